From an optimization exercise on the open Yosys and OpenROAD flow, aimed at small area and few clock cycles; shortcuts taken in it are not production practice.
The RTL was checked by simulation tests, not by an equivalence proof against the original design.
The runs stand in the order in which they began. Some may have run side by side, so a run need not build on the results above it, and the first need not be the original design.
Some runs may be left out. An edit can pass the tests and still lose a function that they never use.
Power is estimated from default activity; no workload was simulated.

**flow/config.mk**
```make
export PLATFORM = sky130hd
export DESIGN_NAME = crc_framer
export DESIGN_NICKNAME = crc_framer
export VERILOG_FILES = /design/flow/design.v
export SDC_FILE = /design/flow/constraint.sdc
export NUM_CORES = 4
export LEC_CHECK = 0
export CAP_MARGIN = 20
export CORE_MARGIN = 2
export CORE_UTILIZATION = 40
export SLEW_MARGIN = 20
```
**flow/constraint.sdc**
```tcl
create_clock -name core_clock -period 10.0 [get_ports {clk}]
set_input_delay 2.0000 -clock core_clock [delete_from_list [all_inputs] [get_ports {clk}]]
set_output_delay 2.0000 -clock core_clock [all_outputs]
set_load 0.01 [all_outputs]
```
**flow/design.v**
```verilog
module crc_framer (
  input  wire       clk,
  input  wire       rst,           
  input  wire       host_we,
  input  wire [9:0] host_addr,
  input  wire [7:0] host_wdata,
  output reg  [7:0] host_rdata,
  output wire       busy
);
  localparam integer DATA_BYTES   = 64;    
  localparam integer FRAME_BYTES  = 64;    
  localparam [7:0]   MAX_DATA_LEN = 8'd56;
  localparam [7:0]   P_MARKER     = 8'h03;
  localparam [7:0] CMD_CRC_GEN   = 8'h01;
  localparam [7:0] CMD_CRC_CHECK = 8'h02;
  localparam [7:0] CMD_FRAME     = 8'h10;
  localparam [7:0] CMD_SETUP     = 8'h20;
  localparam [3:0] K_NONE      = 4'd0;
  localparam [3:0] K_OK        = 4'd1;
  localparam [3:0] K_FATAL_ERR = 4'd6;
  localparam [3:0] K_REJECTED  = 4'd8;
  localparam [3:0] R_NONE       = 4'd0;
  localparam [3:0] R_OPEN_FAIL  = 4'd7;
  localparam [3:0] R_BAD_OPCODE = 4'd10;
  localparam [3:0] R_NO_SESSION = 4'd11;
  localparam [3:0] R_RANGE      = 4'd14;
  localparam [1:0] S_IDLE  = 2'd0;
  localparam [1:0] S_SETUP = 2'd1;
  localparam [1:0] S_CRC   = 2'd2;
  localparam [1:0] S_FRAME = 2'd3;
  function [15:0] crc16_byte;
    input [15:0] crc_in;
    input [7:0]  b;
    integer k;
    reg [15:0] c;
    begin
      c = crc_in;
      for (k = 0; k < 8; k = k + 1) begin
        if (b[k] != c[15]) c = {c[14:0], 1'b0} ^ 16'h8005;
        else               c = {c[14:0], 1'b0};
      end
      crc16_byte = c;
    end
  endfunction
  reg [1:0]  state;
  reg        op_check;           
  reg [7:0]  idx;                
  reg [15:0] crc_acc;
  reg [7:0]  last_op;
  reg        done, fatal, reject;
  reg [3:0]  result_kind;
  reg [3:0]  fail_reason;
  reg [7:0]  opcode, param1;
  reg [15:0] param2;
  reg [7:0]  data_len, rx_expect_len, rx_max_len;
  reg [6:0]  bus_addr;
  reg [31:0] exec_time;
  reg [7:0]  wake_cap, nak_cap;
  reg [7:0]  frame_len;
  reg [7:0]  crc_len;
  reg        crc_valid;
  reg [15:0] crc_result;
  reg [15:0] crc_expect;
  reg [8*DATA_BYTES-1:0]  data_buf;
  reg [8*FRAME_BYTES-1:0] frame_buf;
  assign busy = (state != S_IDLE);
  wire [7:0] data_at_idx = (idx < DATA_BYTES) ? data_buf[idx[5:0]*8 +: 8] : 8'h00;
  wire [7:0] n_plus_6 = data_len + 8'd6;
  reg  [7:0] frame_byte;
  always @(*) begin
    if (idx == 8'd0)                frame_byte = P_MARKER;
    else if (idx == 8'd1)           frame_byte = data_len + 8'd7;
    else if (idx == 8'd2)           frame_byte = opcode;
    else if (idx == 8'd3)           frame_byte = param1;
    else if (idx == 8'd4)           frame_byte = param2[7:0];
    else if (idx == 8'd5)           frame_byte = param2[15:8];
    else if (idx < n_plus_6)        frame_byte = data_buf[(idx - 8'd6)*8 +: 8];
    else if (idx == n_plus_6)       frame_byte = crc_acc[7:0];
    else                            frame_byte = crc_acc[15:8];
  end
  wire wr_idle = host_we && (state == S_IDLE);
  always @(posedge clk) begin
    if (rst) begin
      state         <= S_IDLE;
      op_check      <= 1'b0;
      idx           <= 8'd0;
      crc_acc       <= 16'd0;
      last_op       <= 8'd0;
      done          <= 1'b0;
      fatal         <= 1'b0;
      reject        <= 1'b0;
      result_kind   <= K_NONE;
      fail_reason   <= R_NONE;
      opcode        <= 8'd0;
      param1        <= 8'd0;
      param2        <= 16'd0;
      data_len      <= 8'd0;
      rx_expect_len <= 8'd0;
      rx_max_len    <= 8'd0;
      bus_addr      <= 7'd0;
      exec_time     <= 32'd0;
      wake_cap      <= 8'd0;
      nak_cap       <= 8'd0;
      frame_len     <= 8'd0;
      crc_len       <= 8'd0;
      crc_valid     <= 1'b0;
      crc_result    <= 16'd0;
      crc_expect    <= 16'd0;
      data_buf      <= {8*DATA_BYTES{1'b0}};
      frame_buf     <= {8*FRAME_BYTES{1'b0}};
    end else begin
      if (host_we && state != S_IDLE)
        reject <= 1'b1;
      if (wr_idle) begin
        case (host_addr)
          10'h000: begin
            last_op     <= host_wdata;
            done        <= 1'b0;
            result_kind <= K_NONE;
            fail_reason <= R_NONE;
            frame_buf   <= {8*FRAME_BYTES{1'b0}};
            frame_len   <= 8'd0;
            idx         <= 8'd0;
            crc_acc     <= 16'd0;
            case (host_wdata)
              CMD_CRC_GEN, CMD_CRC_CHECK: begin
                op_check <= (host_wdata == CMD_CRC_CHECK);
                state    <= S_CRC;
              end
              CMD_FRAME: begin
                if (data_len > MAX_DATA_LEN) begin
                  reject      <= 1'b1;
                  done        <= 1'b1;
                  result_kind <= K_REJECTED;
                  fail_reason <= R_RANGE;
                end else begin
                  state <= S_FRAME;
                end
              end
              CMD_SETUP: state <= S_SETUP;
              8'h21, 8'h22, 8'h23, 8'h24, 8'h30, 8'h31: begin
                reject      <= 1'b1;
                done        <= 1'b1;
                result_kind <= K_REJECTED;
                fail_reason <= R_NO_SESSION;
              end
              default: begin
                reject      <= 1'b1;
                done        <= 1'b1;
                result_kind <= K_REJECTED;
                fail_reason <= R_BAD_OPCODE;
              end
            endcase
          end
          10'h002: begin
            if (host_wdata[0]) begin
              done        <= 1'b0;
              reject      <= 1'b0;
              result_kind <= K_NONE;
              fail_reason <= R_NONE;
              frame_buf   <= {8*FRAME_BYTES{1'b0}};
              frame_len   <= 8'd0;
            end
          end
          10'h008: opcode           <= host_wdata;
          10'h009: param1           <= host_wdata;
          10'h00A: param2[7:0]      <= host_wdata;
          10'h00B: param2[15:8]     <= host_wdata;
          10'h00C: data_len         <= host_wdata;
          10'h00D: rx_expect_len    <= host_wdata;
          10'h00E: rx_max_len       <= host_wdata;
          10'h00F: bus_addr         <= host_wdata[6:0];
          10'h010: exec_time[7:0]   <= host_wdata;
          10'h011: exec_time[15:8]  <= host_wdata;
          10'h012: exec_time[23:16] <= host_wdata;
          10'h013: exec_time[31:24] <= host_wdata;
          10'h014: wake_cap         <= host_wdata;
          10'h015: nak_cap          <= host_wdata;
          10'h018: crc_len          <= host_wdata;
          10'h01C: crc_expect[7:0]  <= host_wdata;
          10'h01D: crc_expect[15:8] <= host_wdata;
          default: begin
            if (host_addr[9:8] == 2'b01 && host_addr[7:0] < DATA_BYTES)
              data_buf[host_addr[5:0]*8 +: 8] <= host_wdata;
          end
        endcase
      end
      case (state)
        S_SETUP: begin
          fatal       <= 1'b1;
          done        <= 1'b1;
          result_kind <= K_FATAL_ERR;
          fail_reason <= R_OPEN_FAIL;
          state       <= S_IDLE;
        end
        S_CRC: begin
          if (idx == crc_len) begin
            crc_result <= crc_acc;
            if (op_check)
              crc_valid <= (crc_acc == crc_expect);
            done        <= 1'b1;
            result_kind <= K_OK;
            state       <= S_IDLE;
          end else begin
            crc_acc <= crc16_byte(crc_acc, data_at_idx);
            idx     <= idx + 8'd1;
          end
        end
        S_FRAME: begin
          frame_buf[idx[5:0]*8 +: 8] <= frame_byte;
          if (idx != 8'd0 && idx < n_plus_6)
            crc_acc <= crc16_byte(crc_acc, frame_byte);
          if (idx == data_len + 8'd7) begin
            frame_len   <= data_len + 8'd8;
            done        <= 1'b1;
            result_kind <= K_OK;
            state       <= S_IDLE;
          end else begin
            idx <= idx + 8'd1;
          end
        end
        default: ;
      endcase
    end
  end
  always @(*) begin
    host_rdata = 8'h00;
    case (host_addr[9:8])
      2'b00: begin
        case (host_addr[7:0])
          8'h00: host_rdata = last_op;
          8'h01: host_rdata = {3'b000, 1'b0, reject, fatal, done, busy};
          8'h03: host_rdata = {4'd0, result_kind};
          8'h06: host_rdata = {4'd0, fail_reason};
          8'h08: host_rdata = opcode;
          8'h09: host_rdata = param1;
          8'h0A: host_rdata = param2[7:0];
          8'h0B: host_rdata = param2[15:8];
          8'h0C: host_rdata = data_len;
          8'h0D: host_rdata = rx_expect_len;
          8'h0E: host_rdata = rx_max_len;
          8'h0F: host_rdata = {1'b0, bus_addr};
          8'h10: host_rdata = exec_time[7:0];
          8'h11: host_rdata = exec_time[15:8];
          8'h12: host_rdata = exec_time[23:16];
          8'h13: host_rdata = exec_time[31:24];
          8'h14: host_rdata = wake_cap;
          8'h15: host_rdata = nak_cap;
          8'h16: host_rdata = frame_len;
          8'h18: host_rdata = crc_len;
          8'h19: host_rdata = {7'd0, crc_valid};
          8'h1A: host_rdata = crc_result[7:0];
          8'h1B: host_rdata = crc_result[15:8];
          8'h1C: host_rdata = crc_expect[7:0];
          8'h1D: host_rdata = crc_expect[15:8];
          default: host_rdata = 8'h00;
        endcase
      end
      2'b01: if (host_addr[7:0] < DATA_BYTES)  host_rdata = data_buf[host_addr[5:0]*8 +: 8];
      2'b11: if (host_addr[7:0] < FRAME_BYTES) host_rdata = frame_buf[host_addr[5:0]*8 +: 8];
      default: host_rdata = 8'h00;    
    endcase
  end
endmodule
```
**flow/run.sh**
```bash
#!/bin/bash
# synth_recipe.tcl (not shown) runs the flow's synth.tcl, then flattens the netlist and writes it again
# the make line also repeats each setting of config.mk as NAME=value (left out here)
make -C /OpenROAD-flow-scripts/flow DESIGN_CONFIG=/design/flow/config.mk WORK_HOME=/design/flow/orfs CLKGATE_MAP_FILE= SYNTH_SCRIPT=/design/flow/synth_recipe.tcl finish
```
==> flow_summary_export.csv, run 1 <==
group,metric,value,unit
clock_tree,clkLatencyLatePin,0.81,ns
clock_tree,tritoncts,"done",
drt,drt_iter0_drc,8340,
cells_and_area,final_common_cell,"nor2_1",
floorplanning,die_area,0.166,sq mm
timing,hold_viol_final,0,
global_routing,grt_start_max_net_pins,222,
synth,synth_top_area_share,37.9,%
timing,finalCritPeriodShare,85.1,%
clock_tree,ctsHoldBuffers,0,
setup_path,end_kind,"primary output",
synth,ys_seq_area_share,37.9,%
synth,avgSynthCellArea,9.61,sq um
timing,fin_crit,8.51,ns
drt,wl_per_cell,27.5,microns
hold_path,hp-class,"flip-flop to flip-flop",
cells_and_area,nets,6436,
synth,async_flop_share,0,%
cells_and_area,fin_util,44.1,%
drt,dr.pass1.iters,8,
floorplanning,die_w,407,microns
setup_path,start_kind,"input port",
setup_path,worstPathRequired,8.00,ns
timing,worst_pin_slew,1.26,ns
clock_tree,postCtsResizedCells,0,
cells_and_area,drive_above_1_share,15.7,%
synth,synth_edf_count,0,
cells_and_area,instances_no_fill,8661,
floorplanning,initial_utilization,40.4,%
synth,yosysUniqueCellTypes,84,
setup_path,arrival,6.51,ns
floorplanning,rows,147,
place,place_area,0.0664,sq mm
timing,skew,0.0356,ns
synth,synth_area_leader_cell,"dfxtp_1",
global_routing,antenna_found_initial,8,
synth,ys_top_cells_by_area,"dfxtp_1, mux4_2, nor2_1, mux2i_1, a31oi_1",
floorplanning,core_area,0.161,sq mm
flow_run,maxCapViolCount,0,
timing,slew_violations,0,
power_and_ir_drop,p_leak,24.0,nW
drt,drcViolationCount,0,
setup_path,cp_max_fo,73,
cells_and_area,design_area,0.0709,sq mm
synth,yosysWarnings,1,
drt,via_per_inst,6.35,
global_routing,grt-ovfl-total,0,
clock_tree,cts_setup_buffers,0,
drt,finalWirelength,238,mm
power_and_ir_drop,max-vdd-ir-drop,0.188,mV
floorplanning,pin_count,30,
timing,setup_tns,0,ns
timing,maxSlewHeadroom,16.0,%
timing,rsz0062_at_grt,"no",
place,dp.cells,8414,
place,port_buffers,29,
drt,ant_nets,0,
clock_tree,cts_buffers,135,
clock_tree,cts_buffer_depth,3,
clock_tree,clock_sinks,1230,
status,outcome,"finished clean",
clock_tree,cts_root_buf,"clkbuf_16",
clock_tree,cts_max_level,4,
cells_and_area,syn_to_final_growth,9.15,%
synth,ys_seq_elements,1230,
setup_path,critPathKind,"input port to primary output",
power_and_ir_drop,report.power.total,10.4,mW
synth,netlist_area,0.0650,sq mm
drt,vias,54955,
floorplanning,chipHeight,407,microns
cells_and_area,multi_input_comb_area,0.0378,sq mm
timing,max_freq,118,MHz
timing,setup_viol_count_final,0,
cells_and_area,seq_area,0.0246,sq mm
power_and_ir_drop,power_density,146,mW/mm^2
cells_and_area,layout_common_cells,"nor2_1, dfxtp_1, mux4_2, mux2i_1, nand2_1",
cells_and_area,fillCellCount,15071,
global_routing,grt_pass1_wl,349,mm
global_routing,grt_pass1_vias,50050,
place,place_hpwl,155,mm
clock_tree,clkTransAtPathRegs,0.06,ns
synth,ys.flop_type,"dfxtp_1",
place,gp_congestion,1.01,
global_routing,track_usage,28.2,%
synth,syn_inst,6762,
## synth_stat cells, drive strengths merged (24+ instances only)
library cell	instances
nor2	1630
dfxtp	1230
mux4	598
mux2i	587
clkbuf	488
nand2	460
a31oi	451
a21oi	304
nand3	191
buf	155
a22oi	87
xnor2	62
nor3	55
o21ai	45
xor2	33
nand4	26
a221oi	25
ha	24
## worst max-delay path, cell delays in order
cell	delay, ns
buf_8	0.62
buf_12	0.41
mux4_2	0.55
mux4_2	0.60
mux4_2	0.60
a22oi_1	0.65
o21ai_0	0.32
clkdlybuf4s50_1	0.56
## cell families after synthesis
kind of cell / Yosys count / share of synthesized area [%]
buffers and inverters: 666 / 4.29
flip-flops: 1230 / 37.9
AND/OR/NAND/NOR: 2497 / 15.7
multiplexers: 1198 / 30.0
XOR/XNOR: 101 / 1.54
AO/OA/AOI/OAI: 1046 / 10.1
adder cells (fa/ha/maj): 24 / 0.462
## cell type report
class	count	area share (%)
Antenna cell	5	0.0176
Clock inverter	52	0.773
Multi-Input combinational cell	4866	53.3
Clock buffer	190	5.52
Sequential cell	1230	34.7
Inverter	23	0.122
Tap cell	2160	3.81
Timing Repair Buffer	135	1.70
## layer usage
layer	up-vias	part of all wire [%]	global-route usage, %
met3	595	11	7.27
met4	8	4.8	12.1
li1	23863	-	-
met2	3290	43	41.7
met1	27199	41	38.9
met5	-	0.10	0
## where the power goes
| group | total, mW | internal (mW) | switching (mW) | leakage (nW) |
|---|---|---|---|---|
| registers | 4.90 | 4.90 | 0.00121 | 9.90 |
| clock network | 5.10 | 2.94 | 2.16 | 2.19 |
| logic | 0.365 | 0.0882 | 0.277 | 11.9 |
| total | 10.4 | 7.93 | 2.44 | 24.0 |
## per-stage QoR
step	hold WS (ns)	worst slack, ns
2_1_floorplan	0.432	2.91
3_3_place_gp	0.452	1.68
3_5_place_dp	0.451	1.66
4_1_cts	0.459	1.65
5_1_grt	0.482	1.33
6_report	0.461	1.49
## sequential cells by signal, summed over array words and instances, names as in the netlist, 16 cells and up
name,flops
data_buf,512
frame_buf,512
exec_time,32
crc_acc,16
crc_expect,16
crc_result,16
param2,16
## worst paths after layout
path         cells past startpoint                          to  slack [ns]                        from
max                              8               host_rdata[1]        1.49                host_addr[0]
min                              2  exec_time[12]$_SDFFE_PP0P_        0.46  exec_time[12]$_SDFFE_PP0P_
max reg2reg                     14      crc_acc[15]$_SDFF_PP0_        2.84           idx[1]$_SDFF_PP0_
min reg2reg                      2  exec_time[12]$_SDFFE_PP0P_        0.46  exec_time[12]$_SDFFE_PP0P_
Testbench counts, summed over its fixed seeds: cycles 148,599.
==> run 2, diff against run 1 <==
==> flow/design.v (replaced) <==
module crc_framer (
  input  wire       clk,
  input  wire       rst,           
  input  wire       host_we,
  input  wire [9:0] host_addr,
  input  wire [7:0] host_wdata,
  output reg  [7:0] host_rdata,
  output wire       busy
);
  localparam integer K   = 16;            
  localparam integer KB  = 4;             
  localparam integer CB  = 6 - KB;        
  localparam [2:0] RS_NONE  = 3'd0;       
  localparam [2:0] RS_OK    = 3'd1;       
  localparam [2:0] RS_FATAL = 3'd2;       
  localparam [2:0] RS_BAD   = 3'd3;       
  localparam [2:0] RS_NOSES = 3'd4;       
  localparam [2:0] RS_RANGE = 3'd5;       
  function [15:0] crc16_byte;
    input [15:0] crc_in;
    input [7:0]  b;
    integer k;
    reg [15:0] c;
    begin
      c = crc_in;
      for (k = 0; k < 8; k = k + 1) begin
        if (b[k] != c[15]) c = {c[14:0], 1'b0} ^ 16'h8005;
        else               c = {c[14:0], 1'b0};
      end
      crc16_byte = c;
    end
  endfunction
  reg        run;                
  reg        fmode;              
  reg        op_check;           
  reg [7:0]  pos;                
  reg [15:0] crc_acc;            
  reg [7:0]  last_op;
  reg        fatal, reject;
  reg [2:0]  res;
  reg [7:0]  opcode, param1;
  reg [15:0] param2;
  reg [7:0]  data_len, rx_expect_len, rx_max_len;
  reg [6:0]  bus_addr;
  reg [31:0] exec_time;
  reg [7:0]  wake_cap, nak_cap;
  reg [7:0]  crc_len;
  reg        crc_valid;
  reg [15:0] crc_result;
  reg [15:0] crc_expect;
  reg [6:0]  frame_len;          
  reg [7:0]  fh_op, fh_p1;       
  reg [15:0] fh_p2;
  reg [15:0] fcrc;
  reg [8*56-1:0] fpay;           
  reg [8*64-1:0] data_buf;
  assign busy = run;
  wire done = (res != RS_NONE);
  wire       wr     = host_we && !run;
  wire       wr_lo  = wr && host_addr[9:5] == 5'd0;
  wire       wr_cmd = wr_lo && host_addr[4:0] == 5'h00;
  wire       is_frame_cmd = (host_wdata == 8'h10);
  wire [7:0] wd = host_wdata & {8{~rst}};
  function wsel;
    input [4:0] a;
    wsel = wr_lo && host_addr[4:0] == a;
  endfunction
  wire [7:0]  opcode_n   = rst ? 8'd0 : wsel(5'h08) ? host_wdata : opcode;
  wire [7:0]  param1_n   = rst ? 8'd0 : wsel(5'h09) ? host_wdata : param1;
  wire [7:0]  p2lo_n     = rst ? 8'd0 : wsel(5'h0A) ? host_wdata : param2[7:0];
  wire [7:0]  p2hi_n     = rst ? 8'd0 : wsel(5'h0B) ? host_wdata : param2[15:8];
  wire [7:0]  data_len_n = rst ? 8'd0 : wsel(5'h0C) ? host_wdata : data_len;
  always @(posedge clk) begin
    opcode   <= opcode_n;
    param1   <= param1_n;
    param2   <= {p2hi_n, p2lo_n};
    data_len <= data_len_n;
    if (rst || wsel(5'h0D)) rx_expect_len    <= wd;
    if (rst || wsel(5'h0E)) rx_max_len       <= wd;
    if (rst || wsel(5'h0F)) bus_addr         <= wd[6:0];
    if (rst || wsel(5'h10)) exec_time[7:0]   <= wd;
    if (rst || wsel(5'h11)) exec_time[15:8]  <= wd;
    if (rst || wsel(5'h12)) exec_time[23:16] <= wd;
    if (rst || wsel(5'h13)) exec_time[31:24] <= wd;
    if (rst || wsel(5'h14)) wake_cap         <= wd;
    if (rst || wsel(5'h15)) nak_cap          <= wd;
    if (rst || wsel(5'h18)) crc_len          <= wd;
    if (rst || wsel(5'h1C)) crc_expect[7:0]  <= wd;
    if (rst || wsel(5'h1D)) crc_expect[15:8] <= wd;
    if (rst || wr_cmd)      last_op          <= wd;
  end
  genvar gi;
  generate
    for (gi = 0; gi < 64; gi = gi + 1) begin : g_data
      always @(posedge clk)
        if (rst || (wr && host_addr == 10'h100 + gi))
          data_buf[8*gi +: 8] <= wd;
    end
  endgenerate
  wire [CB-1:0]  csel  = run ? pos[5:KB] : host_addr[5:KB];
  wire [8*K-1:0] chunk = data_buf[csel*(8*K) +: 8*K];
  wire [8*K-1:0] edata = (pos[7:6] == 2'b00) ? chunk : {8*K{1'b0}};
  wire        emode_f = run ? fmode : host_wdata[4];
  wire [7:0]  elen    = emode_f ? data_len : crc_len;
  wire [7:0]  rem     = elen - pos;
  wire        last    = (rem <= K);
  wire [KB:0] cnt     = last ? rem[KB:0] : K[KB:0];
  wire [15:0] ein     = emode_f ? crc_acc : {16{run}} & crc_acc;
  reg [15:0] st [0:K];
  integer j;
  always @(*) begin
    st[0] = ein;
    for (j = 0; j < K; j = j + 1)
      st[j+1] = crc16_byte(st[j], edata[8*j +: 8]);
  end
  wire [15:0] eout = st[cnt];
  wire [15:0] crc_h_n = crc16_byte(crc16_byte(crc16_byte(crc16_byte(crc16_byte(
                          16'h0000, data_len_n + 8'd7), opcode_n), param1_n),
                          p2lo_n), p2hi_n);
  wire start_crc   = wr_cmd && (host_wdata == 8'h01 || host_wdata == 8'h02);
  wire start_frame = wr_cmd && is_frame_cmd && data_len <= 8'd56;
  wire go          = (start_crc || start_frame) && !last;
  always @(posedge clk) begin
    if (rst) begin
      run      <= 1'b0;
      fmode    <= 1'b0;
      op_check <= 1'b0;
      pos      <= 8'd0;
    end else if (run) begin
      if (last) begin
        run   <= 1'b0;
        fmode <= 1'b0;
        pos   <= 8'd0;
      end else begin
        pos   <= pos + K[7:0];
      end
    end else if (go) begin
      run      <= 1'b1;
      fmode    <= host_wdata[4];
      op_check <= host_wdata[1];
      pos      <= K[7:0];
    end
  end
  always @(posedge clk) begin
    if (run && !last) crc_acc <= eout;
    else if (go)      crc_acc <= eout;
    else              crc_acc <= crc_h_n;
  end
  wire fin_crc   = run ? (last && !fmode) : (start_crc && last);
  wire fin_chk   = fin_crc && (run ? op_check : host_wdata[1]);
  wire fin_frame = run ? (last && fmode) : (start_frame && last);
  always @(posedge clk) begin
    if (rst || fin_crc) crc_result <= rst ? 16'd0 : eout;
    if (rst || fin_chk) crc_valid  <= !rst && (eout == crc_expect);
    if (fin_frame)      fcrc       <= eout;
  end
  always @(posedge clk) begin
    if (rst) begin
      fatal     <= 1'b0;
      reject    <= 1'b0;
      res       <= RS_NONE;
      frame_len <= 7'd0;
    end else begin
      if (host_we && run)
        reject <= 1'b1;
      if (run) begin
        if (last) begin
          res <= RS_OK;
          if (fmode) frame_len <= data_len[6:0] + 7'd8;
        end
      end else if (wr_cmd) begin
        res       <= RS_NONE;
        frame_len <= 7'd0;
        case (host_wdata)
          8'h01, 8'h02: if (last) res <= RS_OK;
          8'h10: begin
            if (data_len > 8'd56) begin
              reject <= 1'b1;
              res    <= RS_RANGE;
            end else if (last) begin
              frame_len <= data_len[6:0] + 7'd8;
              res       <= RS_OK;
            end
          end
          8'h20: begin
            fatal <= 1'b1;
            res   <= RS_FATAL;
          end
          8'h21, 8'h22, 8'h23, 8'h24, 8'h30, 8'h31: begin
            reject <= 1'b1;
            res    <= RS_NOSES;
          end
          default: begin
            reject <= 1'b1;
            res    <= RS_BAD;
          end
        endcase
      end else if (wsel(5'h02) && host_wdata[0]) begin
        reject    <= 1'b0;
        res       <= RS_NONE;
        frame_len <= 7'd0;
      end
    end
  end
  always @(posedge clk) begin
    if (wr_cmd && is_frame_cmd) begin
      fh_op <= opcode;
      fh_p1 <= param1;
      fh_p2 <= param2;
      fpay  <= data_buf[8*56-1:0];
    end
  end
  wire [5:0] fa = host_addr[5:0];
  reg  [7:0] fbyte;
  always @(*) begin
    case (fa)
      6'd0: fbyte = 8'h03;
      6'd1: fbyte = {1'b0, frame_len - 7'd1};
      6'd2: fbyte = fh_op;
      6'd3: fbyte = fh_p1;
      6'd4: fbyte = fh_p2[7:0];
      6'd5: fbyte = fh_p2[15:8];
      6'd62, 6'd63: fbyte = 8'h00;
      default: fbyte = fpay[(fa - 6'd6)*8 +: 8];
    endcase
    if ({1'b0, fa} == frame_len - 7'd2) fbyte = fcrc[7:0];
    if ({1'b0, fa} == frame_len - 7'd1) fbyte = fcrc[15:8];
  end
  wire fvalid = ({1'b0, fa} < frame_len);
  reg [3:0] kind, reason;
  always @(*) begin
    case (res)
      RS_OK:    begin kind = 4'd1; reason = 4'd0;  end
      RS_FATAL: begin kind = 4'd6; reason = 4'd7;  end
      RS_BAD:   begin kind = 4'd8; reason = 4'd10; end
      RS_NOSES: begin kind = 4'd8; reason = 4'd11; end
      RS_RANGE: begin kind = 4'd8; reason = 4'd14; end
      default:  begin kind = 4'd0; reason = 4'd0;  end
    endcase
  end
  always @(*) begin
    host_rdata = 8'h00;
    case (host_addr[9:8])
      2'b00: begin
        case (host_addr[7:0])
          8'h00: host_rdata = last_op;
          8'h01: host_rdata = {3'b000, 1'b0, reject, fatal, done, busy};
          8'h03: host_rdata = {4'd0, kind};
          8'h06: host_rdata = {4'd0, reason};
          8'h08: host_rdata = opcode;
          8'h09: host_rdata = param1;
          8'h0A: host_rdata = param2[7:0];
          8'h0B: host_rdata = param2[15:8];
          8'h0C: host_rdata = data_len;
          8'h0D: host_rdata = rx_expect_len;
          8'h0E: host_rdata = rx_max_len;
          8'h0F: host_rdata = {1'b0, bus_addr};
          8'h10: host_rdata = exec_time[7:0];
          8'h11: host_rdata = exec_time[15:8];
          8'h12: host_rdata = exec_time[23:16];
          8'h13: host_rdata = exec_time[31:24];
          8'h14: host_rdata = wake_cap;
          8'h15: host_rdata = nak_cap;
          8'h16: host_rdata = {1'b0, frame_len};
          8'h18: host_rdata = crc_len;
          8'h19: host_rdata = {7'd0, crc_valid};
          8'h1A: host_rdata = crc_result[7:0];
          8'h1B: host_rdata = crc_result[15:8];
          8'h1C: host_rdata = crc_expect[7:0];
          8'h1D: host_rdata = crc_expect[15:8];
          default: host_rdata = 8'h00;
        endcase
      end
      2'b01: if (host_addr[7:6] == 2'b00) host_rdata = chunk[host_addr[KB-1:0]*8 +: 8];
      2'b11: if (host_addr[7:6] == 2'b00 && fvalid) host_rdata = fbyte;
      default: host_rdata = 8'h00;
    endcase
  end
endmodule
==> run 2 against run 1 <==
Critical path depth up 3. Cell area fell by 2.6%. Sequential share of layout area is 16 points higher. Synthesized area is 6.0% lower. Maximum frequency is 12% lower. Die area fell by 5.9%. Sequential cell count fell by 27. Routed wire length decreased by 1.8%. Clock-buffer cell count down 29. Critical path type unchanged.
==> flow_summary_export.csv, run 2 <==
group,metric,value,unit
global_routing,track_usage,29.6,%
synth,yosysWarnings,2,
setup_path,slowest_delay,1.00,ns
synth,ys_seq_elements,1203,
setup_path,cp_top_family,"buffers and inverters",
setup_path,critPathKind,"input port to primary output",
cells_and_area,nets,4359,
timing,hold_viol_final,0,
drt,drcViolationCount,0,
cells_and_area,registers.top_by_ff_count,"data_buf",
place,place_area,0.0649,sq mm
cells_and_area,final_common_cell,"edfxtp_1",
setup_path,critPathSlowestCell,"o311ai_0",
hold_path,hp-class,"flip-flop to flip-flop",
clock_tree,cts_setup_buffers,0,
synth,yosys.area_share.simple,5.88,%
synth,synth_comb_area_leader,"XOR/XNOR gates",
cells_and_area,top_regs,"data_buf (512), fpay (448), exec_time (32)",
timing,max_freq,103,MHz
synth,synth_edf_count,1128,
setup_path,path_cells,"buf_2 > mux2_8 > buf_12 > buf_12 > buf_4 > buf_4 > mux4_2 > mux4_2 > o311ai_0 > o221ai_1 > clkdlybuf4s50_1",
drt,finalWirelength,234,mm
timing,slew_violations,0,
setup_path,worstRegToRegCells,21,
clock_tree,cts_buffers,130,
drt,vias,40071,
setup_path,arrival,7.68,ns
cells_and_area,design_area,0.0691,sq mm
synth,ys.flop_type,"edfxtp_1",
synth,ys_top_cells_by_area,"edfxtp_1, mux4_2, xnor2_1, xor2_1, dfxtp_1",
clock_tree,cts_max_level,4,
drt,dr.pass1.iters,6,
clock_tree,clkLatencyLatePin,0.76,ns
synth,synth_xor_area_share,15.2,%
setup_path,start_kind,"input port",
setup_path,r2r_start,"run$_SDFF_PP0_",
timing,rsz0062_at_grt,"no",
synth,synth_compound_area_share,7.27,%
synth,synth_area_leader_cell,"edfxtp_1",
timing,finalCritPeriodShare,96.8,%
flow_run,maxCapViolCount,0,
cells_and_area,syn_to_final_growth,13.1,%
place,port_buffers,29,
status,outcome,"finished clean",
setup_path,end_kind,"primary output",
cells_and_area,layout_common_cells,"edfxtp_1, xnor2_1, nand2_1, nor2_1, mux4_2",
floorplanning,chipHeight,395,microns
clock_tree,cts_root_buf,"clkbuf_16",
setup_path,cp-endpoint,"host_rdata[3]",
floorplanning,rows,143,
drt,via_per_inst,6.21,
global_routing,grt-ovfl-total,0,
cells_and_area,drive_above_1_share,17.6,%
timing,worst_pin_slew,1.22,ns
cells_and_area,instances_no_fill,6453,
setup_path,worst-path-buf-inv,6,
synth,ys_seq_area_share,57.9,%
global_routing,grt_start_max_net_pins,137,
global_routing,grt_pass1_wl,318,mm
setup_path,crit_start,"host_addr[4]",
setup_path,cp_num_cells,11,
synth,async_flop_share,0,%
global_routing,antenna_found_initial,15,
synth,syn_inst,4144,
clock_tree,postCtsResizedCells,0,
clock_tree,ctsHoldBuffers,0,
drt,wl_per_cell,36.3,microns
timing,setup_viol_count_final,0,
floorplanning,pin_count,30,
cells_and_area,largest_reg_flops,512,
place,place_hpwl,176,mm
clock_tree,clkTransAtPathRegs,0.06,ns
timing,fin_crit,9.68,ns
place,dp.cells,6217,
drt,drt_iter0_drc,6235,
drt,ant_nets,0,
clock_tree,cts_buffer_depth,3,
clock_tree,clock_sinks,1203,
hold_path,hp-start,"data_buf[100]$_DFFE_PP_",
global_routing,grt_pass1_vias,37983,
place,gp_congestion,1.01,
setup_path,timing.rr.end,"crc_valid$_DFFE_PP_",
setup_path,cp_max_fo,50,
setup_path,worstPathRequired,8.00,ns
floorplanning,core_area,0.152,sq mm
synth,synth_commonest_cells,"edfxtp_1, xnor2_1, nand2_1",
synth,yosysUniqueCellTypes,95,
setup_path,reg2reg_slack,1.18,ns
synth,yosys.cell_count.top_type,"edfxtp_1",
synth,netlist_area,0.0611,sq mm
synth,synth_top_area_share,55.5,%
synth,avgSynthCellArea,14.7,sq um
floorplanning,initial_utilization,40.2,%
synth,synth_mux_area_share,11.6,%
timing,maxSlewHeadroom,17.5,%
floorplanning,die_w,395,microns
synth,synthAdderAreaFrac,0.389,%
floorplanning,die_area,0.156,sq mm
clock_tree,tritoncts,"done",
timing,skew,0.0294,ns
==> run 2: changes by cell type after synthesis, moves of 56 or more <==
cell / delta
edfxtp_1: +1128
a31oi_1: -437
dfxtp_1: -1155
mux4_2: -344
nand2_1: -147
nand3_1: -129
xnor2_1: +389
xnor3_1: +56
clkbuf_1: -371
nor2_1: -1341
mux2i_1: -459
xor2_1: +212
a21oi_1: -185
==> run 2: per-stage QoR <==
| step | TNS [ns] | util (%) | hold slack (ns) | setup slack, ns |
|---|---|---|---|---|
| detailed placement | -0.00806 | 42.8 | 0.428 | -0.00806 |
| CTS | 0 | 45.5 | 0.424 | 0.538 |
| finish | 0 | 45.5 | 0.421 | 0.322 |
| floorplan | -340.88 | - | 0.417 | -2.04 |
| global placement | 0 | 42.8 | 0.425 | 0.0960 |
| global route | 0 | 45.5 | 0.451 | 0.376 |
==> run 2: area by class of cell <==
cell class,instances,area [sq um]
fillers,13531,82700
flip-flops and latches,1203,35400
multi-input cells,2707,24900
clock buffers,161,3450
well taps,2030,2540
repair buffers,236,1950
clock inverters,70,666
inverters,41,154
diodes,5,12.5
==> run 2: cell families (layout without fill, tap and decap cells) <==
kind of cell    Yosys count  count (layout)
mux                     389             389
fa+ha+maj                19              19
flops                  1203            1203
other cells               2               7
xor+xnor                837             837
compound gates          629             629
simple gates            831             831
buf+inv                 234             508
==> run 2: how the worst min path moves through the flow <==
stage / endpoint / cells after the start
global route: fpay[34]$_DFFE_PP_ / 0
finish: fpay[100]$_DFFE_PP_ / 0
CTS: fpay[100]$_DFFE_PP_ / 0
floorplan: fpay[385]$_DFFE_PP_ / 0
global placement: fpay[350]$_DFFE_PP_ / 0
detailed placement: fpay[371]$_DFFE_PP_ / 0
==> run 2: worst register-to-register path, cell delays in order, from the launching register on <==
cell,delay (ns)
dfxtp_1,0.88
buf_4,0.40
or2_1,0.76
nand2_1,0.49
xor2_2,0.31
xnor3_1,0.30
xnor2_2,0.28
xor3_2,0.51
xor3_2,0.49
xor2_2,0.19
buf_4,0.21
xor2_4,0.34
xnor3_2,0.66
xnor2_2,0.32
xor2_1,0.45
xor3_2,0.48
xnor3_2,0.50
xnor2_1,0.17
or3_1,0.37
nand3_1,0.18
xor2_1,0.24
nor4_2,0.06
==> run 2: per-layer routing <==
layer,vias up,part of all wire [%],GRT usage [%],routed length (microns)
li1,16226,-,-,-
met1,20826,39,40.1,91300
met2,2539,46,46.3,107000
met3,472,10,6.33,23800
met4,8,4.9,12.3,11500
met5,-,0.024,0,55
Testbench counts for the RTL of run 2, summed over its fixed seeds: cycles 36,035.
Power of run 2 is not shown: default switching activity piles up to over one toggle a cycle in this logic, so the estimate is an artifact.
==> run 3, diff against run 2 <==
--- a/flow/design.v
+++ b/flow/design.v
@@ -46,5 +46,6 @@
   reg [7:0]  wake_cap, nak_cap;
   reg [7:0]  crc_len;
-  reg        crc_valid;
+  reg        vlive;              
+  reg        vreg;               
   reg [15:0] crc_result;
   reg [15:0] crc_expect;
@@ -99,6 +100,13 @@
   endgenerate
   wire [CB-1:0]  csel  = run ? pos[5:KB] : host_addr[5:KB];
-  wire [8*K-1:0] chunk = data_buf[csel*(8*K) +: 8*K];
-  wire [8*K-1:0] edata = (pos[7:6] == 2'b00) ? chunk : {8*K{1'b0}};
+  wire           ctail = run && pos[7:6] != 2'b00;    
+  reg  [8*K-1:0] chunk;
+  integer ci;
+  always @(*) begin
+    chunk = {8*K{1'b0}};
+    for (ci = 0; ci < 64 / K; ci = ci + 1)
+      chunk = chunk | (data_buf[ci*(8*K) +: 8*K] & {8*K{csel == ci && !ctail}});
+  end
+  wire [8*K-1:0] edata = chunk;
   wire        emode_f = run ? fmode : host_wdata[4];
   wire [7:0]  elen    = emode_f ? data_len : crc_len;
@@ -115,4 +123,23 @@
   end
   wire [15:0] eout = st[cnt];
+  wire [15:0] sa = crc_acc;
+  wire [15:0] m64;
+  assign m64[0]  = sa[0] ^ sa[1] ^ sa[2] ^ sa[3] ^ sa[4] ^ sa[5] ^ sa[6] ^ sa[7] ^ sa[14] ^ sa[15];
+  assign m64[1]  = sa[0] ^ sa[1] ^ sa[2] ^ sa[3] ^ sa[4] ^ sa[5] ^ sa[6] ^ sa[7] ^ sa[8] ^ sa[15];
+  assign m64[2]  = sa[0] ^ sa[8] ^ sa[9] ^ sa[14] ^ sa[15];
+  assign m64[3]  = sa[1] ^ sa[9] ^ sa[10] ^ sa[15];
+  assign m64[4]  = sa[2] ^ sa[10] ^ sa[11];
+  assign m64[5]  = sa[3] ^ sa[11] ^ sa[12];
+  assign m64[6]  = sa[4] ^ sa[12] ^ sa[13];
+  assign m64[7]  = sa[5] ^ sa[13] ^ sa[14];
+  assign m64[8]  = sa[0] ^ sa[6] ^ sa[14] ^ sa[15];
+  assign m64[9]  = sa[1] ^ sa[7] ^ sa[15];
+  assign m64[10] = sa[2] ^ sa[8];
+  assign m64[11] = sa[3] ^ sa[9];
+  assign m64[12] = sa[4] ^ sa[10];
+  assign m64[13] = sa[5] ^ sa[11];
+  assign m64[14] = sa[6] ^ sa[12];
+  assign m64[15] = sa[0] ^ sa[1] ^ sa[2] ^ sa[3] ^ sa[4] ^ sa[5] ^ sa[6] ^ sa[13] ^ sa[14] ^ sa[15];
+  wire skip = ctail && rem > 8'd64;
   wire [15:0] crc_h_n = crc16_byte(crc16_byte(crc16_byte(crc16_byte(crc16_byte(
                           16'h0000, data_len_n + 8'd7), opcode_n), param1_n),
@@ -133,5 +160,5 @@
         pos   <= 8'd0;
       end else begin
-        pos   <= pos + K[7:0];
+        pos   <= pos + (skip ? 8'd64 : K[7:0]);
       end
     end else if (go) begin
@@ -143,5 +170,5 @@
   end
   always @(posedge clk) begin
-    if (run && !last) crc_acc <= eout;
+    if (run && !last) crc_acc <= skip ? m64 : eout;
     else if (go)      crc_acc <= eout;
     else              crc_acc <= crc_h_n;
@@ -152,5 +179,16 @@
   always @(posedge clk) begin
     if (rst || fin_crc) crc_result <= rst ? 16'd0 : eout;
-    if (rst || fin_chk) crc_valid  <= !rst && (eout == crc_expect);
+  end
+  wire rx_eq     = (crc_result == crc_expect);
+  wire crc_valid = vlive ? rx_eq : vreg;
+  wire vfreeze   = fin_crc || wsel(5'h1C) || wsel(5'h1D);
+  always @(posedge clk) begin
+    if (rst) begin
+      vlive <= 1'b0;
+      vreg  <= 1'b0;
+    end else if (vfreeze) begin
+      vreg  <= crc_valid;
+      vlive <= fin_chk;
+    end
     if (fin_frame)      fcrc       <= eout;
   end
@@ -212,16 +250,12 @@
   end
   wire [5:0] fa = host_addr[5:0];
+  wire [8*64-1:0] fimg = {16'h0000, fpay, fh_p2, fh_p1, fh_op,
+                          1'b0, frame_len - 7'd1, 8'h03};
   reg  [7:0] fbyte;
-  always @(*) begin
-    case (fa)
-      6'd0: fbyte = 8'h03;
-      6'd1: fbyte = {1'b0, frame_len - 7'd1};
-      6'd2: fbyte = fh_op;
-      6'd3: fbyte = fh_p1;
-      6'd4: fbyte = fh_p2[7:0];
-      6'd5: fbyte = fh_p2[15:8];
-      6'd62, 6'd63: fbyte = 8'h00;
-      default: fbyte = fpay[(fa - 6'd6)*8 +: 8];
-    endcase
+  integer fi;
+  always @(*) begin
+    fbyte = 8'h00;
+    for (fi = 0; fi < 64; fi = fi + 1)
+      fbyte = fbyte | (fimg[fi*8 +: 8] & {8{fa == fi}});
     if ({1'b0, fa} == frame_len - 7'd2) fbyte = fcrc[7:0];
     if ({1'b0, fa} == frame_len - 7'd1) fbyte = fcrc[15:8];
--- a/flow/config.mk
+++ b/flow/config.mk
@@ -8,4 +8,6 @@
 export CAP_MARGIN = 20
 export CORE_MARGIN = 2
-export CORE_UTILIZATION = 40
+export CORE_UTILIZATION = 55
+export CTS_CLUSTER_DIAMETER = 80
+export CTS_CLUSTER_SIZE = 30
 export SLEW_MARGIN = 20
==> run 3 against run 2 <==
Sequential share of layout area is 3.4 points higher. Via count grew 13%. Core utilization rose by 15 points. Cell area fell by 6.2%. Routed wire length increased by 20%. Register-to-register slack lost 0.04 ns. Synthesized cell count rose by 5.6%. Critical path depth is 4 higher.
==> flow_summary_export.csv, run 3 <==
group,metric,value,unit
timing,worst_pin_slew,1.35,ns
synth,yosysUniqueCellTypes,104,
flow_run,maxCapViolCount,0,
synth,synth_area_leader_cell,"edfxtp_1",
clock_tree,clock_sinks,1204,
place,place_area,0.0629,sq mm
floorplanning,pin_count,30,
timing,slew_violations,0,
synth,synth_edf_count,1127,
floorplanning,chipHeight,332,microns
drt,dr.pass1.iters,7,
setup_path,cp_max_fo,13,
global_routing,grt_start_max_net_pins,180,
floorplanning,die_w,332,microns
cells_and_area,syn_to_final_growth,9.20,%
timing,fin_crit,9.71,ns
clock_tree,tritoncts,"done",
synth,syn_inst,4375,
cells_and_area,instances_no_fill,5964,
drt,via_per_inst,7.62,
global_routing,grtUsageMet3,18.7,%
synth,yosys.cell_count.top_type,"edfxtp_1",
hold_path,hp-class,"flip-flop to flip-flop",
synth,avgSynthCellArea,13.6,sq um
cells_and_area,layout_common_cells,"edfxtp_1, xnor2_1, buf_4, nand2_1, nor2_1",
synth,synth_comb_area_leader,"compound AO/OA/AOI/OAI gates",
clock_tree,cts_root_buf,"clkbuf_16",
clock_tree,cts_max_level,2,
clock_tree,clkLatencyLatePin,0.77,ns
cells_and_area,final_common_cell,"edfxtp_1",
synth,yosysWarnings,2,
clock_tree,ctsHoldBuffers,0,
timing,skew,0.0831,ns
global_routing,use_met1,62.8,%
cells_and_area,design_area,0.0648,sq mm
global_routing,grt-ovfl-total,0,
synth,yosys.area_share.simple,6.74,%
drt,wl_per_cell,47.2,microns
global_routing,grt_pass1_wl,372,mm
global_routing,busiest_layer,"met2",
clock_tree,cts_buffers,53,
synth,synth_mux_area_share,3.81,%
cells_and_area,registers.top_by_ff_count,"data_buf",
drt,drcViolationCount,0,
clock_tree,cts_buffer_depth,3,
timing,setup_viol_count_final,0,
drt,finalWirelength,282,mm
timing,rsz0062_at_grt,"no",
setup_path,arrival,7.71,ns
global_routing,grt_pass1_vias,41155,
timing,finalCritPeriodShare,97.1,%
setup_path,critPathKind,"input port to primary output",
place,port_buffers,29,
synth,ys_seq_elements,1204,
timing,max_freq,103,MHz
synth,synthAdderAreaFrac,0.401,%
synth,ys_top_cells_by_area,"edfxtp_1, xnor2_1, mux2i_1, dfxtp_1, xnor3_1",
clock_tree,postCtsResizedCells,0,
place,dp.cells,5869,
synth,ys_seq_area_share,59.7,%
status,outcome,"finished clean",
setup_path,end_kind,"primary output",
cells_and_area,top_regs,"data_buf (512), fpay (448), exec_time (32)",
floorplanning,core_area,0.107,sq mm
timing,maxSlewHeadroom,9.99,%
global_routing,track_usage,50.3,%
place,place_hpwl,209,mm
synth,synth_compound_area_share,13.9,%
place,gp_congestion,1.11,
global_routing,antenna_found_initial,23,
synth,synth_commonest_cells,"edfxtp_1, xnor2_1, nand2_1",
synth,async_flop_share,0,%
timing,setup_tns,0,ns
cells_and_area,nets,4563,
floorplanning,rows,120,
drt,ant_nets,0,
setup_path,worstPathRequired,8.00,ns
floorplanning,initial_utilization,55.4,%
clock_tree,cts_setup_buffers,0,
timing,hold_viol_final,0,
global_routing,grtUsageMet2,70.5,%
clock_tree,clkTransAtPathRegs,0.12,ns
drt,drt_iter0_drc,9147,
synth,synth_top_area_share,57.1,%
floorplanning,die_area,0.110,sq mm
synth,synth_xor_area_share,13.2,%
drt,vias,45424,
synth,ys.flop_type,"edfxtp_1",
synth,netlist_area,0.0593,sq mm
cells_and_area,largest_reg_flops,512,
setup_path,start_kind,"input port",
cells_and_area,drive_above_1_share,13.3,%
run 3: logic make-up after synthesis:
| group | after synthesis |
|---|---|
| other cells | 2 |
| fa+ha+maj | 19 |
| simple gates | 877 |
| buf+inv | 287 |
| compound gates | 1109 |
| flops | 1204 |
| xor+xnor | 659 |
| mux | 218 |
run 3: layer usage:
| layer | wire length [microns] | vias to the layer above |
|---|---|---|
| met4 | 28700 | 18 |
| met2 | 116000 | 4369 |
| met3 | 43200 | 1069 |
| li1 | - | 17372 |
| met5 | 116 | - |
| met1 | 93900 | 22596 |
run 3: per-stage QoR:
step / setup WS (ns) / hold slack, ns / utilization (%)
2_1_floorplan: -0.0937 / 0.426 / -
3_3_place_gp: 0.352 / 0.428 / 58.8
3_5_place_dp: 0.222 / 0.431 / 58.8
4_1_cts: 0.824 / 0.428 / 60.4
5_1_grt: 0.534 / 0.439 / 60.5
6_report: 0.293 / 0.436 / 60.5
run 3: cell type report:
| cell class | instances | area [sq um] |
|---|---|---|
| antenna | 11 | 27.5 |
| clock buffer | 58 | 1350 |
| clock inverter | 24 | 393 |
| fill | 8406 | 42300 |
| inverter | 36 | 148 |
| multi-input combinational | 2884 | 23000 |
| sequential | 1204 | 35400 |
| tap | 1403 | 1760 |
| timing repair buffer | 344 | 2750 |
run 3: worst paths after layout:
kind	depth (start not counted)	slack, ns	startpoint	end
worst min register to register	0	0.44	data_buf[70]$_DFFE_PP_	fpay[70]$_DFFE_PP_
worst min-delay path	0	0.44	data_buf[70]$_DFFE_PP_	fpay[70]$_DFFE_PP_
worst max-delay path	15	0.29	host_addr[1]	host_rdata[7]
worst max register to register	20	1.14	run$_SDFF_PP0_	crc_result[15]$_SDFFCE_PP0P_
run 3: critical path: stages:
cell,delay [ns]
clkdlybuf4s50_1,1.03
nand2b_1,0.51
nor2_4,0.24
a22oi_1,0.42
buf_4,0.26
nand4_1,0.24
nor2_1,0.31
a31oi_1,0.12
o21ai_0,0.57
nand4_1,0.63
mux2i_1,0.33
nor2_1,0.07
o21ai_0,0.16
nand3_1,0.19
clkdlybuf4s50_1,0.57
Testbench counts for the RTL of run 3, summed over its fixed seeds: cycles 35,279.
Power of run 3 is left out for the same reason.
==> run 4, diff against run 3 <==
--- a/flow/config.mk
+++ b/flow/config.mk
@@ -10,4 +10,4 @@
 export CORE_UTILIZATION = 55
 export CTS_CLUSTER_DIAMETER = 80
-export CTS_CLUSTER_SIZE = 30
+export CTS_CLUSTER_SIZE = 25
 export SLEW_MARGIN = 20
==> run 4 against run 3 <==
Setup slack worse by 0.064 ns. Maximum frequency down 0.66%. Highest routed layer unchanged. Sequential share of layout area down 0.13 points. Critical endpoint unchanged. Critical path depth down 1. Core utilization up 0.14 points. Hold slack worse by 0.012 ns. Synthesized cell count unchanged. Via count up 0.22%.
==> flow_summary_export.csv, run 4 <==
group,metric,value,unit
clock_tree,postCtsResizedCells,0,
timing,setup_slack,0.229,ns
synth,synth_area_leader_cell,"edfxtp_1",
timing,max_freq,102,MHz
cells_and_area,top_regs,"data_buf (512), fpay (448), exec_time (32)",
synth,syn_inst,4375,
floorplanning,die_area,0.110,sq mm
timing,maxSlewHeadroom,13.7,%
cells_and_area,drive_above_1_share,13.3,%
timing,rsz0062_at_grt,"no",
global_routing,grt_start_max_net_pins,180,
setup_path,cp_max_fo,10,
synth,ys_seq_area_share,59.7,%
place,port_buffers,29,
global_routing,track_usage,50.4,%
synth,ys_seq_elements,1204,
cells_and_area,final_common_cell,"edfxtp_1",
global_routing,antenna_found_initial,18,
clock_tree,clkTransAtPathRegs,0.10,ns
timing,slew_violations,0,
synth,ys_top_cells_by_area,"edfxtp_1, xnor2_1, mux2i_1, dfxtp_1, xnor3_1",
clock_tree,cts_setup_buffers,0,
global_routing,grt-ovfl-total,0,
setup_path,reg2reg_slack,1.18,ns
place,post-place-ws,0.222,ns
timing,setup_viol_count_final,0,
clock_tree,clkLatencyLatePin,0.80,ns
drt,finalWirelength,283,mm
timing,hold_viol_final,0,
status,outcome,"finished clean",
clock_tree,cts_buffers,59,
drt,drt_iter0_drc,9095,
place,dp.cells,5869,
cells_and_area,largest_reg_flops,512,
floorplanning,die_w,332,microns
cells_and_area,layout_common_cells,"edfxtp_1, xnor2_1, buf_4, nand2_1, nor2_1",
floorplanning,initial_utilization,55.4,%
cells_and_area,fillCellCount,8396,
timing,fin_crit,9.77,ns
floorplanning,rows,120,
cells_and_area,syn_to_final_growth,9.46,%
timing,skew,0.0852,ns
setup_path,worstPathRequired,8.00,ns
place,place_hpwl,209,mm
synth,async_flop_share,0,%
synth,synth_commonest_cells,"edfxtp_1, xnor2_1, nand2_1",
drt,via_per_inst,7.62,
synth,avgSynthCellArea,13.6,sq um
global_routing,grt_pass1_wl,372,mm
drt,drcViolationCount,0,
synth,yosysUniqueCellTypes,104,
hold_path,hp-class,"flip-flop to flip-flop",
synth,ys.flop_type,"edfxtp_1",
cells_and_area,instances_no_fill,5974,
floorplanning,core_area,0.107,sq mm
global_routing,grt_pass1_vias,41336,
timing,finalCritPeriodShare,97.7,%
clock_tree,cts_max_level,2,
clock_tree,ctsHoldBuffers,0,
synth,synth_edf_count,1127,
drt,vias,45524,
cells_and_area,nets,4572,
timing,worst_pin_slew,1.29,ns
cells_and_area,design_area,0.0649,sq mm
synth,yosysWarnings,2,
setup_path,arrival,7.77,ns
synth,netlist_area,0.0593,sq mm
synth,yosys.cell_count.top_type,"edfxtp_1",
synth,synth_top_area_share,57.1,%
clock_tree,cts_buffer_depth,3,
floorplanning,chipHeight,332,microns
drt,ant_nets,0,
flow_run,maxCapViolCount,0,
clock_tree,cts_root_buf,"clkbuf_16",
setup_path,critPathKind,"input port to primary output",
floorplanning,pin_count,30,
timing,hold_ws,0.425,ns
drt,wl_per_cell,47.3,microns
place,gp_congestion,1.11,
place,place_area,0.0629,sq mm
clock_tree,tritoncts,"done",
setup_path,start_kind,"input port",
cells_and_area,registers.top_by_ff_count,"data_buf",
setup_path,end_kind,"primary output",
drt,dr.pass1.iters,10,
clock_tree,clock_sinks,1204,
==> run 4: path summary, 6_finish.rpt <==
kind,startpoint,end,cells after the start
max,host_addr[1],host_rdata[7],14
min,data_buf[66]$_DFFE_PP_,fpay[66]$_DFFE_PP_,0
max reg2reg,run$_SDFF_PP0_,crc_result[15]$_SDFFCE_PP0P_,20
min reg2reg,data_buf[66]$_DFFE_PP_,fpay[66]$_DFFE_PP_,0
==> run 4: logic make-up after synthesis <==
kind of cell | Yosys count | synth area share, %
xor+xnor | 659 | 13.2
flops | 1204 | 59.7
compound gates | 1109 | 13.9
mux | 218 | 3.81
buf+inv | 287 | 2.21
fa+ha+maj | 19 | 0.401
simple gates | 877 | 6.74
other cells | 2 | 0.0127
==> run 4: final cells by class <==
type                            count  area, sq um  area share, %
Sequential cell                  1204        35400           54.5
Multi-Input combinational cell   2884        22900           35.4
Timing Repair Buffer              347         2810           4.32
Tap cell                         1403         1760           2.70
Clock buffer                       69         1520           2.35
Clock inverter                     17          305          0.470
Inverter                           36          148          0.227
Antenna cell                       14         35.0         0.0540
==> run 4: per-layer routing <==
| layer | share of wire [%] | up-vias | wire length [microns] | track usage [%] |
|---|---|---|---|---|
| li1 | - | 17399 | - | - |
| met1 | 33 | 22573 | 93900 | 63.0 |
| met2 | 41 | 4489 | 116000 | 70.7 |
| met3 | 16 | 1055 | 44300 | 18.9 |
| met4 | 10 | 8 | 29100 | 39.3 |
| met5 | 0.020 | - | 57 | 0 |
==> run 4: worst max-delay path, stage by stage <==
cell	delay, ns
clkdlybuf4s50_1	0.84
nand2_1	0.51
nor2_2	0.28
a22oi_1	0.79
nand4_1	0.39
nor2_1	0.31
a31oi_1	0.11
o21ai_0	0.57
nand4_1	0.65
mux2i_1	0.34
nor2_1	0.06
o21ai_0	0.15
nand3_1	0.18
clkdlybuf4s50_1	0.56
==> run 4: per-stage QoR <==
step / TNS (ns) / utilization (%)
after floorplan: -44.99 / -
final: 0 / 60.6
after CTS: 0 / 60.5
after global routing: 0 / 60.6
after detailed placement: 0 / 58.8
after global placement: 0 / 58.8
Power of run 4 is left out for the same reason.
==> run 5, diff against run 4 <==
--- a/flow/design.v
+++ b/flow/design.v
@@ -35,4 +35,5 @@
   reg        op_check;           
   reg [7:0]  pos;                
+  reg        spec;               
   reg [15:0] crc_acc;            
   reg [7:0]  last_op;
@@ -99,6 +100,7 @@
     end
   endgenerate
-  wire [CB-1:0]  csel  = run ? pos[5:KB] : host_addr[5:KB];
-  wire           ctail = run && pos[7:6] != 2'b00;    
+  wire           own   = run || (host_we && host_addr[9:8] == 2'b00);
+  wire [CB-1:0]  csel  = own ? pos[5:KB] : host_addr[5:KB];
+  wire           ctail = own && pos[7:6] != 2'b00;    
   reg  [8*K-1:0] chunk;
   integer ci;
@@ -109,10 +111,19 @@
   end
   wire [8*K-1:0] edata = chunk;
-  wire        emode_f = run ? fmode : host_wdata[4];
-  wire [7:0]  elen    = emode_f ? data_len : crc_len;
-  wire [7:0]  rem     = elen - pos;
-  wire        last    = (rem <= K);
-  wire [KB:0] cnt     = last ? rem[KB:0] : K[KB:0];
-  wire [15:0] ein     = emode_f ? crc_acc : {16{run}} & crc_acc;
+  function [KB:0] clip;
+    input [7:0] n;
+    clip = (n <= K) ? n[KB:0] : K[KB:0];
+  endfunction
+  wire [7:0]  rem_run  = (fmode ? data_len : crc_len) - pos;
+  wire [7:0]  rem_c    = crc_len - pos;
+  wire        last_run = (rem_run <= K);
+  wire        lastF    = (data_len <= K);
+  wire        lastC    = (rem_c <= K);
+  wire        last     = run ? last_run : (host_wdata[4] ? lastF : lastC);
+  wire [7:0]  rem      = run ? rem_run : rem_c;
+  wire [KB:0] cnt      = run ? clip(rem_run) :
+                         host_addr[4:0] != 5'h00 ? K[KB:0] :
+                         host_wdata[4] ? clip(data_len) : clip(rem_c);
+  wire [15:0] ein      = crc_acc & {16{run || spec || (host_wdata[4] && !host_addr[4])}};
   reg [15:0] st [0:K];
   integer j;
@@ -142,4 +153,5 @@
   assign m64[15] = sa[0] ^ sa[1] ^ sa[2] ^ sa[3] ^ sa[4] ^ sa[5] ^ sa[6] ^ sa[13] ^ sa[14] ^ sa[15];
   wire skip = ctail && rem > 8'd64;
+  wire [15:0] enext = skip ? m64 : eout;
   wire [15:0] crc_h_n = crc16_byte(crc16_byte(crc16_byte(crc16_byte(crc16_byte(
                           16'h0000, data_len_n + 8'd7), opcode_n), param1_n),
@@ -147,5 +159,12 @@
   wire start_crc   = wr_cmd && (host_wdata == 8'h01 || host_wdata == 8'h02);
   wire start_frame = wr_cmd && is_frame_cmd && data_len <= 8'd56;
-  wire go          = (start_crc || start_frame) && !last;
+  wire frame_fb    = start_frame && spec;
+  wire go          = (start_crc && !last) || (start_frame && (spec || !last));
+  wire wr_data     = wr && host_addr[9:6] == 4'b0100;
+  wire wr_len      = wsel(5'h18);
+  wire ahead_start = wr_len && !spec && host_wdata > K;
+  wire ahead_step  = spec && wr_lo && !wr_cmd && !wr_len && rem_c > K;
+  wire spec_n      = !rst && !run && !wr_cmd && !wr_data &&
+                     (spec ? !wr_len : ahead_start);
   always @(posedge clk) begin
     if (rst) begin
@@ -166,15 +185,25 @@
       fmode    <= host_wdata[4];
       op_check <= host_wdata[1];
+      pos      <= frame_fb ? 8'd0 : pos + (skip ? 8'd64 : K[7:0]);
+    end else if (ahead_start) begin
       pos      <= K[7:0];
+    end else if (ahead_step) begin
+      pos      <= pos + (skip ? 8'd64 : K[7:0]);
+    end else if (!spec_n) begin
+      pos      <= 8'd0;
     end
   end
   always @(posedge clk) begin
-    if (run && !last) crc_acc <= skip ? m64 : eout;
-    else if (go)      crc_acc <= eout;
-    else              crc_acc <= crc_h_n;
+    spec <= spec_n;
+    if (rst)
+      crc_acc <= crc_h_n;
+    else if ((run && !last) || (go && !frame_fb) || ahead_start || ahead_step)
+      crc_acc <= enext;
+    else if (!spec_n)
+      crc_acc <= crc_h_n;
   end
   wire fin_crc   = run ? (last && !fmode) : (start_crc && last);
   wire fin_chk   = fin_crc && (run ? op_check : host_wdata[1]);
-  wire fin_frame = run ? (last && fmode) : (start_frame && last);
+  wire fin_frame = run ? (last && fmode) : (start_frame && last && !spec);
   always @(posedge clk) begin
     if (rst || fin_crc) crc_result <= rst ? 16'd0 : eout;
@@ -216,5 +245,5 @@
               reject <= 1'b1;
               res    <= RS_RANGE;
-            end else if (last) begin
+            end else if (last && !spec) begin
               frame_len <= data_len[6:0] + 7'd8;
               res       <= RS_OK;
==> run 5 against run 4 <==
The layout now fails its checks (negative setup slack). Synthesized area fell by 1.5%. Sequential cell count up 1. Register-to-register slack improved by 0.47 ns. Cell area decreased by 0.18%. Maximum frequency is 3.7% lower. Synthesized cell count down 1.6%. First-iteration DRC count up 13%. Critical path depth unchanged. Final cell count rose by 1.2%. Critical path type unchanged. Critical endpoint is now host_rdata[6]. Largest cell class unchanged.
==> flow_summary_export.csv, run 5 <==
group,metric,value,unit
cells_and_area,fin_util,61.5,%
timing,slew_violations,0,
cells_and_area,registers.top_by_ff_count,"data_buf",
floorplanning,pin_count,30,
clock_tree,clock_sinks,1205,
clock_tree,cts_root_buf,"clkbuf_16",
setup_path,start_kind,"input port",
synth,ys_seq_area_share,60.9,%
setup_path,end_kind,"primary output",
place,place_area,0.0629,sq mm
global_routing,grt-ovfl-total,0,
timing,setup_slack,-0.143,ns
timing,hold_viol_final,0,
timing,skew,0.0629,ns
floorplanning,chipHeight,330,microns
floorplanning,die_w,330,microns
setup_path,critPathKind,"input port to primary output",
setup_path,critPathSlowestCell,"clkdlybuf4s50_1",
floorplanning,core_area,0.105,sq mm
global_routing,track_usage,52.1,%
cells_and_area,multi_input_comb_area,0.0220,sq mm
setup_path,worstPathRequired,8.00,ns
drt,via_per_inst,7.60,
drt,wl_per_cell,47.3,microns
drt,dr.pass1.iters,9,
cells_and_area,seq_area,0.0356,sq mm
status,outcome,"complete, but fails checks",
clock_tree,cts_max_level,2,
timing,rsz0062_at_grt,"no",
cells_and_area,design_area,0.0648,sq mm
synth,yosysWarnings,2,
synth,synth_top_area_share,58.8,%
synth,ys.flop_type,"edfxtp_1",
clock_tree,clkTransAtPathRegs,0.10,ns
clock_tree,tritoncts,"done",
cells_and_area,drive_above_1_share,13.6,%
synth,ys_top_cells_by_area,"edfxtp_1, xnor2_1, xnor3_1, a22oi_1, xor2_1",
timing,finalCritPeriodShare,101,%
synth,syn_inst,4303,
timing,fin_crit,10.14,ns
global_routing,grt_pass1_wl,375,mm
cells_and_area,layout_common_cells,"edfxtp_1, buf_4, nand2_1, xnor2_1, a22oi_1",
setup_path,path_cells,"clkdlybuf4s50_1 > nor2_1 > nand2_1 > nor2_1 > buf_4 > a22oi_1 > nand4_1 > or4_1 > nor4_2 > o21ai_0 > mux2i_1 > o221ai_1 > buf_4 > clkdlybuf4s50_1",
cells_and_area,top_regs,"data_buf (512), fpay (448), exec_time (32)",
clock_tree,clkLatencyLatePin,0.77,ns
clock_tree,cts_buffers,60,
drt,ant_nets,0,
clock_tree,ctsHoldBuffers,0,
global_routing,antenna_found_initial,19,
hold_path,hp-class,"flip-flop to flip-flop",
place,post-place-ws,0.119,ns
status,failed_checks,"negative setup slack",
place,place_hpwl,218,mm
synth,synth_commonest_cells,"edfxtp_1, nand2_1, xnor2_1",
drt,finalWirelength,286,mm
floorplanning,rows,119,
timing,worst_pin_slew,1.33,ns
cells_and_area,fillCellCount,8190,
place,gp_congestion,1.15,
global_routing,grt_pass1_vias,41572,
synth,netlist_area,0.0584,sq mm
floorplanning,initial_utilization,55.5,%
drt,vias,45941,
setup_path,cp_max_fo,9,
clock_tree,cts_setup_buffers,0,
cells_and_area,final_common_cell,"edfxtp_1",
synth,yosysUniqueCellTypes,104,
drt,drcViolationCount,0,
cells_and_area,largest_reg_flops,512,
flow_run,maxCapViolCount,0,
clock_tree,cts_buffer_depth,3,
timing,maxSlewHeadroom,10.5,%
global_routing,grt_start_max_net_pins,189,
floorplanning,die_area,0.109,sq mm
setup_path,slowest_delay,0.91,ns
place,port_buffers,29,
setup_path,arrival,8.14,ns
synth,ys_seq_elements,1205,
drt,drt_iter0_drc,10305,
synth,synth_edf_count,1143,
synth,avgSynthCellArea,13.6,sq um
cells_and_area,syn_to_final_growth,10.9,%
cells_and_area,nets,4661,
clock_tree,postCtsResizedCells,0,
timing,max_freq,98.6,MHz
synth,yosys.cell_count.top_type,"edfxtp_1",
timing,setup_viol_count_final,2,
synth,synth_area_leader_cell,"edfxtp_1",
synth,async_flop_share,0,%
## run 5: cell types whose count changed in the layout (fill, tap and decap cells not counted), moves of 31 or more
cell      before  now
nand2_1      295  381
a222oi_1      38   88
xnor3_1       58   92
a221oi_1     127   88
nand3_1       94   61
xor2_1       147  183
a21oi_1      153  122
a21o_1         2   61
buf_4        307  392
o22ai_1      115   48
mux2i_1      196   54
a221o_1       49   10
o31ai_1       66    9
a22oi_1      137  214
## run 5: worst paths after layout
check,from,endpoint,slack (ns),cells past startpoint
worst max-delay path,host_addr[1],host_rdata[6],-0.14,14
worst min-delay path,data_buf[0]$_DFFE_PP_,fpay[0]$_DFFE_PP_,0.43,0
worst min register to register,data_buf[0]$_DFFE_PP_,fpay[0]$_DFFE_PP_,0.43,0
worst max register to register,run$_SDFF_PP0_,crc_acc[0]$_DFFE_PP_,1.65,23
## run 5: routing by layer
metal | global-route usage (%) | part of all wire [%] | vias to the layer above
met5 | 0.826 | 0.067 | -
met4 | 30.0 | 7.8 | 20
met3 | 27.5 | 19 | 979
met2 | 70.1 | 39 | 5067
met1 | 66.7 | 34 | 22517
li1 | - | - | 17358
## run 5: worst max-delay path, delay by kind of cell
| family | cells | cell delay [ns] |
|---|---|---|
| compound gates | 3 | 0.79 |
| buf+inv | 4 | 1.89 |
| mux | 1 | 0.16 |
| simple gates | 6 | 3.24 |
## run 5: area by class of cell
cell class	count	area share (%)
Sequential cell	1205	54.9
Multi-Input combinational cell	2859	34.0
Timing Repair Buffer	428	5.18
Tap cell	1391	2.69
Clock buffer	66	2.35
Clock inverter	20	0.456
Inverter	61	0.353
Antenna cell	14	0.0541
## run 5: kinds of logic after synthesis
group | share of synthesized area, %
other cells | 0.0129
buf+inv | 1.67
fa+ha+maj | 0.553
xor+xnor | 13.7
simple gates | 7.49
compound gates | 13.9
flops | 60.9
mux | 1.70
## run 5: metrics by stage
step           cells  TNS [ns]  hold slack [ns]
5_1_grt         6030         0            0.427
2_1_floorplan   4305   -493.47            0.419
6_report        6044    -0.203            0.432
3_5_place_dp    5943         0            0.429
4_1_cts         6029         0            0.435
3_3_place_gp    5943         0            0.425
Testbench counts for the RTL of run 5, summed over its fixed seeds: cycles 33,628.
Power of run 5 is left out for the same reason.
==> run 6, diff against run 5 <==
--- a/flow/config.mk
+++ b/flow/config.mk
@@ -11,3 +11,4 @@
 export CTS_CLUSTER_DIAMETER = 80
 export CTS_CLUSTER_SIZE = 25
+export SETUP_SLACK_MARGIN = 1.4
 export SLEW_MARGIN = 20
==> run 6 against run 5 <==
Now clean on timing, DRC and antenna. Non-clock buffer count is 87 higher. Clock-buffer cell count stayed put. Core utilization is 1.8 points higher. Hold slack hardly changed. Die area stayed put. Via count is 1.2% higher. Synthesized cell count stayed put. Synthesized area stayed put. Sequential share of layout area is 1.6 points lower. Largest cell class unchanged.
==> flow_summary_export.csv, run 6 <==
group,metric,value,unit
setup_path,start_kind,"input port",
cells_and_area,largest_reg_flops,512,
place,port_buffers,29,
synth,ys.flop_type,"edfxtp_1",
cells_and_area,drive_above_1_share,19.0,%
timing,finalCritPeriodShare,88.3,%
drt,finalWirelength,289,mm
clock_tree,clock_sinks,1205,
setup_path,timing.rr.end,"crc_acc[15]$_DFFE_PP_",
timing,max_freq,113,MHz
drt,via_per_inst,7.58,
floorplanning,initial_utilization,55.5,%
place,place_hpwl,218,mm
global_routing,grt-ovfl-total,0,
synth,yosys.cell_count.top_type,"edfxtp_1",
global_routing,antenna_found_initial,26,
cells_and_area,layout_common_cells,"edfxtp_1, buf_4, nand2_1, xnor2_1, a22oi_1",
timing,maxSlewHeadroom,14.2,%
synth,synth_area_leader_cell,"edfxtp_1",
synth,ys_top_cells_by_area,"edfxtp_1, xnor2_1, xnor3_1, a22oi_1, xor2_1",
timing,fin_crit,8.83,ns
drt,dr.pass1.iters,13,
synth,synth_edf_count,1143,
clock_tree,ctsHoldBuffers,0,
clock_tree,clkLatencyLatePin,0.77,ns
flow_run,maxCapViolCount,0,
timing,setup_tns,0,ns
floorplanning,die_area,0.109,sq mm
clock_tree,cts_buffers,60,
timing,slew_violations,0,
synth,avgSynthCellArea,13.6,sq um
timing,rsz0062_at_grt,"yes",
global_routing,grt_pass1_vias,41829,
cells_and_area,fin_util,63.4,%
floorplanning,core_area,0.105,sq mm
drt,drcViolationCount,0,
drt,drt_iter0_drc,10637,
cells_and_area,top_regs,"data_buf (512), fpay (448), exec_time (32)",
setup_path,critPathSlowestCell,"a222oi_1",
hold_path,hp-start,"data_buf[425]$_DFFE_PP_",
cells_and_area,syn_to_final_growth,14.2,%
clock_tree,tritoncts,"done",
setup_path,worstRegToRegCells,22,
hold_path,hold_depth,0,
setup_path,arrival,6.83,ns
drt,ant_nets,0,
global_routing,grt_start_max_net_pins,189,
hold_path,hp-class,"flip-flop to flip-flop",
setup_path,critPathKind,"input port to primary output",
hold_path,holdPathEnd,"fpay[425]$_DFFE_PP_",
floorplanning,pin_count,30,
clock_tree,cts_buffer_depth,3,
synth,ys_seq_elements,1205,
setup_path,r2r_start,"pos[4]$_SDFFE_PP0N_",
cells_and_area,final_common_cell,"edfxtp_1",
timing,worst_pin_slew,1.28,ns
status,outcome,"finished clean",
floorplanning,die_w,330,microns
synth,yosysWarnings,2,
timing,setup_viol_count_final,0,
clock_tree,clkTransAtPathRegs,0.10,ns
clock_tree,cts_max_level,2,
setup_path,path_cells,"clkdlybuf4s50_1 > or3b_4 > nand2_1 > o21ai_4 > buf_12 > buf_4 > buf_12 > a222oi_1 > nand2_2 > mux4_2 > nand2_1 > o211ai_1 > nand3_1 > o221ai_1 > clkdlybuf4s50_1",
global_routing,track_usage,52.4,%
setup_path,slowest_delay,0.59,ns
synth,syn_inst,4303,
clock_tree,cts_root_buf,"clkbuf_16",
timing,hold_ws,0.432,ns
global_routing,grt_pass1_wl,377,mm
synth,ys_seq_area_share,60.9,%
floorplanning,chipHeight,330,microns
cells_and_area,fillCellCount,7950,
drt,vias,46491,
setup_path,worstPathRequired,8.00,ns
synth,synth_top_area_share,58.8,%
timing,skew,0.0565,ns
synth,synth_commonest_cells,"edfxtp_1, nand2_1, xnor2_1",
cells_and_area,nets,4750,
timing,hold_viol_final,0,
setup_path,reg2reg_slack,1.99,ns
drt,wl_per_cell,47.1,microns
floorplanning,rows,119,
synth,netlist_area,0.0584,sq mm
synth,async_flop_share,0,%
place,gp_congestion,1.15,
cells_and_area,registers.top_by_ff_count,"data_buf",
setup_path,cp_max_fo,54,
setup_path,end_kind,"primary output",
synth,yosysUniqueCellTypes,104,
==> run 6: stage by stage <==
stage / instance area (sq um) / setup WS [ns] / std cells
floorplan: 58400 / -1.03 / 4305
global placement: 62900 / 0.203 / 5943
detailed placement: 62900 / 0.119 / 5943
CTS: 65400 / 1.36 / 6064
global route: 66700 / 1.32 / 6122
finish: 66700 / 1.17 / 6131
==> run 6: cell type report <==
cell class | instances | area (sq um) | area share (%)
well taps | 1391 | 1740 | 2.61
multi-input cells | 2861 | 23100 | 34.6
clock buffers | 66 | 1520 | 2.28
diodes | 12 | 30.0 | 0.0450
clock inverters | 20 | 295 | 0.443
flip-flops and latches | 1205 | 35600 | 53.3
inverters | 61 | 229 | 0.343
repair buffers | 515 | 4220 | 6.32
==> run 6: how the worst max path moves through the flow <==
| stage | start | endpoint | slack (ns) | depth (start not counted) |
|---|---|---|---|---|
| 2_1_floorplan | host_addr[8] | fh_op[0]$_DFFE_PP_ | -1.03 | 7 |
| 3_3_place_gp | host_we | crc_acc[15]$_DFFE_PP_ | 0.20 | 25 |
| 3_5_place_dp | host_we | crc_acc[15]$_DFFE_PP_ | 0.12 | 26 |
| 4_1_cts | host_addr[0] | host_rdata[3] | 1.36 | 19 |
| 5_1_grt | host_we | crc_acc[1]$_DFFE_PP_ | 1.32 | 30 |
| 6_report | host_we | host_rdata[5] | 1.17 | 15 |
==> run 6: worst max-delay path, delay by kind of cell <==
kind                   cells  cell delay, ns
multiplexers               1            0.55
buffers and inverters      5            1.60
AO/OA/AOI/OAI              4            1.23
AND/OR/NAND/NOR            5            1.31
==> run 6: routing by layer <==
layer	wire, microns	track usage [%]	part of all wire, %
met4	21800	28.9	7.6
met2	114000	71.1	40
met5	619	1.52	0.21
met3	54100	27.8	19
met1	97800	66.9	34
==> run 6: repair_timing <==
action / 4_1_cts / 5_1_grt
resized for setup: 105 / 165
pin swaps: 32 / 66
cloned: 3 / 1
setup buffers: 32 / 53
endpoints found under the hold margin: 0 / 0
setup endpoints to repair: 25 / 24
==> run 6: cells by family (layout without fill, tap and decap cells) <==
group | after synthesis | count (layout) | synth area share (%)
multiplexers | 89 | 89 | 1.70
AO/OA/AOI/OAI | 1089 | 1089 | 13.9
other | 2 | 16 | 0.0129
buffers and inverters | 241 | 662 | 1.67
XOR/XNOR | 698 | 698 | 13.7
flip-flops | 1205 | 1205 | 60.9
AND/OR/NAND/NOR | 953 | 955 | 7.49
adder cells (fa/ha/maj) | 26 | 26 | 0.553
Power of run 6 is left out for the same reason.
==> run 7, diff against run 6 <==
--- a/flow/config.mk
+++ b/flow/config.mk
@@ -6,9 +6,9 @@
 export NUM_CORES = 4
 export LEC_CHECK = 0
-export CAP_MARGIN = 20
+export CAP_MARGIN = 40
 export CORE_MARGIN = 2
 export CORE_UTILIZATION = 55
 export CTS_CLUSTER_DIAMETER = 80
 export CTS_CLUSTER_SIZE = 25
-export SETUP_SLACK_MARGIN = 1.4
+export SETUP_SLACK_MARGIN = 1.0
 export SLEW_MARGIN = 20
==> run 7 against run 6 <==
Highest routed layer unchanged. Maximum frequency is 3.4% lower. Register-to-register slack worse by 0.05 ns. Sequential share of layout area is 1.0 points higher. Setup slack worse by 0.31 ns. Synthesized cell count stayed put. First-iteration DRC count is 1.4% lower. Hold slack better by 0.012 ns. Largest cell class unchanged. Critical path type unchanged. Routed wire length is 0.82% lower. Clock skew is 0.017 ns higher.
==> flow_summary_export.csv, run 7 <==
group,metric,value,unit
status,outcome,"finished clean",
hold_path,hold_depth,0,
place,place_hpwl,221,mm
synth,synth_area_leader_cell,"edfxtp_1",
clock_tree,cts_buffers,59,
timing,slew_violations,0,
floorplanning,pin_count,30,
timing,worst_pin_slew,1.31,ns
setup_path,cp_num_cells,20,
clock_tree,cts_root_buf,"clkbuf_16",
cells_and_area,fillCellCount,8078,
clock_tree,clkLatencyLatePin,0.77,ns
synth,syn_inst,4303,
cells_and_area,design_area,0.0654,sq mm
synth,synth_top_area_share,58.8,%
clock_tree,cts_buffer_depth,3,
timing,finalCritPeriodShare,91.3,%
synth,netlist_area,0.0584,sq mm
setup_path,worstPathRequired,8.00,ns
global_routing,grt_start_max_net_pins,189,
clock_tree,cts_max_level,2,
cells_and_area,nets,4702,
timing,hold_viol_final,0,
setup_path,worst-path-buf-inv,7,
cells_and_area,top_regs,"data_buf (512), fpay (448), exec_time (32)",
global_routing,grt-ovfl-total,0,
cells_and_area,registers.top_by_ff_count,"data_buf",
synth,yosysWarnings,2,
timing,setup_viol_count_final,0,
synth,yosysUniqueCellTypes,104,
global_routing,antenna_found_initial,26,
setup_path,cp_top_family,"buffers and inverters",
floorplanning,die_w,330,microns
timing,max_freq,109,MHz
synth,synth_edf_count,1143,
drt,finalWirelength,286,mm
flow_run,maxCapViolCount,0,
place,gp_congestion,1.15,
place,place_area,0.0633,sq mm
drt,ant_nets,0,
drt,vias,45968,
cells_and_area,largest_reg_flops,512,
setup_path,start_kind,"input port",
hold_path,hp-class,"flip-flop to flip-flop",
clock_tree,tritoncts,"done",
clock_tree,clock_sinks,1205,
setup_path,slowest_delay,0.75,ns
floorplanning,initial_utilization,55.5,%
synth,yosys.cell_count.top_type,"edfxtp_1",
setup_path,cp_max_fo,26,
floorplanning,chipHeight,330,microns
clock_tree,ctsHoldBuffers,0,
floorplanning,rows,119,
drt,via_per_inst,7.55,
cells_and_area,layout_common_cells,"edfxtp_1, buf_4, nand2_1, xnor2_1, a22oi_1",
cells_and_area,final_common_cell,"edfxtp_1",
setup_path,critPathMostFrequentCell,"buf_4",
clock_tree,clkTransAtPathRegs,0.10,ns
cells_and_area,syn_to_final_growth,12.0,%
global_routing,grt_pass1_wl,375,mm
synth,avgSynthCellArea,13.6,sq um
drt,drt_iter0_drc,10492,
synth,ys_top_cells_by_area,"edfxtp_1, xnor2_1, xnor3_1, a22oi_1, xor2_1",
setup_path,critPathSlowestCell,"a221oi_1",
timing,rsz0062_at_grt,"yes",
floorplanning,die_area,0.109,sq mm
timing,maxSlewHeadroom,12.4,%
synth,ys_seq_elements,1205,
setup_path,path_cells,"clkdlybuf4s50_1 > buf_4 > or2_1 > clkbuf_8 > nor2_1 > buf_4 > a22o_1 > a221oi_1 > nand4_1 > nor3_1 > a21oi_1 > buf_4 > a21oi_1 > nor2_1 > a21oi_1 > nor2_1 > a31oi_1 > o21ai_0 > buf_4 > clkdlybuf4s50_1",
synth,synth_commonest_cells,"edfxtp_1, nand2_1, xnor2_1",
timing,skew,0.0739,ns
setup_path,worstRegToRegCells,20,
setup_path,end_kind,"primary output",
floorplanning,core_area,0.105,sq mm
drt,drcViolationCount,0,
global_routing,track_usage,52.1,%
place,port_buffers,29,
synth,ys.flop_type,"edfxtp_1",
setup_path,arrival,7.13,ns
global_routing,grt_pass1_vias,41514,
synth,ys_seq_area_share,60.9,%
drt,wl_per_cell,47.0,microns
setup_path,critPathKind,"input port to primary output",
synth,async_flop_share,0,%
drt,dr.pass1.iters,10,
timing,fin_crit,9.13,ns
cells_and_area,drive_above_1_share,15.1,%
==> run 7: cell count changes in the layout (fill, tap and decap cells not counted), moves of 10 or more <==
| cell | delta |
|---|---|
| buf_4 | -41 |
| buf_6 | -12 |
| nand2_1 | +18 |
| nand2_2 | -19 |
| xnor2_1 | +31 |
| xnor2_2 | -24 |
| xnor3_1 | +25 |
| xnor3_2 | -25 |
| xor2_1 | +14 |
| xor2_2 | -10 |
==> run 7: what timing repair did <==
action | 4_1_cts | 5_1_grt
resized for setup | 26 | 36
setup buffers | 3 | 4
gates cloned | 0 | 0
pin swaps | 4 | 6
endpoints found under the setup margin | 15 | 18
==> run 7: cells by family after synthesis <==
group	share of synthesized area (%)
other	0.0129
flip-flops	60.9
buffers and inverters	1.67
adder cells (fa/ha/maj)	0.553
AO/OA/AOI/OAI	13.9
XOR/XNOR	13.7
multiplexers	1.70
AND/OR/NAND/NOR	7.49
==> run 7: stage by stage <==
step / setup slack (ns) / TNS [ns] / std cells / hold slack, ns / utilization, %
floorplan: -1.03 / -493.47 / 4305 / 0.419 / -
global route: 0.952 / 0 / 6070 / 0.447 / 62.1
detailed placement: 0.112 / 0 / 5973 / 0.427 / 60.1
CTS: 0.993 / 0 / 6059 / 0.447 / 61.9
global placement: 0.203 / 0 / 5943 / 0.425 / 59.8
finish: 0.865 / 0 / 6088 / 0.443 / 62.2
==> run 7: worst paths after layout <==
kind | start | endpoint | slack [ns]
worst max-delay path | host_addr[5] | host_rdata[0] | 0.87
worst min-delay path | data_buf[71]$_DFFE_PP_ | fpay[71]$_DFFE_PP_ | 0.44
worst max register to register | pos[4]$_SDFFE_PP0N_ | crc_acc[0]$_DFFE_PP_ | 1.94
worst min register to register | data_buf[71]$_DFFE_PP_ | fpay[71]$_DFFE_PP_ | 0.44
==> run 7: worst reg2reg max path, stage by stage, from the launching register on <==
cell      delay, ns
dfxtp_1        0.73
nor4bb_1       0.74
a21boi_2       0.30
or2_4          0.38
a21oi_1        0.18
a311oi_4       0.57
xor3_2         0.40
xnor3_2        0.49
xnor3_1        0.46
xor3_2         0.51
xnor2_1        0.26
xnor3_1        0.53
xnor2_1        0.27
xnor3_1        0.33
xnor2_4        0.27
xnor2_4        0.18
xnor3_2        0.47
a22oi_1        0.17
a32o_2         0.30
mux2_2         0.18
mux2i_1        0.06
==> run 7: routing by layer <==
| layer | vias to the layer above | part of all wire [%] | GRT usage (%) |
|---|---|---|---|
| met5 | - | 0.092 | 0.870 |
| met4 | 24 | 7.7 | 29.7 |
| met3 | 951 | 19 | 27.2 |
| met2 | 4915 | 39 | 70.2 |
| met1 | 22627 | 34 | 67.0 |
| li1 | 17451 | - | - |
==> run 7: layout make-up <==
class                   instances  area, sq um  area share [%]
diodes                         19         47.5          0.0727
well taps                    1391         1740            2.66
clock buffers                  66         1500            2.30
flip-flops and latches       1205        35600            54.4
inverters                      61          229           0.350
clock inverters                17          251           0.384
multi-input cells            2859        22300            34.0
repair buffers                470         3830            5.86
Power of run 7 is left out for the same reason.
==> run 8, diff against run 7 <==
--- a/flow/config.mk
+++ b/flow/config.mk
@@ -11,4 +11,4 @@
 export CTS_CLUSTER_DIAMETER = 80
 export CTS_CLUSTER_SIZE = 25
-export SETUP_SLACK_MARGIN = 1.0
+export SETUP_SLACK_MARGIN = 0.7
 export SLEW_MARGIN = 20
==> run 8 against run 7 <==
Synthesized cell count did not move. Clock skew rose by 0.0068 ns. Die area did not move. First-iteration DRC count rose by 1.2%. Synthesized area did not move. Critical endpoint is now host_rdata[2]. Cell area fell by 0.29%. Register-to-register slack got worse by 0.17 ns. Still clean on timing, DRC and antenna.
==> flow_summary_export.csv, run 8 <==
group,metric,value,unit
status,outcome,"finished clean",
drt,drcViolationCount,0,
global_routing,grt_start_max_net_pins,189,
synth,avgSynthCellArea,13.6,sq um
cells_and_area,syn_to_final_growth,11.7,%
place,place_hpwl,221,mm
global_routing,track_usage,52.1,%
timing,max_freq,106,MHz
cells_and_area,largest_reg_flops,512,
floorplanning,core_area,0.105,sq mm
clock_tree,cts_buffer_depth,3,
synth,ys.flop_type,"edfxtp_1",
floorplanning,pin_count,30,
drt,via_per_inst,7.58,
timing,maxSlewHeadroom,19.8,%
drt,wl_per_cell,47.1,microns
clock_tree,clkTransAtPathRegs,0.09,ns
cells_and_area,design_area,0.0652,sq mm
synth,yosysWarnings,2,
cells_and_area,registers.top_by_ff_count,"data_buf",
clock_tree,ctsHoldBuffers,0,
flow_run,maxCapViolCount,0,
timing,hold_viol_final,0,
setup_path,arrival,7.41,ns
floorplanning,chipHeight,330,microns
drt,finalWirelength,286,mm
place,place_area,0.0633,sq mm
synth,yosysUniqueCellTypes,104,
drt,dr.pass1.iters,11,
timing,finalCritPeriodShare,94.1,%
cells_and_area,top_regs,"data_buf (512), fpay (448), exec_time (32)",
floorplanning,die_w,330,microns
drt,vias,46064,
cells_and_area,nets,4699,
synth,synth_edf_count,1143,
global_routing,busiest_layer,"met2",
synth,synth_commonest_cells,"edfxtp_1, nand2_1, xnor2_1",
clock_tree,cts_buffers,59,
global_routing,grt_pass1_vias,41614,
place,gp_congestion,1.15,
timing,rsz0062_at_grt,"yes",
clock_tree,cts_max_level,2,
clock_tree,clkLatencyLatePin,0.77,ns
clock_tree,clock_sinks,1205,
drt,ant_nets,0,
floorplanning,die_area,0.109,sq mm
global_routing,grtUsageMet2,70.6,%
synth,synth_top_area_share,58.8,%
setup_path,worstRegToRegCells,20,
synth,yosys.cell_count.top_type,"edfxtp_1",
timing,fin_crit,9.41,ns
setup_path,worstPathRequired,8.00,ns
synth,async_flop_share,0,%
hold_path,hp-class,"flip-flop to flip-flop",
synth,ys_top_cells_by_area,"edfxtp_1, xnor2_1, xnor3_1, a22oi_1, xor2_1",
setup_path,end_kind,"primary output",
global_routing,antenna_found_initial,23,
global_routing,use_met1,66.4,%
synth,synth_area_leader_cell,"edfxtp_1",
setup_path,cp_max_fo,7,
place,port_buffers,29,
synth,ys_seq_elements,1205,
timing,hold_ws,0.430,ns
cells_and_area,final_common_cell,"edfxtp_1",
clock_tree,cts_root_buf,"clkbuf_16",
floorplanning,rows,119,
clock_tree,tritoncts,"done",
setup_path,start_kind,"input port",
setup_path,critPathKind,"input port to primary output",
timing,skew,0.0807,ns
timing,slew_violations,0,
cells_and_area,drive_above_1_share,14.5,%
global_routing,grt_pass1_wl,375,mm
hold_path,hold_depth,0,
global_routing,grtUsageMet3,27.6,%
cells_and_area,layout_common_cells,"edfxtp_1, buf_4, nand2_1, xnor2_1, a22oi_1",
synth,netlist_area,0.0584,sq mm
synth,syn_inst,4303,
drt,drt_iter0_drc,10614,
timing,setup_tns,0,ns
global_routing,grt-ovfl-total,0,
timing,worst_pin_slew,1.20,ns
floorplanning,initial_utilization,55.5,%
synth,ys_seq_area_share,60.9,%
timing,setup_viol_count_final,0,
[run 8: area by class of cell]
| class | instances | area, sq um |
|---|---|---|
| Timing Repair Buffer | 467 | 3800 |
| Clock inverter | 17 | 251 |
| Sequential cell | 1205 | 35600 |
| Multi-Input combinational cell | 2859 | 22100 |
| Antenna cell | 11 | 27.5 |
| Inverter | 61 | 229 |
| Clock buffer | 66 | 1500 |
| Fill cell | 8102 | 40000 |
| Tap cell | 1391 | 1740 |
[run 8: cell families (layout without fill, tap and decap cells)]
family          Yosys count  count (layout)  synth area share, %
buf+inv                 241             611                 1.67
simple gates            953             953                 7.49
flops                  1205            1205                 60.9
xor+xnor                698             698                 13.7
mux                      89              89                 1.70
fa+ha+maj                26              26                0.553
other cells               2              15               0.0129
compound gates         1089            1089                 13.9
[run 8: through the flow]
step	setup slack, ns	instances	utilization, %
floorplan	-1.03	4305	-
global placement	0.203	5943	59.8
detailed placement	0.112	5973	60.1
CTS	0.709	6056	61.8
global route	0.670	6068	62.0
finish	0.587	6077	62.0
[run 8: path summary, 6_finish.rpt]
kind,from,to,slack [ns]
worst max-delay path,host_addr[2],host_rdata[2],0.59
worst min register to register,data_buf[255]$_DFFE_PP_,fpay[255]$_DFFE_PP_,0.43
worst max register to register,pos[4]$_SDFFE_PP0N_,crc_acc[0]$_DFFE_PP_,1.77
worst min-delay path,data_buf[255]$_DFFE_PP_,fpay[255]$_DFFE_PP_,0.43
[run 8: what timing repair did]
action,in CTS,in global routing
setup buffers,0,4
gates cloned,0,0
pin swaps,1,4
resized for setup,4,21
endpoints found under the setup margin,4,17
[run 8: critical path: stages]
cell and delay (ns):
clkdlybuf4s50_1 0.76, nor2b_1 0.90, nand2_1 0.22, buf_4 0.26, nor2_1 0.74, buf_4 0.31, a22oi_1 0.28, nand4_1 0.18
nor4_1 0.07, nand2_1 0.31, mux2i_1 0.14, nor2_1 0.13, a21oi_1 0.05, o221ai_1 0.38, clkdlybuf4s50_1 0.66
[run 8: per-layer routing]
metal / up-vias / wire [microns]
met5: - / 506
met4: 32 / 22400
met3: 956 / 53800
met2: 4926 / 113000
met1: 22719 / 97000
li1: 17431 / -
Power of run 8 is left out for the same reason.

==> afterwards: timing with drivers on the ports <==
How much do the figures lean on ideal ports? The routed layouts below were timed once more, with nothing changed but the port constraints.
Step 1, drivers: a clkbuf_16 drives clk and a buf_2 each remaining input, both assumed.
Step 2 also shifts input and output timing later by t, the mid clock arrival at the registers, as if the neighbouring blocks saw the same clock.
Three values: ideal, step 1, step 2; two values: the first two.
run	shift t [ns]	setup slack, ns	slew at the worst register clock pin (ns)	cell pins on the clock port's net
run 1	0.887	1.491 / 1.442 / 1.442	0.07 / 0.07	1
run 2	0.833	0.322 / 0.293 / -0.102	0.07 / 0.07	1
run 3	0.805	0.293 / 0.258 / -0.149	0.12 / 0.12	1
run 4	0.835	0.229 / 0.196 / -0.172	0.11 / 0.11	1
run 5	0.811	-0.143 / -0.169 / -0.316	0.12 / 0.12	1
run 6	0.816	1.173 / 1.144 / 0.592	0.12 / 0.12	1
run 7	0.806	0.865 / 0.838 / 0.349	0.11 / 0.11	1
run 8	0.804	0.587 / 0.566 / 0.088	0.11 / 0.11	1
Met with ideal ports but missed after step 2: setup timing in run 2, run 3 and run 4. The setup slack of run 6, which loses most, moves by -0.029 ns with the drivers and by -0.581 ns with both steps.
